Source: an optimization exercise on an open RTL-to-GDS flow (aim: small area, a short achievable clock period and few clock cycles per item). Production flows keep margins and buffers that such runs may drop.
Function was checked by simulation only, so behaviour that the tests miss may differ from the original.
The runs stand in the order in which they began. Some may have run side by side, so a run need not build on the results above it, and the first need not be the original design.
Not every run is shown, and edits may drop behaviour that the tests do not exercise.
Power is estimated from default activity; no workload was simulated.

==> flow/config.mk <==
export PLATFORM = sky130hd
export DESIGN_NAME = hvc_filter
export DESIGN_NICKNAME = hvc_filter
export VERILOG_FILES = /design/flow/design.v
export SDC_FILE = /design/flow/constraint.sdc
export NUM_CORES = 4
export LEC_CHECK = 0
export CAP_MARGIN = 20
export CORE_MARGIN = 2
export CORE_UTILIZATION = 40
export SLEW_MARGIN = 20
==> flow/constraint.sdc <==
create_clock -name core_clock -period 10.0 [get_ports {clk}]
set_input_delay 2.0000 -clock core_clock [delete_from_list [all_inputs] [get_ports {clk}]]
set_output_delay 2.0000 -clock core_clock [all_outputs]
set_load 0.01 [all_outputs]
==> flow/design.v <==
module hvc_gain (
    input  wire        clk,
    input  wire        rst,
    input  wire        start,      
    input  wire [36:0] fk,         
    input  wire [31:0] c,          
    input  wire [23:0] q,          
    output reg         done,       
    output reg  [24:0] g
);
    localparam S_IDLE = 3'd0, S_LOAD = 3'd1, S_MUL = 3'd2, S_STORE = 3'd3,
               S_DIV  = 3'd4, S_SQRT = 3'd5;
    reg [2:0]   state;
    reg [2:0]   step;             
    reg [6:0]   cnt;
    reg [36:0]  f_r;
    reg [31:0]  c_r;
    reg [23:0]  q_r;
    reg [63:0]  c2;               
    reg [73:0]  f2;               
    reg [47:0]  q2;               
    reg [147:0] d2;               
    reg [127:0] c4;               
    reg [196:0] m;                
    reg [195:0] mul_a;
    reg [73:0]  mul_b;
    reg [195:0] acc;
    reg [207:0] rem;
    reg [245:0] dsh;
    reg [49:0]  quo;
    reg [49:0]  sq_op;
    reg [49:0]  sq_res;
    reg [49:0]  sq_one;
    wire [73:0] c2_wide = {10'd0, c2};
    wire [73:0] dif     = (c2_wide >= f2) ? (c2_wide - f2) : (f2 - c2_wide);
    reg [195:0] op_a;
    reg [73:0]  op_b;
    reg [6:0]   op_n;
    always @(*) begin
        op_a = 196'd0;
        op_b = 74'd0;
        op_n = 7'd0;
        case (step)
            3'd0: begin op_a = {164'd0, c_r};  op_b = {42'd0, c_r};  op_n = 7'd32; end
            3'd1: begin op_a = {159'd0, f_r};  op_b = {37'd0, f_r};  op_n = 7'd37; end
            3'd2: begin op_a = {172'd0, q_r};  op_b = {50'd0, q_r};  op_n = 7'd24; end
            3'd3: begin op_a = {122'd0, dif};  op_b = dif;           op_n = 7'd74; end
            3'd4: begin op_a = {48'd0, d2};    op_b = {26'd0, q2};   op_n = 7'd48; end
            3'd5: begin op_a = {132'd0, c2};   op_b = {10'd0, c2};   op_n = 7'd64; end
            3'd6: begin op_a = {122'd0, f2};   op_b = {10'd0, c2};   op_n = 7'd64; end
            default: begin op_a = {68'd0, c4}; op_b = {26'd0, q2};   op_n = 7'd48; end
        endcase
    end
    wire        div_ge   = ({38'd0, rem} >= dsh);
    wire [49:0] quo_next = {quo[48:0], div_ge};
    wire [50:0] sq_try      = {1'b0, sq_res} + {1'b0, sq_one};
    wire        sq_ge       = ({1'b0, sq_op} >= sq_try);
    wire [49:0] sq_res_next = sq_ge ? ((sq_res >> 1) + sq_one) : (sq_res >> 1);
    always @(posedge clk) begin
        done <= 1'b0;
        if (rst) begin
            state <= S_IDLE;
            step  <= 3'd0;
            cnt   <= 7'd0;
        end else begin
            case (state)
                S_IDLE: if (start) begin
                    f_r   <= fk;
                    c_r   <= c;
                    q_r   <= q;
                    step  <= 3'd0;
                    state <= S_LOAD;
                end
                S_LOAD: begin
                    mul_a <= op_a;
                    mul_b <= op_b;
                    cnt   <= op_n;
                    acc   <= 196'd0;
                    state <= S_MUL;
                end
                S_MUL: begin
                    if (mul_b[0])
                        acc <= acc + mul_a;
                    mul_a <= mul_a << 1;
                    mul_b <= mul_b >> 1;
                    cnt   <= cnt - 7'd1;
                    if (cnt == 7'd1)
                        state <= S_STORE;
                end
                S_STORE: begin
                    case (step)
                        3'd0: c2 <= acc[63:0];
                        3'd1: f2 <= acc[73:0];
                        3'd2: q2 <= acc[47:0];
                        3'd3: d2 <= acc[147:0];
                        3'd4: m  <= {1'b0, acc};
                        3'd5: c4 <= acc[127:0];
                        3'd6: m  <= m + {acc[164:0], 32'd0};
                        default: ;
                    endcase
                    if (step == 3'd7) begin
                        rem   <= {acc[175:0], 32'd0};
                        dsh   <= {m, 49'd0};
                        quo   <= 50'd0;
                        cnt   <= 7'd50;
                        state <= S_DIV;
                    end else begin
                        step  <= step + 3'd1;
                        state <= S_LOAD;
                    end
                end
                S_DIV: begin
                    if (div_ge)
                        rem <= rem - dsh[207:0];
                    quo <= quo_next;
                    dsh <= dsh >> 1;
                    cnt <= cnt - 7'd1;
                    if (cnt == 7'd1) begin
                        sq_op  <= quo_next;
                        sq_res <= 50'd0;
                        sq_one <= 50'd1 << 48;
                        cnt    <= 7'd25;
                        state  <= S_SQRT;
                    end
                end
                S_SQRT: begin
                    if (sq_ge)
                        sq_op <= sq_op - sq_try[49:0];
                    sq_res <= sq_res_next;
                    sq_one <= sq_one >> 2;
                    cnt    <= cnt - 7'd1;
                    if (cnt == 7'd1) begin
                        g     <= sq_res_next[24:0];
                        done  <= 1'b1;
                        state <= S_IDLE;
                    end
                end
                default: state <= S_IDLE;
            endcase
        end
    end
endmodule
module hvc_filter (
    input  wire        clk,
    input  wire        rst,           
    input  wire        start,
    output wire        ready,
    input  wire [31:0] floor_hz,      
    input  wire [31:0] peak_hz,       
    input  wire [16:0] e3,            
    input  wire [31:0] note_freq,     
    input  wire [23:0] reson,         
    output reg         out_valid,
    output reg  [4:0]  out_k,
    output reg  [24:0] out_gain,      
    output reg  [31:0] out_cutoff     
);
    localparam T_IDLE = 3'd0, T_SPAN = 3'd1, T_MUL = 3'd2, T_LERP = 3'd3,
               T_LAUNCH = 3'd4, T_WAIT = 3'd5;
    reg [2:0]  state;
    reg [31:0] floor_r, peak_r, nf_r;
    reg [16:0] e3_r;
    reg [23:0] q_r;
    reg [31:0] c_r;
    reg [4:0]  k;
    assign ready = (state == T_IDLE);
    reg         rising;
    reg  [31:0] span;
    reg  [48:0] prod;
    wire [32:0] step = {1'b0, prod[47:16]};
    wire [32:0] cut  = rising ? ({1'b0, floor_r} + step) : ({1'b0, floor_r} - step);
    wire [36:0] fk = nf_r * k;
    reg         g_start;
    wire        g_done;
    wire [24:0] g_val;
    hvc_gain u_gain (
        .clk   (clk),
        .rst   (rst),
        .start (g_start),
        .fk    (fk),
        .c     (c_r),
        .q     (q_r),
        .done  (g_done),
        .g     (g_val)
    );
    always @(posedge clk) begin
        out_valid <= 1'b0;
        g_start   <= 1'b0;
        if (rst) begin
            state <= T_IDLE;
            k     <= 5'd0;
        end else begin
            case (state)
                T_IDLE: if (start) begin
                    floor_r <= floor_hz;
                    peak_r  <= peak_hz;
                    e3_r    <= e3;
                    nf_r    <= note_freq;
                    q_r     <= reson;
                    state   <= T_SPAN;
                end
                T_SPAN: begin
                    rising  <= (peak_r >= floor_r);
                    span    <= (peak_r >= floor_r) ? (peak_r - floor_r) : (floor_r - peak_r);
                    state   <= T_MUL;
                end
                T_MUL: begin
                    prod    <= span * e3_r;
                    state   <= T_LERP;
                end
                T_LERP: begin
                    c_r     <= cut[31:0];
                    k       <= 5'd1;
                    state   <= T_LAUNCH;
                end
                T_LAUNCH: begin
                    g_start <= 1'b1;
                    state   <= T_WAIT;
                end
                T_WAIT: if (g_done) begin
                    out_valid  <= 1'b1;
                    out_k      <= k;
                    out_gain   <= g_val;
                    out_cutoff <= c_r;
                    if (k == 5'd24) begin
                        state <= T_IDLE;
                    end else begin
                        k     <= k + 5'd1;
                        state <= T_LAUNCH;
                    end
                end
                default: state <= T_IDLE;
            endcase
        end
    end
endmodule
==> flow/run.sh <==
#!/bin/bash
# synth_recipe.tcl (not shown) runs the flow's synth.tcl, then flattens the netlist and writes it again
# the make line also repeats each setting of config.mk as NAME=value (left out here)
make -C /OpenROAD-flow-scripts/flow DESIGN_CONFIG=/design/flow/config.mk WORK_HOME=/design/flow/orfs CLKGATE_MAP_FILE= SYNTH_SCRIPT=/design/flow/synth_recipe.tcl finish
==> results.json, run 1 <==
{
  "status": "timing/DRC/antenna clean",
  "num_io_pins": 204,
  "grt_pass1_vias": 128301,
  "die_area_mm2": 0.408,
  "ys_types": 100,
  "cp-end-kind": "flop",
  "wl_per_cell_um": 24.5,
  "cp.arrival_ns": 9.03,
  "cp_max_fo": 17,
  "dr.pass1.iters": 8,
  "startpoint_type": "flop",
  "post-dp-hpwl_mm": 423,
  "cts.path.max_buffers": 4,
  "ctsHoldBuffers": 0,
  "slew_headroom_pct": 17.7,
  "drive_gt1_share_pct": 4.46,
  "critPathMaxStageDelay_ns": 0.78,
  "drc": 0,
  "criticalPathCategory": "flop to flop",
  "final.min_clock_period_ns": 8.38,
  "crit_required_ns": 10.65,
  "synth_area_mm2": 0.161,
  "skew_ns": 0.0974,
  "root_buffer": "clkbuf_16",
  "ys_warn_count": 2,
  "final_core_utilization_pct": 44.1,
  "insertion_delay_ns": 0.95,
  "post_cts_resize_count": 0,
  "finalSetupViolCount": 0,
  "cts_tree": "built",
  "grt_pass1_wl_mm": 826,
  "via_per_inst": 5.87,
  "async_reset_ff_share_pct": 0,
  "cts_buffers": 269,
  "fp.dieH_um": 639,
  "core-area_mm2": 0.402,
  "antenna_found_initial": 25,
  "htree_levels": 5,
  "critPathTopFamily": "adder cells",
  "drv_slew": 0,
  "fin_nets": 18839,
  "cts_sinks": 2191,
  "grt-ovfl-total": 0,
  "synth_cells": 17316,
  "finalHoldViolCount": 0,
  "cap_violations": 0,
  "rsz0062_at_grt": "no",
  "die_w_um": 639,
  "clock.fmax_ghz": 0.119,
  "start_util_pct": 40.1,
  "detail-route-antenna-nets": 0,
  "p_per_area_mw_per_mm2": 180,
  "vdd_drop_max_mv": 0.589,
  "rows": 233,
  "grt_usage_pct": 26.5,
  "clk_pin_slew_ns": 0.06,
  "synth_enable_flop_cells": 2167,
  "gp_congestion": 0.974,
  "post_cts.repair.setup_buffers": 0,
  "critPathSlowestCell": "edfxtp_1",
  "synth_flop_cell": "edfxtp_1",
  "setup-tns-final_ns": 0,
  "vias": 132522,
  "routed_wl_mm": 554,
  "worst_slew_pin_slew_ns": 1.22,
  "ys_ff_latch": 2191,
  "pre_cts_slack_ns": 1.65,
  "drtIter0Drc": 14365,
  "leakagePower_nw": 70.5,
  "hold_path_class": "flop to flop",
  "ys_seq_area_share_pct": 40.6,
  "final_cell_mix": "nand2_1 (2286), edfxtp_1 (2167), a21oi_1 (1514)",
  "critical_path_buf_inv_count": 6,
  "fin_crit_sh_pct": 83.8,
  "crit_top_cell": "fa_1",
  "port_buffers": 203,
  "final_common_cell": "nand2_1",
  "grt_max_degree": 239,
  "area_growth_pct": 9.84,
  "layout_setup_ws_ns": 1.62,
  "synth_fp_nets": 19065,
  "synth.avg_cell_area_um2": 9.32
}
==> cell usage after synthesis (40+ instances only) <==
| cell | number | area share, % |
|---|---|---|
| clkbuf_1 | 825 | 1.9 |
| a31oi_1 | 236 | 0.92 |
| inv_1 | 1300 | 3.0 |
| a22oi_1 | 41 | 0.19 |
| nand3_1 | 244 | 0.76 |
| and3_1 | 172 | 0.67 |
| nand4_1 | 382 | 1.5 |
| xor2_1 | 357 | 1.9 |
| ha_1 | 1064 | 8.3 |
| xnor2_1 | 530 | 2.9 |
| nor4_1 | 74 | 0.29 |
| o21bai_1 | 293 | 1.4 |
| nand2_1 | 2291 | 5.3 |
| a21oi_1 | 1519 | 4.7 |
| or3_1 | 63 | 0.24 |
| a21boi_0 | 63 | 0.29 |
| fa_1 | 545 | 6.8 |
| o21ai_0 | 1413 | 4.4 |
| edfxtp_1 | 2167 | 40 |
| nor2b_1 | 88 | 0.34 |
| o21ai_1 | 61 | 0.19 |
| o211ai_1 | 62 | 0.29 |
| and2_1 | 394 | 1.5 |
| a221oi_1 | 106 | 0.58 |
| nor3_1 | 233 | 0.72 |
| a21o_1 | 516 | 2.4 |
| o31ai_1 | 88 | 0.41 |
| o21a_1 | 120 | 0.56 |
| or2_2 | 40 | 0.16 |
| nand2b_1 | 92 | 0.36 |
| nor2_1 | 1250 | 2.9 |
| a211oi_1 | 97 | 0.45 |
==> report_power, final <==
group / internal, W / switching (W)
clock network: 0.00575 / 0.00419
registers: 0.0107 / 0.000271
logic: 0.00451 / 0.00644
total: 0.0210 / 0.0109
==> logic make-up after synthesis <==
family / share of synthesized area, %
compound gates: 18.7
buf+inv: 5.12
mux: 0.351
fa+ha+maj: 15.0
flops: 40.6
xor+xnor: 4.82
simple gates: 15.3
==> worst reg2reg max path, delay by kind of cell, from the launching register on <==
kind,cells,cell delay [ns]
adder cells (fa/ha/maj),7,3.01
buffers and inverters,6,0.84
AND/OR/NAND/NOR,4,0.72
AO/OA/AOI/OAI,11,2.78
flip-flops,1,0.78
==> routing by layer <==
layer  track usage, %  part of all wire (%)  vias up
li1                 -                     -    61369
met1             37.5                    44    64991
met2             41.5                    44     5201
met3             3.40                   7.6      945
met4             9.53                   4.1       16
met5                0                 0.020        -
==> final timing paths <==
path	start	end	slack, ns	cells past startpoint
max	e3_r[2]$_DFFE_PP_	prod[46]$_DFFE_PP_	1.62	28
min	q_r[2]$_DFFE_PP_	u_gain.q_r[2]$_DFFE_PP_	0.40	0
max reg2reg	e3_r[2]$_DFFE_PP_	prod[46]$_DFFE_PP_	1.62	28
min reg2reg	q_r[2]$_DFFE_PP_	u_gain.q_r[2]$_DFFE_PP_	0.40	0
==> flip-flops by register name, indices dropped and copies added (netlist names), 50 cells and up <==
signal	flops
u_gain.m	197
u_gain.c4	128
u_gain.f2	74
u_gain.acc	196
u_gain.sq_op	50
u_gain.sq_res	50
u_gain.d2	148
u_gain.rem	208
u_gain.c2	64
u_gain.mul_b	74
u_gain.dsh	246
u_gain.mul_a	196
==> cell type report <==
| cell class | instances | area [µm²] |
|---|---|---|
| diodes | 6 | 15.0 |
| repair buffers | 386 | 3540 |
| fillers | 38938 | 225000 |
| clock inverters | 154 | 1610 |
| clock buffers | 323 | 7130 |
| inverters | 1302 | 4890 |
| well taps | 5287 | 6620 |
| multi-input cells | 12940 | 87800 |
| flip-flops and latches | 2191 | 65600 |
==> per-stage QoR <==
stage / hold WS, ns / total power (W) / instance area, µm² / instances
after floorplan: 0.400 / 0.0188 / 161000 / 17316
after global placement: 0.401 / 0.0223 / 168000 / 22102
after detailed placement: 0.405 / 0.0223 / 168000 / 22104
after CTS: 0.414 / 0.0323 / 177000 / 22581
after global routing: 0.414 / 0.0338 / 177000 / 22584
final: 0.404 / 0.0319 / 177000 / 22589
Testbench counts, summed over its fixed seeds: cycles 1,117,832, items 2,304.
==> inputs of run 2 (changes only) <==
==> flow/design.v (replaced) <==
module hvc_msb200 (
    input  wire [199:0] x,
    output wire [7:0]   pos
);
    wire [24:0] nz;
    wire [74:0] lo;
    wire [7:0]  acc [0:25];
    assign acc[0] = 8'd0;
    genvar gi;
    generate
        for (gi = 0; gi < 25; gi = gi + 1) begin : g_byte
            wire [7:0] v = x[8*gi +: 8];
            assign nz[gi] = |v;
            assign lo[3*gi +: 3] = v[7] ? 3'd7 : v[6] ? 3'd6 : v[5] ? 3'd5 : v[4] ? 3'd4 :
                                   v[3] ? 3'd3 : v[2] ? 3'd2 : v[1] ? 3'd1 : 3'd0;
            assign acc[gi + 1] = nz[gi] ? {gi[4:0], lo[3*gi +: 3]} : acc[gi];
        end
    endgenerate
    assign pos = acc[25];
endmodule
module hvc_sqrt_step (
    input  wire [26:0] rem,
    input  wire [24:0] res,
    input  wire [1:0]  pair,
    output wire [26:0] rem_n,
    output wire [24:0] res_n
);
    wire [29:0] r2    = {1'b0, rem, pair};
    wire [29:0] trial = {3'b000, res, 2'b01};
    wire [29:0] diff  = r2 - trial;
    wire        ge    = ~diff[29];
    assign rem_n = ge ? diff[26:0] : r2[26:0];
    assign res_n = {res[23:0], ge};
endmodule
module hvc_filter (
    input  wire        clk,
    input  wire        rst,           
    input  wire        start,
    output wire        ready,
    input  wire [31:0] floor_hz,      
    input  wire [31:0] peak_hz,       
    input  wire [16:0] e3,            
    input  wire [31:0] note_freq,     
    input  wire [23:0] reson,         
    output reg         out_valid,
    output reg  [4:0]  out_k,
    output wire [24:0] out_gain,      
    output wire [31:0] out_cutoff     
);
    localparam W = 200;
    localparam ST_IDLE = 2'd0, ST_SETUP = 2'd1, ST_FD = 2'd2, ST_DIV = 2'd3;
    localparam SP_SPAN = 4'd0,  SP_LMUL = 4'd1, SP_LERP = 4'd2, SP_U  = 4'd3,
               SP_SQ   = 4'd4,  SP_A    = 4'd5, SP_P    = 4'd6, SP_A0 = 4'd7,
               SP_Y    = 4'd8,  SP_UY   = 4'd9, SP_B2   = 4'd10, SP_T = 4'd11,
               SP_A4   = 4'd12, SP_INIT = 4'd13;
    reg [1:0]  state;
    reg [3:0]  sp;
    reg [5:0]  dc;           
    reg        first;        
    reg [3:0]  ic;           
    reg [1:0]  rotc;         
    reg [1:0]  fdc;          
    reg        rotp;         
    reg [2:0]  skc;          
    reg [5:0]  jc;           
    reg [4:0]  k;
    reg [7:0]  nn;           
    reg [7:0]  nm;           
    reg [W-1:0] R;                    
    reg [W-1:0] r0, r1, r2, r3, r4;   
    reg [177:0] MC;                   
    reg [175:0] A0;                   
    reg [66:0]  MP;                   
    reg [31:0]  Creg;                 
    reg [47:0]  QS;                   
    reg [63:0]  NA;                   
    reg [63:0]  U;                    
    reg [17:0]  F;                    
    reg [26:0] sq_rem;
    reg [24:0] sq_res;
    reg        qhi, qlo, sq_go, sq_last;
    reg [4:0]  k_sq;
    assign ready      = (state == ST_IDLE);
    assign out_gain   = sq_res;
    assign out_cutoff = Creg;
    localparam X_ZERO = 3'd0, X_R = 3'd1, X_R1 = 3'd2, X_R2 = 3'd3, X_R8 = 3'd4,
               X_RING = 3'd5, X_LERP = 3'd6, X_C32 = 3'd7;
    localparam Y_R0 = 3'd0, Y_MC = 3'd1, Y_QS = 3'd2, Y_NA = 3'd3, Y_U = 3'd4, Y_C = 3'd5;
    reg [2:0]  xs;
    reg [2:0]  ys;
    reg [2:0]  dg;    
    reg        cx;          
    reg        nbit;        
    reg [2:0]  d_mp;
    always @(*) begin
        case (MP[66:64])
            3'b001, 3'b010: d_mp = 3'b001;
            3'b011:         d_mp = 3'b010;
            3'b100:         d_mp = 3'b110;
            3'b101, 3'b110: d_mp = 3'b111;
            default:        d_mp = 3'b000;
        endcase
    end
    wire in_mul = (state == ST_SETUP) &&
                  (sp == SP_LMUL || sp == SP_U || sp == SP_SQ || sp == SP_A || sp == SP_P ||
                   sp == SP_A0 || sp == SP_UY || sp == SP_B2 || sp == SP_T || sp == SP_A4);
    wire last_dig = in_mul && (dc == 6'd1);
    wire div_iter = (state == ST_DIV) && !rotp && (skc == 3'd0);
    wire div_skip = (state == ST_DIV) && (skc != 3'd0);
    always @(*) begin
        xs = X_ZERO; ys = Y_R0; dg = 3'b000; cx = 1'b0; nbit = 1'b0;
        case (state)
            ST_SETUP: begin
                if (in_mul) begin
                    xs = first ? X_ZERO : X_R2;
                    dg = d_mp;
                    case (sp)
                        SP_LMUL:              ys = Y_MC;
                        SP_U:                 ys = Y_C;
                        SP_SQ:                ys = Y_QS;
                        SP_A, SP_T:           ys = Y_NA;
                        SP_P, SP_UY:          ys = Y_U;
                        default:              ys = Y_MC;    
                    endcase
                end else begin
                    case (sp)
                        SP_SPAN: begin xs = X_R;    ys = Y_U;  dg = 3'b111; end
                        SP_LERP: begin xs = X_LERP; ys = Y_U;  dg = 3'b001;
                                       cx = R[W-1] & (|R[15:0]); end
                        SP_Y:    begin xs = X_C32;  ys = Y_QS; dg = 3'b110; end
                        default: begin  
                            ys = Y_MC;
                            case (ic)
                                4'd0:  begin xs = X_RING; dg = 3'b010;  end
                                4'd1:  begin xs = X_R;    dg = 3'b010;  end
                                4'd2:  begin xs = X_R;    dg = 3'b010;  end
                                4'd3:  begin xs = X_R;    dg = 3'b001;  end
                                4'd4:  begin xs = X_RING; dg = 3'b001;  end
                                4'd5:  begin xs = X_R1;   dg = 3'b000;  end
                                4'd6:  begin xs = X_ZERO; dg = 3'b010;  end
                                4'd7:  begin xs = X_R2;   dg = 3'b001;  end
                                4'd8:  begin xs = X_R2;   dg = 3'b000;  end
                                4'd9:  begin xs = X_ZERO; dg = 3'b010;  end
                                4'd10: begin xs = X_R2;   dg = 3'b110; end
                                default: begin xs = X_R2; dg = 3'b000;  end
                            endcase
                        end
                    endcase
                end
            end
            ST_FD: begin xs = X_RING; ys = Y_R0; dg = 3'b001; end
            ST_DIV: begin
                if (skc != 3'd0) begin
                    xs = X_R8; dg = 3'b000;
                end else begin
                    xs = X_R1; ys = Y_R0; nbit = F[17];
                    dg = R[W-1] ? 3'b001 : 3'b111;
                end
            end
            default: ;
        endcase
    end
    reg [W-1:0] xv;
    always @(*) begin
        case (xs)
            X_R:     xv = R;
            X_R1:    xv = {R[W-2:0], nbit};
            X_R2:    xv = {R[W-3:0], 2'b00};
            X_R8:    xv = {R[W-9:0], F[17:10]};
            X_RING:  xv = r1;
            X_LERP:  xv = {{16{R[W-1]}}, R[W-1:16]};
            X_C32:   xv = {{(W-33){1'b0}}, 1'b1, 32'd0};
            default: xv = {W{1'b0}};
        endcase
    end
    reg [W-1:0] ysrc;
    always @(*) begin
        case (ys)
            Y_R0:    ysrc = r0;
            Y_MC:    ysrc = {{(W-178){MC[177]}}, MC};
            Y_QS:    ysrc = {{(W-48){1'b0}}, QS};
            Y_NA:    ysrc = {{(W-64){1'b0}}, NA};
            Y_U:     ysrc = {{(W-64){1'b0}}, U};
            default: ysrc = {{(W-32){1'b0}}, Creg};
        endcase
    end
    wire         dneg = dg[2];
    wire         dtwo = (dg == 3'b010) || (dg == 3'b110);
    wire         dnz  = (dg != 3'b000);
    wire [W-1:0] ymag = dnz ? (dtwo ? {ysrc[W-2:0], 1'b0} : ysrc) : {W{1'b0}};
    wire [W-1:0] yv   = dneg ? ~ymag : ymag;
    wire [W-1:0] S = xv + yv + {{(W-1){1'b0}}, dneg | cx};
    wire [7:0] msb_r4;
    hvc_msb200 u_msb (.x(r4), .pos(msb_r4));
    wire [9:0]        j0  = {2'b00, nn} - {2'b00, nm};
    wire [5:0]        js  = j0[9] ? 6'd0 : (j0[8:0] > 9'd49) ? 6'd49 : j0[5:0];
    wire [5:0]        jsk = 6'd49 - js;
    wire [26:0] sq_rem_n;
    wire [24:0] sq_res_n;
    hvc_sqrt_step u_sq (.rem(sq_rem), .res(sq_res), .pair({qhi, qlo}),
                        .rem_n(sq_rem_n), .res_n(sq_res_n));
    localparam RG_HOLD = 2'd0, RG_PUSH = 2'd1, RG_ROT = 2'd2, RG_INS = 2'd3;
    reg [1:0] rg;
    always @(*) begin
        rg = RG_HOLD;
        case (state)
            ST_SETUP: begin
                if (last_dig && (sp == SP_A0 || sp == SP_B2)) rg = RG_PUSH;
                else if (sp == SP_T && rotc != 2'd0)          rg = RG_ROT;
                else if (sp == SP_INIT && (ic == 4'd4 || ic == 4'd5 || ic == 4'd8 || ic == 4'd11))
                                                             rg = RG_INS;
            end
            ST_FD:  rg = RG_PUSH;
            ST_DIV: if (rotp) rg = RG_ROT;
            default: ;
        endcase
    end
    always @(posedge clk) begin
        case (rg)
            RG_PUSH: begin r0 <= r1; r1 <= r2; r2 <= r3; r3 <= r4; r4 <= S; end
            RG_ROT:  begin r0 <= r1; r1 <= r2; r2 <= r3; r3 <= r4; r4 <= r0; end
            RG_INS:  begin           r1 <= r2; r2 <= r3; r3 <= r4; r4 <= S; end
            default: ;
        endcase
    end
    wire r_from_s = (state == ST_SETUP && sp != SP_INIT && sp != SP_Y) ||
                    (state == ST_SETUP && sp == SP_INIT && !(ic == 4'd4 || ic == 4'd5 || ic == 4'd8 || ic == 4'd11)) ||
                    div_skip || div_iter;
    always @(posedge clk) begin
        if (state == ST_IDLE)
            R <= {{(W-32){1'b0}}, peak_hz};
        else if (state == ST_FD && fdc == 2'd0)
            R <= {{(W-158){1'b0}}, A0[175:18]};
        else if (r_from_s)
            R <= S;
    end
    always @(posedge clk) begin
        if (state == ST_FD && fdc == 2'd0) F <= A0[17:0];
        else if (div_skip)                  F <= {F[9:0], 8'd0};
        else if (div_iter)                  F <= {F[16:0], 1'b0};
    end
    always @(posedge clk) begin
        if (state == ST_SETUP) begin
            if (sp == SP_SPAN)
                MP <= {S[33:0], 33'd0};
            else if (sp == SP_LERP)
                MP <= {2'b00, S[31:0], 33'd0};
            else if (sp == SP_Y)
                MP <= {S[51:0], 15'd0};
            else if (last_dig) begin
                case (sp)
                    SP_U:  MP <= {2'b00, QS[23:0], 41'd0};
                    SP_SQ: MP <= {2'b00, NA[31:0], 33'd0};
                    SP_A:  MP <= {2'b00, QS, 17'd0};
                    SP_P:  MP <= {2'b00, U, 1'b0};
                    SP_UY: MP <= {2'b00, NA, 1'b0};
                    SP_B2: MP <= {2'b00, QS, 17'd0};
                    SP_T:  MP <= {2'b00, NA, 1'b0};
                    default: MP <= {MP[64:0], 2'b00};
                endcase
            end else if (in_mul)
                MP <= {MP[64:0], 2'b00};
        end
    end
    always @(posedge clk) begin
        if (state == ST_IDLE) begin
            MC <= {161'd0, e3};
            QS <= {24'd0, reson};
            NA <= {32'd0, note_freq};
            U  <= {32'd0, floor_hz};
        end else if (state == ST_SETUP) begin
            if (sp == SP_LERP) Creg <= S[31:0];
            if (last_dig) begin
                case (sp)
                    SP_U:  U  <= S[63:0];
                    SP_SQ: QS <= S[47:0];
                    SP_A:  NA <= S[63:0];
                    SP_P:  MC <= S[177:0];
                    SP_A0: A0 <= S[175:0];
                    SP_UY: MC <= S[177:0];
                    SP_T:  MC <= S[177:0];
                    SP_A4: MC <= S[177:0];
                    default: ;
                endcase
            end
        end
    end
    always @(posedge clk) begin
        out_valid <= 1'b0;
        if (rst) begin
            state   <= ST_IDLE;
            sq_go   <= 1'b0;
            sq_last <= 1'b0;
        end else begin
            if (sq_go) begin
                sq_rem <= sq_rem_n;
                sq_res <= sq_res_n;
                if (sq_last) begin
                    out_valid <= 1'b1;
                    out_k     <= k_sq;
                end
            end
            sq_go <= 1'b0;
            case (state)
                ST_IDLE: if (start) begin
                    state <= ST_SETUP;
                    sp    <= SP_SPAN;
                end
                ST_SETUP: begin
                    if (in_mul) begin
                        first <= 1'b0;
                        dc    <= dc - 6'd1;
                    end
                    if (sp == SP_T && rotc != 2'd0) rotc <= rotc - 2'd1;
                    case (sp)
                        SP_SPAN: begin sp <= SP_LMUL; dc <= 6'd17; first <= 1'b1; end
                        SP_LERP: begin sp <= SP_U;    dc <= 6'd17; first <= 1'b1; end
                        SP_Y:    begin sp <= SP_UY;   dc <= 6'd26; first <= 1'b1;
                                       nn <= msb_r4 + 8'd32; end
                        SP_INIT: begin
                            ic <= ic + 4'd1;
                            if (ic == 4'd11) begin
                                state <= ST_FD;
                                fdc   <= 2'd0;
                                k     <= 5'd1;
                            end
                        end
                        default: if (last_dig) begin
                            first <= 1'b1;
                            case (sp)
                                SP_LMUL: sp <= SP_LERP;
                                SP_U:    begin sp <= SP_SQ; dc <= 6'd13; end
                                SP_SQ:   begin sp <= SP_A;  dc <= 6'd17; end
                                SP_A:    begin sp <= SP_P;  dc <= 6'd25; end
                                SP_P:    begin sp <= SP_A0; dc <= 6'd33; end
                                SP_A0:   sp <= SP_Y;
                                SP_UY:   begin sp <= SP_B2; dc <= 6'd33; end
                                SP_B2:   begin sp <= SP_T;  dc <= 6'd25; rotc <= 2'd3; end
                                SP_T:    begin sp <= SP_A4; dc <= 6'd33; end
                                default: begin sp <= SP_INIT; ic <= 4'd0; end
                            endcase
                        end
                    endcase
                end
                ST_FD: begin
                    fdc <= fdc + 2'd1;
                    if (fdc == 2'd1) nm <= msb_r4;
                    if (fdc == 2'd2) skc <= jsk[5:3];
                    if (fdc == 2'd3) begin
                        state  <= ST_DIV;
                        rotp   <= 1'b1;
                        jc     <= 6'd49;
                        sq_rem <= 27'd0;
                        sq_res <= 25'd0;
                    end
                end
                ST_DIV: begin
                    rotp <= 1'b0;
                    if (div_skip) begin
                        skc <= skc - 3'd1;
                        jc  <= jc - 6'd8;
                    end else if (div_iter) begin
                        if (jc[0]) begin
                            qhi <= ~S[W-1];
                        end else begin
                            qlo     <= ~S[W-1];
                            sq_go   <= 1'b1;
                            sq_last <= (jc == 6'd0);
                        end
                        jc <= jc - 6'd1;
                        if (jc == 6'd0) begin
                            k_sq <= k;
                            if (k == 5'd24) begin
                                state <= ST_IDLE;
                            end else begin
                                state <= ST_FD;
                                fdc   <= 2'd0;
                                k     <= k + 5'd1;
                            end
                        end
                    end
                end
                default: state <= ST_IDLE;
            endcase
        end
    end
endmodule
==> results.json, run 2 <==
{
  "status": "timing/DRC/antenna clean",
  "critPathSlowestCell": "nor2_4",
  "skew_ns": 0.110,
  "p_per_area_mw_per_mm2": 215,
  "drc": 0,
  "worst_slew_pin_slew_ns": 1.32,
  "leakagePower_nw": 40.3,
  "vdd_drop_max_mv": 0.215,
  "grt-ovfl-total": 0,
  "criticalPathCategory": "flop to flop",
  "die_w_um": 511,
  "yosys-top-cells-count": "nand2_1 (1969), edfxtp_1 (1543), a21oi_1 (1246), o21ai_0 (780), nor2_1 (755)",
  "via_per_inst": 6.56,
  "synth_area_mm2": 0.103,
  "finalHoldViolCount": 0,
  "synth.avg_cell_area_um2": 9.69,
  "vias": 92618,
  "final.min_clock_period_ns": 9.38,
  "start_util_pct": 40.1,
  "critPathMaxStageDelay_ns": 0.77,
  "final_cell_mix": "nand2_1 (1961), edfxtp_1 (1543), a21oi_1 (1237)",
  "ys_types": 90,
  "root_buffer": "clkbuf_16",
  "drtIter0Drc": 16923,
  "final_cells": 14117,
  "post-dp-hpwl_mm": 334,
  "insertion_delay_ns": 0.94,
  "rsz0062_at_grt": "no",
  "area_growth_pct": 13.1,
  "dr.pass1.iters": 14,
  "post_cts.repair.setup_buffers": 0,
  "yosysMostFrequentCell": "nand2_1",
  "antenna_found_initial": 21,
  "cp-end-kind": "flop",
  "clock.fmax_ghz": 0.107,
  "grt_pass1_wl_mm": 646,
  "synth_fp_nets": 11020,
  "r2r_cells": 28,
  "netlist_top_cells_area": "edfxtp_1 (45%), dfxtp_1 (8.3%), nand2_1 (7.2%)",
  "wl_per_cell_um": 32.9,
  "clk_pin_slew_ns": 0.06,
  "htree_levels": 4,
  "ys_seq_area_share_pct": 53.3,
  "grt_pass1_vias": 84632,
  "grt_usage_pct": 34.0,
  "post_cts_resize_count": 0,
  "ys_warn_count": 2,
  "cts_buffers": 212,
  "final_core_utilization_pct": 45.4,
  "rows": 186,
  "pre_cts_slack_ns": 0.915,
  "synth_flop_cell": "edfxtp_1",
  "synth_cells": 10622,
  "synth_enable_flop_cells": 1543,
  "yosysTopAreaCellShare_pct": 45.0,
  "cp.arrival_ns": 10.04,
  "startpoint_type": "flop",
  "routed_wl_mm": 464,
  "grt_max_degree": 193,
  "layout_setup_ws_ns": 0.620,
  "ys_ff_latch": 1971,
  "core-area_mm2": 0.256,
  "gp_congestion": 1.02,
  "num_io_pins": 204,
  "cts_sinks": 1971,
  "finalSetupViolCount": 0,
  "async_reset_ff_share_pct": 0,
  "fin_crit_sh_pct": 93.8,
  "fin_nets": 10931,
  "detail-route-antenna-nets": 0,
  "die_area_mm2": 0.261,
  "holdWs_ns": 0.353,
  "slew_headroom_pct": 11.6,
  "fp.dieH_um": 511,
  "ctsHoldBuffers": 0,
  "synth_area_leader_cell": "edfxtp_1",
  "setup-tns-final_ns": 0,
  "cts_tree": "built",
  "nFillCells": 24244,
  "cap_violations": 0,
  "crit_required_ns": 10.66,
  "final_common_cell": "nand2_1",
  "holdPathStages": 0,
  "cts.path.max_buffers": 3,
  "drive_gt1_share_pct": 7.03,
  "hold_path_class": "flop to flop",
  "port_buffers": 203,
  "cp_max_fo": 24,
  "dp.cells": 13700,
  "drv_slew": 0
}
==> run 2: cells by family (layout without fill, tap and decap cells) <==
group,count (synthesis),after routing,synth area share (%)
buffers and inverters,1009,1105,3.71
AO/OA/AOI/OAI,3556,3556,21.9
multiplexers,195,195,1.92
other,0,15,0
adder cells (fa/ha/maj),258,258,3.16
XOR/XNOR,293,293,2.50
AND/OR/NAND/NOR,3340,3340,13.5
flip-flops,1971,1971,53.3
==> run 2: area by class of cell <==
class	count	area [µm²]	area share, %
antenna	15	37.5	0.0322
clock buffer	263	5620	4.83
clock inverter	136	1370	1.18
inverter	227	878	0.755
multi-input combinational	7642	44900	38.6
sequential	1971	54900	47.2
tap	3384	4230	3.64
timing repair buffer	479	4440	3.82
==> run 2: routing by layer <==
metal	routed length (µm)	global-route usage [%]	up-vias
li1	-	-	39416
met1	188000	47.3	45547
met2	193000	48.9	6514
met3	57300	9.16	1129
met4	25400	16.2	12
met5	70	0	-
==> run 2: final timing paths <==
| kind | start | to | slack (ns) |
|---|---|---|---|
| setup / recovery | sp[1]$_SDFFCE_PN0P_ | r4[196]$_DFFE_PP_ | 0.62 |
| setup reg to reg | sp[1]$_SDFFCE_PN0P_ | r4[196]$_DFFE_PP_ | 0.62 |
| hold / removal | r3[138]$_DFFE_PP_ | r2[138]$_DFFE_PP_ | 0.35 |
| hold reg to reg | r3[138]$_DFFE_PP_ | r2[138]$_DFFE_PP_ | 0.35 |
==> run 2: where the power goes <==
group / internal [W] / switching (W) / total, W / leakage (nW)
Clock: 0.00446 / 0.00355 / 0.00801 / 3.37
Sequential: 0.00994 / 0.000993 / 0.0109 / 17.9
Combinational: 0.00154 / 0.00451 / 0.00605 / 19.0
Total: 0.0159 / 0.00906 / 0.0250 / 40.3
==> run 2: critical path, delay by kind of cell (launching register included) <==
| family | cells | cell delay, ns |
|---|---|---|
| AO/OA/AOI/OAI | 15 | 4.22 |
| AND/OR/NAND/NOR | 6 | 2.20 |
| buffers and inverters | 4 | 1.07 |
| flip-flops | 1 | 0.69 |
| adder cells (fa/ha/maj) | 1 | 0.35 |
| multiplexers | 1 | 0.28 |
| XOR/XNOR | 1 | 0.22 |
==> run 2: per-stage QoR <==
stage	cell area [µm²]	power [W]
after detailed placement	109000	0.0168
after global routing	116000	0.0256
after global placement	109000	0.0167
final	116000	0.0250
after floorplan	103000	0.0138
after CTS	116000	0.0247
Testbench counts for the RTL of run 2, summed over its fixed seeds: cycles 111,147, items 2,304.
==> inputs of run 3 (changes only) <==
==> flow/design.v (replaced) <==
module hvc_msb200 (
    input  wire [199:0] x,
    output wire [7:0]   pos
);
    wire [255:0] xp = {56'd0, x};
    wire [31:0]  nz0;
    wire [95:0]  p0;
    genvar i;
    generate
        for (i = 0; i < 32; i = i + 1) begin : g_l0
            wire [7:0] v = xp[8*i +: 8];
            assign nz0[i] = |v;
            assign p0[3*i +: 3] = v[7] ? 3'd7 : v[6] ? 3'd6 : v[5] ? 3'd5 : v[4] ? 3'd4 :
                                  v[3] ? 3'd3 : v[2] ? 3'd2 : v[1] ? 3'd1 : 3'd0;
        end
        wire [15:0] nz1;
        wire [63:0] p1;
        for (i = 0; i < 16; i = i + 1) begin : g_l1
            assign nz1[i] = nz0[2*i+1] | nz0[2*i];
            assign p1[4*i +: 4] = nz0[2*i+1] ? {1'b1, p0[3*(2*i+1) +: 3]} : {1'b0, p0[3*(2*i) +: 3]};
        end
        wire [7:0]  nz2;
        wire [39:0] p2;
        for (i = 0; i < 8; i = i + 1) begin : g_l2
            assign nz2[i] = nz1[2*i+1] | nz1[2*i];
            assign p2[5*i +: 5] = nz1[2*i+1] ? {1'b1, p1[4*(2*i+1) +: 4]} : {1'b0, p1[4*(2*i) +: 4]};
        end
        wire [3:0]  nz3;
        wire [23:0] p3;
        for (i = 0; i < 4; i = i + 1) begin : g_l3
            assign nz3[i] = nz2[2*i+1] | nz2[2*i];
            assign p3[6*i +: 6] = nz2[2*i+1] ? {1'b1, p2[5*(2*i+1) +: 5]} : {1'b0, p2[5*(2*i) +: 5]};
        end
        wire [1:0]  nz4;
        wire [13:0] p4;
        for (i = 0; i < 2; i = i + 1) begin : g_l4
            assign nz4[i] = nz3[2*i+1] | nz3[2*i];
            assign p4[7*i +: 7] = nz3[2*i+1] ? {1'b1, p3[6*(2*i+1) +: 6]} : {1'b0, p3[6*(2*i) +: 6]};
        end
        assign pos = nz4[1] ? {1'b1, p4[13:7]} : {1'b0, p4[6:0]};
    endgenerate
endmodule
module hvc_sqrt_step (
    input  wire [26:0] rem,
    input  wire [24:0] res,
    input  wire [1:0]  pair,
    output wire [26:0] rem_n,
    output wire [24:0] res_n
);
    wire [29:0] r2    = {1'b0, rem, pair};
    wire [29:0] trial = {3'b000, res, 2'b01};
    wire [29:0] diff  = r2 - trial;
    wire        ge    = ~diff[29];
    assign rem_n = ge ? diff[26:0] : r2[26:0];
    assign res_n = {res[23:0], ge};
endmodule
module hvc_filter (
    input  wire        clk,
    input  wire        rst,           
    input  wire        start,
    output wire        ready,
    input  wire [31:0] floor_hz,      
    input  wire [31:0] peak_hz,       
    input  wire [16:0] e3,            
    input  wire [31:0] note_freq,     
    input  wire [23:0] reson,         
    output reg         out_valid,
    output reg  [4:0]  out_k,
    output wire [24:0] out_gain,      
    output wire [31:0] out_cutoff     
);
    localparam W = 200;
    localparam ST_IDLE = 2'd0, ST_SETUP = 2'd1, ST_FD = 2'd2, ST_DIV = 2'd3;
    localparam SP_SPAN = 4'd0,  SP_LMUL = 4'd1, SP_LERP = 4'd2, SP_U  = 4'd3,
               SP_SQ   = 4'd4,  SP_A    = 4'd5, SP_P    = 4'd6, SP_A0 = 4'd7,
               SP_W    = 4'd8,  SP_B2   = 4'd10, SP_T = 4'd11,
               SP_A4   = 4'd12, SP_INIT = 4'd13;
    reg [1:0]  state;
    reg [3:0]  sp;
    reg [5:0]  dc;           
    reg        first;        
    reg [3:0]  ic;           
    reg [1:0]  rotc;         
    reg [1:0]  fdc;          
    reg        rotp;         
    reg [2:0]  skc;          
    reg [1:0]  sk2;          
    reg [5:0]  jc;           
    reg [4:0]  k;
    reg [7:0]  nn;           
    reg [W-1:0] R;                    
    reg [W-1:0] r0, r1, r2, r3, r4;   
    reg [177:0] MC;                   
    reg [175:0] A0;                   
    reg [66:0]  MP;                   
    reg [31:0]  Creg;                 
    reg [47:0]  QS;                   
    reg [63:0]  NA;                   
    reg [63:0]  U;                    
    reg [17:0]  F;                    
    reg [26:0] sq_rem;
    reg [24:0] sq_res;
    reg        qhi, qlo, sq_go, sq_last;
    reg [4:0]  k_sq;
    assign ready      = (state == ST_IDLE);
    assign out_gain   = sq_res;
    assign out_cutoff = Creg;
    wire in_mul = (state == ST_SETUP) &&
                  (sp == SP_LMUL || sp == SP_U || sp == SP_SQ || sp == SP_A || sp == SP_P ||
                   sp == SP_A0 || sp == SP_B2 || sp == SP_T || sp == SP_A4);
    wire last_dig = in_mul && (dc == 6'd1);
    wire skip_ok  = (state == ST_DIV) || (state == ST_FD && fdc[1]);
    wire div_skip = skip_ok && (skc != 3'd0);
    wire div_sk2  = skip_ok && (skc == 3'd0) && (sk2 != 2'd0);
    wire div_iter = (state == ST_DIV) && !rotp && (skc == 3'd0) && (sk2 == 2'd0);
    wire init_ins = (ic == 4'd4 || ic == 4'd5 || ic == 4'd8 || ic == 4'd11);
    reg xR, xR1, xR2, xRING, xLERP, xU32;              
    reg yR0, yMC, yQS, yNA, yU, yC;                     
    reg bneg, btwo, bnz;                                
    reg divm;                                           
    reg lerpm;                                          
    wire [W-1:0] xv = ({W{xR}}    & R) |
                      ({W{xR1}}   & {R[W-2:0], divm & F[17]}) |
                      ({W{xR2}}   & {R[W-3:0], 2'b00}) |
                      ({W{xRING}} & r1) |
                      ({W{xLERP}} & {{16{R[W-1]}}, R[W-1:16]}) |
                      ({W{xU32}}  & {{(W-96){1'b0}}, U, 32'd0});
    wire [W-1:0] ysrc = ({W{yR0}} & r0) |
                        ({W{yMC}} & {{(W-178){MC[177]}}, MC}) |
                        ({W{yQS}} & {{(W-48){1'b0}}, QS}) |
                        ({W{yNA}} & {{(W-64){1'b0}}, NA}) |
                        ({W{yU}}  & {{(W-64){1'b0}}, U}) |
                        ({W{yC}}  & {{(W-32){1'b0}}, Creg});
    wire         dneg = divm ? ~R[W-1] : bneg;
    wire         dtwo = ~divm & btwo;
    wire         dnz  = divm | bnz;
    wire [W-1:0] ymag = dnz ? (dtwo ? {ysrc[W-2:0], 1'b0} : ysrc) : {W{1'b0}};
    wire [W-1:0] yv   = dneg ? ~ymag : ymag;
    wire         cx   = lerpm & R[W-1] & (|R[15:0]);
    wire [W:0]   sum = {xv, 1'b1} + {yv, dneg | cx};
    wire [W-1:0] S   = sum[W:1];
    wire [7:0] msb_r4;
    hvc_msb200 u_msb (.x(r4), .pos(msb_r4));
    wire [9:0]        j0  = {2'b00, nn} - {2'b00, msb_r4};
    wire [5:0]        js  = j0[9] ? 6'd0 : (j0[8:0] > 9'd49) ? 6'd49 : j0[5:0];
    wire [5:0]        jsk = 6'd49 - js;
    wire [26:0] sq_rem_n;
    wire [24:0] sq_res_n;
    hvc_sqrt_step u_sq (.rem(sq_rem), .res(sq_res), .pair({qhi, qlo}),
                        .rem_n(sq_rem_n), .res_n(sq_res_n));
    reg [1:0]  n_state;
    reg [3:0]  n_sp;
    reg [5:0]  n_dc;
    reg        n_first;
    reg [3:0]  n_ic;
    reg [1:0]  n_rotc;
    reg [1:0]  n_fdc;
    reg        n_rotp;
    reg [2:0]  n_skc;
    reg [1:0]  n_sk2;
    reg [5:0]  n_jc;
    reg [4:0]  n_k;
    always @(*) begin
        n_state = state; n_sp = sp; n_dc = dc; n_first = first; n_ic = ic;
        n_rotc = rotc; n_fdc = fdc; n_rotp = rotp; n_skc = skc; n_sk2 = sk2;
        n_jc = jc; n_k = k;
        if (rst) begin
            n_state = ST_IDLE;
        end else begin
            case (state)
                ST_IDLE: if (start) begin
                    n_state = ST_SETUP;
                    n_sp    = SP_SPAN;
                end
                ST_SETUP: begin
                    if (in_mul) begin
                        n_first = 1'b0;
                        n_dc    = dc - 6'd1;
                    end
                    if (sp == SP_T && rotc != 2'd0) n_rotc = rotc - 2'd1;
                    case (sp)
                        SP_SPAN: begin n_sp = SP_LMUL; n_dc = 6'd9;  n_first = 1'b1; end
                        SP_LERP: begin n_sp = SP_U;    n_dc = 6'd17; n_first = 1'b1; end
                        SP_W:    begin n_sp = SP_B2;   n_dc = 6'd33; n_first = 1'b1; end
                        SP_INIT: begin
                            n_ic = ic + 4'd1;
                            if (ic == 4'd11) begin
                                n_state = ST_FD;
                                n_fdc   = 2'd0;
                                n_k     = 5'd1;
                            end
                        end
                        default: if (last_dig) begin
                            n_first = 1'b1;
                            case (sp)
                                SP_LMUL: n_sp = SP_LERP;
                                SP_U:    begin n_sp = SP_SQ; n_dc = 6'd13; end
                                SP_SQ:   begin n_sp = SP_A;  n_dc = 6'd17; end
                                SP_A:    begin n_sp = SP_P;  n_dc = 6'd25; end
                                SP_P:    begin n_sp = SP_A0; n_dc = 6'd33; end
                                SP_A0:   n_sp = SP_W;
                                SP_B2:   begin n_sp = SP_T;  n_dc = 6'd25; n_rotc = 2'd3; end
                                SP_T:    begin n_sp = SP_A4; n_dc = 6'd33; end
                                default: begin n_sp = SP_INIT; n_ic = 4'd0; end
                            endcase
                        end
                    endcase
                end
                ST_FD: begin
                    n_fdc = fdc + 2'd1;
                    if (fdc == 2'd0) n_jc = 6'd49;
                    if (fdc == 2'd1) begin n_skc = jsk[5:3]; n_sk2 = jsk[2:1]; end
                    if (div_skip) begin
                        n_skc = skc - 3'd1;
                        n_jc  = jc - 6'd8;
                    end else if (div_sk2) begin
                        n_sk2 = sk2 - 2'd1;
                        n_jc  = jc - 6'd2;
                    end
                    if (fdc == 2'd3) begin
                        n_state = ST_DIV;
                        n_rotp  = 1'b1;
                    end
                end
                default: begin  
                    n_rotp = 1'b0;
                    if (div_skip) begin
                        n_skc = skc - 3'd1;
                        n_jc  = jc - 6'd8;
                    end else if (div_sk2) begin
                        n_sk2 = sk2 - 2'd1;
                        n_jc  = jc - 6'd2;
                    end else if (div_iter) begin
                        n_jc = jc - 6'd1;
                        if (jc == 6'd0) begin
                            if (k == 5'd24) begin
                                n_state = ST_IDLE;
                            end else begin
                                n_state = ST_FD;
                                n_fdc   = 2'd0;
                                n_k     = k + 5'd1;
                            end
                        end
                    end
                end
            endcase
        end
    end
    always @(posedge clk) begin
        state <= n_state; sp <= n_sp; dc <= n_dc; first <= n_first; ic <= n_ic;
        rotc <= n_rotc; fdc <= n_fdc; rotp <= n_rotp; skc <= n_skc; sk2 <= n_sk2;
        jc <= n_jc; k <= n_k;
    end
    reg [66:0] n_MP;
    always @(*) begin
        n_MP = MP;
        if (state == ST_IDLE)
            n_MP = {1'b0, e3, 49'd0};
        else if (state == ST_SETUP) begin
            if (sp == SP_LERP)
                n_MP = {2'b00, S[31:0], 33'd0};
            else if (last_dig) begin
                case (sp)
                    SP_U:  n_MP = {2'b00, QS[23:0], 41'd0};
                    SP_SQ: n_MP = {2'b00, NA[31:0], 33'd0};
                    SP_A:  n_MP = {2'b00, QS, 17'd0};
                    SP_P:  n_MP = {2'b00, U, 1'b0};
                    SP_A0: n_MP = {2'b00, NA, 1'b0};
                    SP_B2: n_MP = {2'b00, QS, 17'd0};
                    SP_T:  n_MP = {2'b00, NA, 1'b0};
                    default: n_MP = {MP[64:0], 2'b00};
                endcase
            end else if (in_mul)
                n_MP = {MP[64:0], 2'b00};
        end
    end
    always @(posedge clk) MP <= n_MP;
    wire n_divit = (state == ST_DIV) && !(div_iter && jc == 6'd0) &&
                   ((skc == 3'd0 && sk2 == 2'd0) ||
                    (skc == 3'd1 && sk2 == 2'd0) ||
                    (skc == 3'd0 && sk2 == 2'd1));
    wire n_in_mul = (n_state == ST_SETUP) &&
                    (n_sp == SP_LMUL || n_sp == SP_U || n_sp == SP_SQ || n_sp == SP_A || n_sp == SP_P ||
                     n_sp == SP_A0 || n_sp == SP_B2 || n_sp == SP_T || n_sp == SP_A4);
    reg [5:0] c_x;       
    reg [5:0] c_y;       
    reg [2:0] c_d;       
    reg       c_div, c_lerp;
    always @(*) begin
        c_x = 6'd0; c_y = 6'd0; c_d = 3'b000; c_div = 1'b0; c_lerp = 1'b0;
        case (n_state)
            ST_SETUP: begin
                if (n_in_mul) begin
                    c_x = n_first ? 6'd0 : 6'b001000;         
                    case (n_MP[66:64])
                        3'b001, 3'b010: c_d = 3'b001;
                        3'b011:         c_d = 3'b010;
                        3'b100:         c_d = 3'b110;
                        3'b101, 3'b110: c_d = 3'b111;
                        default:        c_d = 3'b000;
                    endcase
                    case (n_sp)
                        SP_U:       c_y = 6'b000001;    
                        SP_SQ:      c_y = 6'b001000;    
                        SP_A, SP_T: c_y = 6'b000100;    
                        SP_P:       c_y = 6'b000010;    
                        default:    c_y = 6'b010000;    
                    endcase
                end else begin
                    case (n_sp)
                        SP_SPAN: begin c_x = 6'b100000; c_y = 6'b000010; c_d = 3'b111; end
                        SP_LERP: begin c_x = 6'b000010; c_y = 6'b000010; c_d = 3'b001; c_lerp = 1'b1; end
                        SP_W:    begin c_x = 6'b000001; c_y = 6'b010000; c_d = 3'b110; end
                        default: begin  
                            c_y = 6'b010000;
                            case (n_ic)
                                4'd0:  begin c_x = 6'b000100; c_d = 3'b010; end    
                                4'd1:  begin c_x = 6'b100000; c_d = 3'b010; end
                                4'd2:  begin c_x = 6'b100000; c_d = 3'b010; end
                                4'd3:  begin c_x = 6'b100000; c_d = 3'b001; end
                                4'd4:  begin c_x = 6'b000100; c_d = 3'b001; end    
                                4'd5:  begin c_x = 6'b010000; c_d = 3'b000; end    
                                4'd6:  begin c_x = 6'b000000; c_d = 3'b010; end
                                4'd7:  begin c_x = 6'b001000; c_d = 3'b001; end
                                4'd8:  begin c_x = 6'b001000; c_d = 3'b000; end
                                4'd9:  begin c_x = 6'b000000; c_d = 3'b010; end
                                4'd10: begin c_x = 6'b001000; c_d = 3'b110; end
                                default: begin c_x = 6'b001000; c_d = 3'b000; end
                            endcase
                        end
                    endcase
                end
            end
            ST_FD: begin c_x = 6'b000100; c_y = 6'b100000; c_d = 3'b001; end
            default: ;
        endcase
        if (n_divit) begin
            c_x = 6'b010000; c_y = 6'b100000; c_d = 3'b000; c_div = 1'b1;
        end
    end
    always @(posedge clk) begin
        {xR, xR1, xR2, xRING, xLERP, xU32} <= c_x;
        {yR0, yMC, yQS, yNA, yU, yC} <= c_y;
        bneg <= c_d[2];
        btwo <= (c_d == 3'b010) || (c_d == 3'b110);
        bnz  <= (c_d != 3'b000);
        divm <= c_div;
        lerpm <= c_lerp;
    end
    localparam RG_HOLD = 2'd0, RG_PUSH = 2'd1, RG_ROT = 2'd2, RG_INS = 2'd3;
    reg [1:0] rg;
    always @(*) begin
        rg = RG_HOLD;
        case (state)
            ST_SETUP: begin
                if (last_dig && (sp == SP_A0 || sp == SP_B2)) rg = RG_PUSH;
                else if (sp == SP_T && rotc != 2'd0)          rg = RG_ROT;
                else if (sp == SP_INIT && init_ins)           rg = RG_INS;
            end
            ST_FD:  rg = RG_PUSH;
            ST_DIV: if (rotp) rg = RG_ROT;
            default: ;
        endcase
    end
    always @(posedge clk) begin
        case (rg)
            RG_PUSH: begin r0 <= r1; r1 <= r2; r2 <= r3; r3 <= r4; r4 <= S; end
            RG_ROT:  begin r0 <= r1; r1 <= r2; r2 <= r3; r3 <= r4; r4 <= r0; end
            RG_INS:  begin           r1 <= r2; r2 <= r3; r3 <= r4; r4 <= S; end
            default: ;
        endcase
    end
    wire r_from_s = (state == ST_SETUP && sp != SP_INIT && sp != SP_W) ||
                    (state == ST_SETUP && sp == SP_INIT && !init_ins) ||
                    div_iter;
    always @(posedge clk) begin
        if (state == ST_IDLE)
            R <= {{(W-32){1'b0}}, peak_hz};
        else if (state == ST_FD && fdc == 2'd0)
            R <= {{(W-158){1'b0}}, A0[175:18]};
        else if (div_skip)
            R <= {R[W-9:0], F[17:10]};
        else if (div_sk2)
            R <= {R[W-3:0], F[17:16]};
        else if (r_from_s)
            R <= S;
    end
    always @(posedge clk) begin
        if (state == ST_FD && fdc == 2'd0) F <= A0[17:0];
        else if (div_skip)                  F <= {F[9:0], 8'd0};
        else if (div_sk2)                   F <= {F[15:0], 2'd0};
        else if (div_iter)                  F <= {F[16:0], 1'b0};
    end
    always @(posedge clk) begin
        if (state == ST_IDLE) begin
            QS <= {24'd0, reson};
            NA <= {32'd0, note_freq};
            U  <= {32'd0, floor_hz};
        end else if (state == ST_SETUP) begin
            if (sp == SP_LERP) Creg <= S[31:0];
            if (sp == SP_SPAN || sp == SP_W) MC <= S[177:0];
            if (sp == SP_W) nn <= msb_r4 + 8'd32;
            if (last_dig) begin
                case (sp)
                    SP_U:  U  <= S[63:0];
                    SP_SQ: QS <= S[47:0];
                    SP_A:  NA <= S[63:0];
                    SP_P:  MC <= S[177:0];
                    SP_A0: A0 <= S[175:0];
                    SP_T:  MC <= S[177:0];
                    SP_A4: MC <= S[177:0];
                    default: ;
                endcase
            end
        end
    end
    always @(posedge clk) begin
        out_valid <= 1'b0;
        if (rst) begin
            sq_go   <= 1'b0;
            sq_last <= 1'b0;
        end else begin
            if (sq_go) begin
                sq_rem <= sq_rem_n;
                sq_res <= sq_res_n;
                if (sq_last) begin
                    out_valid <= 1'b1;
                    out_k     <= k_sq;
                end
            end
            sq_go <= 1'b0;
            if (state == ST_FD && fdc == 2'd3) begin
                sq_rem <= 27'd0;
                sq_res <= 25'd0;
            end
            if (div_iter) begin
                if (jc[0]) begin
                    qhi <= ~S[W-1];
                end else begin
                    qlo     <= ~S[W-1];
                    sq_go   <= 1'b1;
                    sq_last <= (jc == 6'd0);
                end
                if (jc == 6'd0) k_sq <= k;
            end
        end
    end
endmodule
--- a/flow/config.mk
+++ b/flow/config.mk
@@ -7,5 +7,7 @@
 export LEC_CHECK = 0
+export ABC_CLOCK_PERIOD_IN_PS = 4000
 export CAP_MARGIN = 20
 export CORE_MARGIN = 2
-export CORE_UTILIZATION = 40
+export CORE_UTILIZATION = 50
+export SETUP_SLACK_MARGIN = 4.5
 export SLEW_MARGIN = 20
==> results.json, run 3 <==
{
  "grt-ovfl-total": 0,
  "violations": "slew limit",
  "post-dp-hpwl_mm": 326,
  "fin_nets": 10860,
  "startpoint_type": "flop",
  "layout_setup_ws_ns": 4.39,
  "ys_warn_count": 1,
  "start_util_pct": 50.2,
  "antenna_found_initial": 36,
  "die_w_um": 459,
  "dp.cells": 12565,
  "synth_enable_flop_cells": 1638,
  "p_per_area_mw_per_mm2": 163,
  "slew_headroom_pct": -1.20,
  "drc": 0,
  "rr_endpoint": "skc[2]$_DFFE_PP_",
  "r2r_cells": 22,
  "fp.dieH_um": 459,
  "drtIter0Drc": 18344,
  "crit_end": "skc[2]$_DFFE_PP_",
  "grt_pass1_vias": 85780,
  "cap_violations": 0,
  "rsz0062_at_grt": "yes",
  "cts.path.max_buffers": 3,
  "ctsHoldBuffers": 0,
  "synth_area_leader_cell": "edfxtp_1",
  "finalSetupViolCount": 0,
  "cts_sinks": 1976,
  "design_area_mm2": 0.123,
  "final_cells": 13354,
  "cp-end-kind": "flop",
  "drive_gt1_share_pct": 15.6,
  "critPathMaxStageDelay_ns": 0.48,
  "placed_area_mm2": 0.108,
  "clock.fmax_ghz": 0.178,
  "clk_pin_slew_ns": 0.07,
  "holdPathStages": 0,
  "leakagePower_nw": 43.5,
  "synth_cells": 10216,
  "via_per_inst": 7.12,
  "detail-route-antenna-nets": 0,
  "power_frac_seq_pct": 48.0,
  "synth.avg_cell_area_um2": 10.2,
  "ys_types": 97,
  "routed_wl_mm": 475,
  "p_switching_w": 0.00571,
  "ys_ff_latch": 1976,
  "rrSetupSlack_ns": 4.39,
  "grt_pass1_wl_mm": 646,
  "num_io_pins": 204,
  "yosysTopAreaCellShare_pct": 47.4,
  "insertion_delay_ns": 0.91,
  "pre_cts_slack_ns": 2.32,
  "root_buffer": "clkbuf_16",
  "cts_tree": "built",
  "async_reset_ff_share_pct": 0,
  "skew_ns": 0.0436,
  "power.internal_w": 0.0144,
  "grt_usage_pct": 42.7,
  "critical_path_buf_inv_count": 3,
  "criticalPathCategory": "flop to flop",
  "power_frac_clock_pct": 39.4,
  "core-area_mm2": 0.207,
  "dr.pass1.iters": 14,
  "r2r-start": "r4[22]$_DFFE_PP_",
  "vdd_drop_max_mv": 0.219,
  "switching_share_pct": 28.4,
  "hold_path_class": "flop to flop",
  "port_buffers": 203,
  "rows": 167,
  "synth_fp_nets": 10632,
  "fin_crit_sh_pct": 56.1,
  "synth_flop_cell": "edfxtp_1",
  "cts_buffers": 206,
  "area_growth_pct": 18.7,
  "final.min_clock_period_ns": 5.61,
  "setup-tns-final_ns": 0,
  "cp.arrival_ns": 6.24,
  "yosys-top-cells-count": "edfxtp_1 (1638), nand2_1 (1448), nor2_1 (850), a22oi_1 (757), a21oi_1 (716)",
  "crit_start": "r4[22]$_DFFE_PP_",
  "status": "complete, but fails checks",
  "drv_slew": 22,
  "synth_area_mm2": 0.104,
  "combPwrFrac_pct": 12.5,
  "wl_per_cell_um": 35.5,
  "finalPower_w": 0.0201,
  "gp_congestion": 1.05,
  "htree_levels": 4,
  "final_common_cell": "edfxtp_1",
  "critPathTopFamily": "compound AO/OA/AOI/OAI gates",
  "crit_chain": "nor4_4 > buf_4 > nand4_1 > buf_6 > a21oi_2 > o221a_2 > nor2_1 > o21a_1 > o21ai_1 > ha_1 > a21o_1 > a21o_1 > a21oi_2 > xnor2_1 > nor4_2 > buf_4 > nand2_4 > ha_4 > a21boi_2 > o22ai_2 > a211oi_2 > o21ai_1",
  "yosysMostFrequentCell": "edfxtp_1",
  "cp_max_fo": 4,
  "grt_max_degree": 177,
  "final_cell_mix": "edfxtp_1 (1638), nand2_1 (1410), nor2_1 (806)",
  "ys_seq_area_share_pct": 54.0,
  "netlist_top_cells_area": "edfxtp_1 (47%), dfxtp_1 (6.5%), a22oi_1 (5.5%)",
  "worst_slew_pin_slew_ns": 1.52,
  "die_area_mm2": 0.211,
  "vias": 95057,
  "finalHoldViolCount": 0,
  "crit_cells": 22,
  "critPathSlowestCell": "edfxtp_1",
  "crit_required_ns": 10.63
}
-- run 3: cells by family after synthesis --
| group | count (synthesis) | share of synthesized area, % |
|---|---|---|
| buf+inv | 1017 | 3.70 |
| fa+ha+maj | 276 | 3.34 |
| simple gates | 3048 | 12.6 |
| flops | 1976 | 54.0 |
| mux | 31 | 0.318 |
| xor+xnor | 437 | 3.71 |
| compound gates | 3431 | 22.4 |
-- run 3: worst min-delay path by stage --
stage                      startpoint                  to  slack, ns
floorplan           k_sq[0]$_DFFE_PP_  out_k[0]$_DFFE_PP_       0.40
global placement    r3[153]$_DFFE_PP_   r2[153]$_DFFE_PP_       0.40
CTS                 r3[179]$_DFFE_PP_   r2[179]$_DFFE_PP_       0.39
global route        r3[178]$_DFFE_PP_   r2[178]$_DFFE_PP_       0.41
finish              r2[144]$_DFFE_PP_   r1[144]$_DFFE_PP_       0.39
detailed placement  k_sq[0]$_DFFE_PP_  out_k[0]$_DFFE_PP_       0.40
-- run 3: what timing repair did --
action	4_1_cts	5_1_grt
setup endpoints to repair	1605	626
pin swaps	122	207
setup buffers	175	180
resized for setup	474	478
gates cloned	10	10
-- run 3: power groups by stage --
stage	registers (W)	logic (W)	clock network, W
6_report	0.00965	0.00252	0.00792
5_1_grt	0.00964	0.00259	0.00826
2_1_floorplan	0.00952	0.00128	0
3_5_place_dp	0.00983	0.00205	0
4_1_cts	0.00964	0.00220	0.00794
3_3_place_gp	0.00983	0.00202	0
-- run 3: final cells by class --
type | instances | area [µm²]
sequential | 1976 | 56000
multi-input combinational | 7232 | 48400
antenna | 25 | 62.6
inverter | 282 | 1080
timing repair buffer | 746 | 7340
fill | 17281 | 83500
tap | 2704 | 3380
clock buffer | 254 | 5420
clock inverter | 135 | 1440
-- run 3: metal layers --
layer,routed length (µm),global-route usage [%]
met5,441,1.01
met3,70400,15.2
met4,33700,23.3
met1,177000,57.0
met2,193000,60.3
-- run 3: per-stage QoR --
| step | util (%) | hold WS, ns |
|---|---|---|
| global route | 59.6 | 0.409 |
| global placement | 52.4 | 0.400 |
| finish | 59.6 | 0.388 |
| CTS | 57.7 | 0.394 |
| floorplan | - | 0.400 |
| detailed placement | 52.5 | 0.405 |
Testbench counts for the RTL of run 3, summed over its fixed seeds: cycles 100,758, items 2,304.
==> inputs of run 4 (changes only) <==
--- a/flow/design.v
+++ b/flow/design.v
@@ -76,3 +76,3 @@
                SP_W    = 4'd8,  SP_B2   = 4'd10, SP_T = 4'd11,
-               SP_A4   = 4'd12, SP_INIT = 4'd13;
+               SP_A4   = 4'd12, SP_INIT = 4'd13, SP_LDC = 4'd9;
     reg [1:0]  state;
@@ -89,6 +89,5 @@
     reg [4:0]  k;
-    reg [7:0]  nn;           
+    reg [9:0]  nn49;         
     reg [W-1:0] R;                    
     reg [W-1:0] r0, r1, r2, r3, r4;   
-    reg [177:0] MC;                   
     reg [175:0] A0;                   
@@ -115,6 +114,6 @@
     wire div_iter = (state == ST_DIV) && !rotp && (skc == 3'd0) && (sk2 == 2'd0);
-    wire init_ins = (ic == 4'd4 || ic == 4'd5 || ic == 4'd8 || ic == 4'd11);
-    reg xR, xR1, xR2, xRING, xLERP, xU32;              
-    reg yR0, yMC, yQS, yNA, yU, yC;                     
-    reg bneg, btwo, bnz;                                
+    wire init_ins = (ic == 4'd4 || ic == 4'd5 || ic == 4'd8 || ic == 4'd11 || ic == 4'd12);
+    reg xR, xR1, xR2, xRING, xLERP, xU32, xA0;         
+    reg yR01, yR02, yQS1, yQS2, yNA1, yNA2, yU1, yU2, yC1, yC2;
+    reg bneg;                                           
     reg divm;                                           
@@ -126,14 +125,16 @@
                       ({W{xLERP}} & {{16{R[W-1]}}, R[W-1:16]}) |
-                      ({W{xU32}}  & {{(W-96){1'b0}}, U, 32'd0});
-    wire [W-1:0] ysrc = ({W{yR0}} & r0) |
-                        ({W{yMC}} & {{(W-178){MC[177]}}, MC}) |
-                        ({W{yQS}} & {{(W-48){1'b0}}, QS}) |
-                        ({W{yNA}} & {{(W-64){1'b0}}, NA}) |
-                        ({W{yU}}  & {{(W-64){1'b0}}, U}) |
-                        ({W{yC}}  & {{(W-32){1'b0}}, Creg});
+                      ({W{xU32}}  & {{(W-96){1'b0}}, U, 32'd0}) |
+                      ({W{xA0}}   & {{(W-176){1'b0}}, A0});
+    wire [W-1:0] ymag = ({W{yR01}} & r0) |
+                        ({W{yR02}} & {r0[W-2:0], 1'b0}) |
+                        ({W{yQS1}} & {{(W-48){1'b0}}, QS}) |
+                        ({W{yQS2}} & {{(W-49){1'b0}}, QS, 1'b0}) |
+                        ({W{yNA1}} & {{(W-64){1'b0}}, NA}) |
+                        ({W{yNA2}} & {{(W-65){1'b0}}, NA, 1'b0}) |
+                        ({W{yU1}}  & {{(W-64){1'b0}}, U}) |
+                        ({W{yU2}}  & {{(W-65){1'b0}}, U, 1'b0}) |
+                        ({W{yC1}}  & {{(W-32){1'b0}}, Creg}) |
+                        ({W{yC2}}  & {{(W-33){1'b0}}, Creg, 1'b0});
     wire         dneg = divm ? ~R[W-1] : bneg;
-    wire         dtwo = ~divm & btwo;
-    wire         dnz  = divm | bnz;
-    wire [W-1:0] ymag = dnz ? (dtwo ? {ysrc[W-2:0], 1'b0} : ysrc) : {W{1'b0}};
-    wire [W-1:0] yv   = dneg ? ~ymag : ymag;
+    wire [W-1:0] yv   = ymag ^ {W{dneg}};
     wire         cx   = lerpm & R[W-1] & (|R[15:0]);
@@ -143,5 +144,4 @@
     hvc_msb200 u_msb (.x(r4), .pos(msb_r4));
-    wire [9:0]        j0  = {2'b00, nn} - {2'b00, msb_r4};
-    wire [5:0]        js  = j0[9] ? 6'd0 : (j0[8:0] > 9'd49) ? 6'd49 : j0[5:0];
-    wire [5:0]        jsk = 6'd49 - js;
+    wire [9:0]        jd  = {2'b00, msb_r4} - nn49;
+    wire [5:0]        jsk = jd[9] ? 6'd0 : (jd[8:0] > 9'd49) ? 6'd49 : jd[5:0];
     wire [26:0] sq_rem_n;
@@ -182,3 +182,4 @@
                         SP_SPAN: begin n_sp = SP_LMUL; n_dc = 6'd9;  n_first = 1'b1; end
-                        SP_LERP: begin n_sp = SP_U;    n_dc = 6'd17; n_first = 1'b1; end
+                        SP_LERP: n_sp = SP_LDC;
+                        SP_LDC:  begin n_sp = SP_U;    n_dc = 6'd17; n_first = 1'b1; end
                         SP_W:    begin n_sp = SP_B2;   n_dc = 6'd33; n_first = 1'b1; end
@@ -186,3 +187,3 @@
                             n_ic = ic + 4'd1;
-                            if (ic == 4'd11) begin
+                            if (ic == 4'd12) begin
                                 n_state = ST_FD;
@@ -259,4 +260,4 @@
         else if (state == ST_SETUP) begin
-            if (sp == SP_LERP)
-                n_MP = {2'b00, S[31:0], 33'd0};
+            if (sp == SP_LDC)
+                n_MP = {2'b00, Creg, 33'd0};
             else if (last_dig) begin
@@ -284,4 +285,4 @@
                      n_sp == SP_A0 || n_sp == SP_B2 || n_sp == SP_T || n_sp == SP_A4);
-    reg [5:0] c_x;       
-    reg [5:0] c_y;       
+    reg [6:0] c_x;       
+    reg [4:0] c_y;       
     reg [2:0] c_d;       
@@ -289,3 +290,3 @@
     always @(*) begin
-        c_x = 6'd0; c_y = 6'd0; c_d = 3'b000; c_div = 1'b0; c_lerp = 1'b0;
+        c_x = 7'd0; c_y = 5'd0; c_d = 3'b000; c_div = 1'b0; c_lerp = 1'b0;
         case (n_state)
@@ -293,3 +294,3 @@
                 if (n_in_mul) begin
-                    c_x = n_first ? 6'd0 : 6'b001000;         
+                    c_x = n_first ? 7'd0 : 7'b0010000;        
                     case (n_MP[66:64])
@@ -302,7 +303,7 @@
                     case (n_sp)
-                        SP_U:       c_y = 6'b000001;    
-                        SP_SQ:      c_y = 6'b001000;    
-                        SP_A, SP_T: c_y = 6'b000100;    
-                        SP_P:       c_y = 6'b000010;    
-                        default:    c_y = 6'b010000;    
+                        SP_U:       c_y = 5'b00001;    
+                        SP_SQ:      c_y = 5'b01000;    
+                        SP_A, SP_T: c_y = 5'b00100;    
+                        SP_P:       c_y = 5'b00010;    
+                        default:    c_y = 5'b10000;    
                     endcase
@@ -310,20 +311,22 @@
                     case (n_sp)
-                        SP_SPAN: begin c_x = 6'b100000; c_y = 6'b000010; c_d = 3'b111; end
-                        SP_LERP: begin c_x = 6'b000010; c_y = 6'b000010; c_d = 3'b001; c_lerp = 1'b1; end
-                        SP_W:    begin c_x = 6'b000001; c_y = 6'b010000; c_d = 3'b110; end
+                        SP_SPAN: begin c_x = 7'b1000000; c_y = 5'b00010; c_d = 3'b111; end
+                        SP_LERP: begin c_x = 7'b0000100; c_y = 5'b00010; c_d = 3'b001; c_lerp = 1'b1; end
+                        SP_LDC:  ;
+                        SP_W:    begin c_x = 7'b0000010; c_y = 5'b10000; c_d = 3'b110; end
                         default: begin  
-                            c_y = 6'b010000;
+                            c_y = 5'b10000;
                             case (n_ic)
-                                4'd0:  begin c_x = 6'b000100; c_d = 3'b010; end    
-                                4'd1:  begin c_x = 6'b100000; c_d = 3'b010; end
-                                4'd2:  begin c_x = 6'b100000; c_d = 3'b010; end
-                                4'd3:  begin c_x = 6'b100000; c_d = 3'b001; end
-                                4'd4:  begin c_x = 6'b000100; c_d = 3'b001; end    
-                                4'd5:  begin c_x = 6'b010000; c_d = 3'b000; end    
-                                4'd6:  begin c_x = 6'b000000; c_d = 3'b010; end
-                                4'd7:  begin c_x = 6'b001000; c_d = 3'b001; end
-                                4'd8:  begin c_x = 6'b001000; c_d = 3'b000; end
-                                4'd9:  begin c_x = 6'b000000; c_d = 3'b010; end
-                                4'd10: begin c_x = 6'b001000; c_d = 3'b110; end
-                                default: begin c_x = 6'b001000; c_d = 3'b000; end
+                                4'd0:  begin c_x = 7'b0001000; c_d = 3'b010; end    
+                                4'd1:  begin c_x = 7'b1000000; c_d = 3'b010; end
+                                4'd2:  begin c_x = 7'b1000000; c_d = 3'b010; end
+                                4'd3:  begin c_x = 7'b1000000; c_d = 3'b001; end
+                                4'd4:  begin c_x = 7'b0001000; c_d = 3'b001; end    
+                                4'd5:  begin c_x = 7'b0100000; c_d = 3'b000; end    
+                                4'd6:  begin c_x = 7'b0000000; c_d = 3'b010; end
+                                4'd7:  begin c_x = 7'b0010000; c_d = 3'b001; end
+                                4'd8:  begin c_x = 7'b0010000; c_d = 3'b000; end
+                                4'd9:  begin c_x = 7'b0000000; c_d = 3'b010; end
+                                4'd10: begin c_x = 7'b0010000; c_d = 3'b110; end
+                                4'd11: begin c_x = 7'b0010000; c_d = 3'b000; end
+                                default: begin c_x = 7'b0000001; c_d = 3'b000; end   
                             endcase
@@ -333,3 +336,3 @@
             end
-            ST_FD: begin c_x = 6'b000100; c_y = 6'b100000; c_d = 3'b001; end
+            ST_FD: begin c_x = 7'b0001000; c_y = 5'b10000; c_d = 3'b001; end
             default: ;
@@ -337,3 +340,3 @@
         if (n_divit) begin
-            c_x = 6'b010000; c_y = 6'b100000; c_d = 3'b000; c_div = 1'b1;
+            c_x = 7'b0100000; c_y = 5'b10000; c_d = 3'b000; c_div = 1'b1;
         end
@@ -341,7 +344,6 @@
     always @(posedge clk) begin
-        {xR, xR1, xR2, xRING, xLERP, xU32} <= c_x;
-        {yR0, yMC, yQS, yNA, yU, yC} <= c_y;
+        {xR, xR1, xR2, xRING, xLERP, xU32, xA0} <= c_x;
+        {yR01, yQS1, yNA1, yU1, yC1} <= (c_d == 3'b001 || c_d == 3'b111 || c_div) ? c_y : 5'd0;
+        {yR02, yQS2, yNA2, yU2, yC2} <= (c_d == 3'b010 || c_d == 3'b110) ? c_y : 5'd0;
         bneg <= c_d[2];
-        btwo <= (c_d == 3'b010) || (c_d == 3'b110);
-        bnz  <= (c_d != 3'b000);
         divm <= c_div;
@@ -349,4 +351,6 @@
     end
-    localparam RG_HOLD = 2'd0, RG_PUSH = 2'd1, RG_ROT = 2'd2, RG_INS = 2'd3;
-    reg [1:0] rg;
+    localparam RG_HOLD = 3'd0, RG_PUSH = 3'd1, RG_ROT = 3'd2, RG_INS = 3'd3, RG_SET0 = 3'd4;
+    reg [2:0] rg;
+    wire set0 = (sp == SP_SPAN) || (sp == SP_W) || (sp == SP_INIT && ic == 4'd12) ||
+                (last_dig && (sp == SP_P || sp == SP_T || sp == SP_A4));
     always @(*) begin
@@ -355,3 +359,5 @@
             ST_SETUP: begin
-                if (last_dig && (sp == SP_A0 || sp == SP_B2)) rg = RG_PUSH;
+                if (set0)                                     rg = RG_SET0;
+                else if (last_dig && sp == SP_A0)             rg = RG_INS;    
+                else if (last_dig && sp == SP_B2)             rg = RG_PUSH;
                 else if (sp == SP_T && rotc != 2'd0)          rg = RG_ROT;
@@ -369,2 +375,3 @@
             RG_INS:  begin           r1 <= r2; r2 <= r3; r3 <= r4; r4 <= S; end
+            RG_SET0: r0 <= S;
             default: ;
@@ -372,3 +379,3 @@
     end
-    wire r_from_s = (state == ST_SETUP && sp != SP_INIT && sp != SP_W) ||
+    wire r_from_s = (state == ST_SETUP && sp != SP_INIT && sp != SP_W && sp != SP_LDC) ||
                     (state == ST_SETUP && sp == SP_INIT && !init_ins) ||
@@ -400,4 +407,3 @@
             if (sp == SP_LERP) Creg <= S[31:0];
-            if (sp == SP_SPAN || sp == SP_W) MC <= S[177:0];
-            if (sp == SP_W) nn <= msb_r4 + 8'd32;
+            if (sp == SP_W) nn49 <= {2'b00, msb_r4} - 10'd17;
             if (last_dig) begin
@@ -407,6 +413,3 @@
                     SP_A:  NA <= S[63:0];
-                    SP_P:  MC <= S[177:0];
                     SP_A0: A0 <= S[175:0];
-                    SP_T:  MC <= S[177:0];
-                    SP_A4: MC <= S[177:0];
                     default: ;
--- a/flow/config.mk
+++ b/flow/config.mk
@@ -7,7 +7,7 @@
 export LEC_CHECK = 0
-export ABC_CLOCK_PERIOD_IN_PS = 4000
+export ABC_CLOCK_PERIOD_IN_PS = 3000
 export CAP_MARGIN = 20
 export CORE_MARGIN = 2
-export CORE_UTILIZATION = 50
-export SETUP_SLACK_MARGIN = 4.5
+export CORE_UTILIZATION = 40
+export SETUP_SLACK_MARGIN = 5
 export SLEW_MARGIN = 20
==> results.json, run 4 <==
{
  "critical_path_buf_inv_count": 1,
  "grt-ovfl-total": 0,
  "synth_compound_area_share_pct": 25.0,
  "yosys.area_share.simple_pct": 11.5,
  "critPathSlowestCell": "a22oi_1",
  "port_buffers": 203,
  "yosysMostFrequentCell": "edfxtp_1",
  "crit_cells": 17,
  "rr_endpoint": "R[184]$_SDFFE_PP0P_",
  "critPathTopFamily": "compound AO/OA/AOI/OAI gates",
  "criticalPathCategory": "flop to flop",
  "yosysTopAreaCellShare_pct": 43.9,
  "cts_sinks": 1802,
  "netlist_top_cells_area": "edfxtp_1 (44%), a22oi_1 (6.9%), dfxtp_1 (6.8%)",
  "crit_top_cell": "a21oi_2",
  "crit_chain": "a22oi_1 > nand3_1 > ha_4 > nand4_1 > nor2_2 > nand3_4 > or2_4 > a2111oi_4 > nor3_2 > buf_6 > o31a_1 > o41ai_4 > a21oi_2 > o21ai_4 > xnor2_4 > a21oi_2 > o221a_1",
  "antenna_found_initial": 52,
  "wl_per_cell_um": 37.8,
  "crit_required_ns": 10.80,
  "yosys-top-cells-count": "edfxtp_1 (1461), nand2_1 (973), a22oi_1 (918), o21ai_0 (853), a21oi_1 (745)",
  "fp.dieH_um": 504,
  "finalHoldViolCount": 0,
  "cp_max_fo": 8,
  "rrSetupSlack_ns": 4.09,
  "skew_ns": 0.0888,
  "synth_area_mm2": 0.0999,
  "design_area_mm2": 0.125,
  "vdd_drop_max_mv": 0.230,
  "grt_pass1_vias": 87857,
  "hold_path_class": "flop to flop",
  "ys_types": 107,
  "final_cells": 13894,
  "status": "timing/DRC/antenna clean",
  "cp-end-kind": "flop",
  "startpoint_type": "flop",
  "drtIter0Drc": 19118,
  "cts_tree": "built",
  "synthXorXnorAreaFrac_pct": 3.89,
  "synth_cells": 9934,
  "drv_slew": 0,
  "fin_nets": 10761,
  "drive_gt1_share_pct": 20.6,
  "clk_pin_slew_ns": 0.07,
  "cp.arrival_ns": 6.71,
  "synth_adder_area_share_pct": 3.45,
  "final_cell_mix": "edfxtp_1 (1461), nand2_1 (920), a22oi_1 (898)",
  "async_reset_ff_share_pct": 0,
  "insertion_delay_ns": 0.94,
  "num_io_pins": 204,
  "core-area_mm2": 0.249,
  "synth.avg_cell_area_um2": 10.1,
  "synth_enable_flop_cells": 1461,
  "dp.cells": 12913,
  "start_util_pct": 40.2,
  "placed_area_mm2": 0.105,
  "synth_comb_area_leader": "compound AO/OA/AOI/OAI gates",
  "synth_area_leader_cell": "edfxtp_1",
  "ys_warn_count": 1,
  "rsz0062_at_grt": "yes",
  "grt_usage_pct": 38.9,
  "htree_levels": 4,
  "synthMuxAreaShare_pct": 1.47,
  "ys_ff_latch": 1802,
  "synth_fp_nets": 10348,
  "slew_headroom_pct": 6.34,
  "grt_pass1_wl_mm": 705,
  "die_w_um": 504,
  "cts_buffers": 195,
  "grt_max_degree": 156,
  "drc": 0,
  "final.min_clock_period_ns": 5.91,
  "cts.path.max_buffers": 3,
  "critPathMaxStageDelay_ns": 1.02,
  "dr.pass1.iters": 17,
  "vias": 97291,
  "cap_violations": 0,
  "r2r_cells": 17,
  "crit_end": "R[184]$_SDFFE_PP0P_",
  "leakagePower_nw": 44.1,
  "crit_start": "R[55]$_SDFFE_PP0P_",
  "fin_crit_sh_pct": 59.1,
  "r2r-start": "R[55]$_SDFFE_PP0P_",
  "worst_slew_pin_slew_ns": 1.40,
  "via_per_inst": 7.00,
  "die_area_mm2": 0.254,
  "nFillCells": 22483,
  "synth_flop_cell": "edfxtp_1",
  "p_per_area_mw_per_mm2": 145,
  "rows": 183,
  "final_common_cell": "edfxtp_1",
  "area_growth_pct": 24.9,
  "ys_seq_area_share_pct": 50.7,
  "gp_congestion": 1.11,
  "holdPathStages": 0,
  "post-dp-hpwl_mm": 362,
  "finalSetupViolCount": 0,
  "routed_wl_mm": 526,
  "ctsHoldBuffers": 0,
  "detail-route-antenna-nets": 0,
  "clock.fmax_ghz": 0.169,
  "holdWs_ns": 0.363,
  "root_buffer": "clkbuf_16"
}
==> run 4: layer usage <==
layer	vias up	part of all wire [%]	GRT usage [%]
li1	39163	-	-
met1	47689	38	51.2
met2	8387	39	52.9
met3	2034	15	16.0
met4	18	7.9	23.4
met5	-	0.046	0.788
==> run 4: layout make-up <==
class | count | area (µm²) | area share (%)
Multi-Input combinational cell | 7090 | 52000 | 41.6
Sequential cell | 1802 | 50800 | 40.7
Timing Repair Buffer | 949 | 9820 | 7.87
Clock buffer | 230 | 5090 | 4.08
Tap cell | 3330 | 4170 | 3.34
Clock inverter | 138 | 1750 | 1.40
Inverter | 309 | 1170 | 0.940
Antenna cell | 46 | 115 | 0.0922
==> run 4: worst min path at each step <==
stage,startpoint,end,slack (ns)
6_report,r3[72]$_DFFE_PP_,r2[72]$_DFFE_PP_,0.36
5_1_grt,r3[121]$_DFFE_PP_,r2[121]$_DFFE_PP_,0.39
3_5_place_dp,r2[124]$_DFFE_PP_,r1[124]$_DFFE_PP_,0.40
4_1_cts,r3[72]$_DFFE_PP_,r2[72]$_DFFE_PP_,0.37
2_1_floorplan,k_sq[0]$_DFFE_PP_,out_k[0]$_DFFE_PP_,0.40
3_3_place_gp,r3[26]$_DFFE_PP_,r2[26]$_DFFE_PP_,0.40
==> run 4: kinds of logic after synthesis <==
| logic type | Yosys count |
|---|---|
| buffers and inverters | 1043 |
| adders and majority gates | 274 |
| DFF | 1802 |
| AOI/OAI and AO/OA | 3693 |
| muxes | 131 |
| xor gates and xnor gates | 443 |
| and+or+nand+nor | 2548 |
==> run 4: metrics by stage <==
stage          utilization [%]  setup TNS, ns  power (W)  setup WS (ns)
5_1_grt                   50.2              0     0.0185           4.28
6_report                  50.2              0     0.0182           4.09
3_3_place_gp              42.3              0     0.0100           1.63
2_1_floorplan                -        -958.99    0.00929          -1.25
3_5_place_dp              42.3              0     0.0100           2.64
4_1_cts                   48.0              0     0.0179           4.58
==> run 4: what timing repair did <==
action,CTS,global route
setup buffers,297,240
cloned,15,14
pin swaps,248,347
hold endpoints to repair,0,0
resized for setup,839,752
setup endpoints to repair,1957,847
==> run 4: power breakdown <==
part	switching [W]	total, W	internal [W]
logic	0.00113	0.00168	0.000545
clock network	0.00341	0.00783	0.00442
registers	0.000374	0.00865	0.00827
Testbench counts for the RTL of run 4, summed over its fixed seeds: cycles 100,950, items 2,304.

[separate check: timing with driven ports]
The results above use ideal ports. As a check the final layouts listed here were re-extracted and re-timed, cells and wires unchanged. Step 1 (the two cells are an assumption about what drives the block):
set clk [get_ports {clk}]
set_driving_cell -lib_cell sky130_fd_sc_hd__clkbuf_16 $clk
set_driving_cell -lib_cell sky130_fd_sc_hd__buf_2 [delete_from_list [all_inputs] $clk]
Step 2 moves the port delays by t, midway between the first and last clock arrival at a register: inputs arrive t later, outputs are due t later. That takes back most of the time a late clock gives input paths. Slacks: ideal / step 1 / step 2; pairs: ideal / step 1.
run | t (ns) | setup WS [ns] | worst setup path after step 2 | latest minus earliest clock arrival (ns)
run 1 | 1.020 | 1.625 / 1.625 / 1.625 | register to register | 0.098 / 0.097
run 2 | 0.978 | 0.620 / 0.620 / 0.620 | register to register | 0.110 / 0.110
run 3 | 0.992 | 4.385 / 4.385 / 4.298 | input to register | 0.045 / 0.045
run 4 | 0.998 | 4.091 / 4.091 / 4.091 | register to register | 0.089 / 0.089
For run 3, which loses most, drivers alone change the setup slack by 0.000 ns; drivers and shift together by -0.087 ns.
